What follows belongs to an exercise in optimizing a design on an open flow for a short achievable clock period and few clock cycles; a production flow would make more cautious choices.
Only simulation tests tie the RTL to the original design; equivalence was not proved.
The runs stand in the order in which they began. Some may have run side by side, so a run need not build on the results above it, and the first need not be the original design.
Some runs may be left out. An edit can pass the tests and still lose a function that they never use.
Power and IR drop assume default switching activity.

==> design/flow/design.v <==
module nsd_cursor (
    input             clk,
    input             rst,
    input             host_valid,
    input             host_we,
    input             host_sel,
    input      [5:0]  host_addr,
    input      [31:0] host_wdata,
    output            host_ready,
    output reg        rd_valid,
    output reg [31:0] rd_data
);
    localparam [6:0] CAP = 7'd64;
    localparam [2:0] E_ILLEGAL = 3'd1;
    localparam [2:0] E_MODE    = 3'd2;
    localparam [2:0] E_ALIGN   = 3'd4;
    localparam [2:0] E_BOUNDS  = 3'd5;
    localparam [2:0] E_STRUCT  = 3'd6;
    localparam [2:0] OP_SKIP  = 3'd0;   
    localparam [2:0] OP_PROBE = 3'd1;   
    localparam [2:0] OP_READ  = 3'd2;   
    localparam [2:0] OP_EG    = 3'd3;   
    localparam [2:0] OP_PUT   = 3'd4;   
    reg [7:0]  bufm [0:63];
    reg [31:0] arg0, arg1, res;
    reg        st_f, st_t;
    reg [2:0]  err;
    reg [7:1]  esticky;
    reg [2:0]  carry;
    reg [6:0]  cur_byte;
    reg [2:0]  cur_bit;
    reg [6:0]  cur_limit;
    reg        esc_en;
    reg        busy;       
    reg        started;    
    reg [31:0] cmd;
    reg [2:0]  op;
    reg [6:0]  wb;         
    reg [2:0]  wt;         
    reg [31:0] cnt;        
    reg [31:0] acc;        
    reg [5:0]  k;          
    reg        suffix;     
    assign host_ready = !busy;
    wire acc_req = host_valid && host_ready;
    wire wr_reg  = acc_req && host_we && !host_sel;
    wire wr_buf  = acc_req && host_we && host_sel;
    wire rd_req  = acc_req && !host_we;
    function esc_at;
        input [6:0] i;
        input [6:0] lim;
        input       en;
        begin
            esc_at = en && (i >= 7'd2) && (i < lim) &&
                     (bufm[i[5:0]] == 8'h03) &&
                     (bufm[i[5:0] - 6'd1] == 8'h00) &&
                     (bufm[i[5:0] - 6'd2] == 8'h00);
        end
    endfunction
    wire       cur_bitval = bufm[wb[5:0]][3'd7 - wt];
    wire       at_end     = (wb >= cur_limit);
    wire       next_esc   = esc_at(wb + 7'd1, cur_limit, esc_en);
    wire [6:0] adv_b      = (wt != 3'd7) ? wb : (next_esc ? wb + 7'd2 : wb + 7'd1);
    wire [2:0] adv_t      = wt + 3'd1;
    wire [7:0] opc   = cmd[31:24];
    wire [5:0] nimm  = cmd[5:0];
    wire       zr_ok = (cmd[23:0] == 24'd0);
    wire       zi_ok = (cmd[23:6] == 18'd0) && (nimm <= 6'd32);
    wire       zm_ok = (cmd[23:1] == 23'd0);
    reg legal;
    always @(*) begin
        case (opc)
            8'h00, 8'h01, 8'h02, 8'h11, 8'h12, 8'h13, 8'h15, 8'h16,
            8'h17, 8'h18, 8'h20, 8'h22: legal = zr_ok;
            8'h14, 8'h24:               legal = zi_ok;
            8'h10:                      legal = zm_ok;
            default:                    legal = 1'b0;
        endcase
    end
    wire        cr_bad  = (arg0 > arg1) || (arg1 > {25'd0, CAP});
    wire [6:0]  cr_o    = arg0[6:0];
    wire [6:0]  cr_l    = arg1[6:0];
    wire        cr_esc0 = esc_at(cr_o, cr_l, cmd[0]);
    wire [35:0] pos_bits   = {26'd0, cur_byte, cur_bit};
    wire [35:0] lim_bits   = {26'd0, cur_limit, 3'd0};
    wire        put_oob    = pos_bits + {30'd0, nimm} > lim_bits;
    wire [32:0] skb_end    = {26'd0, cur_byte} + {1'b0, arg0};
    wire        skb_oob    = skb_end > {26'd0, cur_limit};
    wire [31:0] eg_code = ((32'd1 << k) - 32'd1) + acc;
    wire [31:0] eg_mag  = {1'b0, eg_code[31:1]} + {31'd0, eg_code[0]};   
    wire [31:0] eg_sgn  = eg_code[0] ? eg_mag : (32'd0 - eg_mag);
    reg [31:0] reg_rd;
    always @(*) begin
        case (host_addr)
            6'd0:    reg_rd = arg0;
            6'd1:    reg_rd = arg1;
            6'd2:    reg_rd = res;
            6'd3:    reg_rd = {30'd0, st_t, st_f};
            6'd4:    reg_rd = {29'd0, err};
            6'd5:    reg_rd = {24'd0, esticky, 1'b0};
            6'd6:    reg_rd = {29'd0, carry};
            6'd7:    reg_rd = {25'd0, cur_byte};
            6'd8:    reg_rd = {29'd0, cur_bit};
            6'd9:    reg_rd = {25'd0, cur_limit};
            6'd10:   reg_rd = {31'd0, esc_en};
            default: reg_rd = 32'd0;
        endcase
    end
    always @(posedge clk) begin
        if (rst) begin
            rd_valid <= 1'b0;
            rd_data  <= 32'd0;
        end else begin
            rd_valid <= rd_req;
            if (rd_req)
                rd_data <= host_sel ? {24'd0, bufm[host_addr]} : reg_rd;
        end
    end
    wire put_step = busy && started && (op == OP_PUT) && (cnt != 32'd0);
    wire put_val  = arg0[cnt[4:0] - 5'd1];
    always @(posedge clk) begin
        if (wr_buf)
            bufm[host_addr] <= host_wdata[7:0];
        else if (put_step)
            bufm[wb[5:0]][3'd7 - wt] <= put_val;
    end
    task finish_ok;
        input t;
        begin
            st_f    <= 1'b0;
            st_t    <= t;
            err     <= 3'd0;
            busy    <= 1'b0;
            started <= 1'b0;
        end
    endtask
    task finish_fault;
        input [2:0] code;
        begin
            st_f          <= 1'b1;
            st_t          <= 1'b0;
            err           <= code;
            esticky[code] <= 1'b1;
            busy          <= 1'b0;
            started       <= 1'b0;
        end
    endtask
    always @(posedge clk) begin
        if (rst) begin
            arg0      <= 32'd0;
            arg1      <= 32'd0;
            res       <= 32'd0;
            st_f      <= 1'b0;
            st_t      <= 1'b0;
            err       <= 3'd0;
            esticky   <= 7'd0;
            carry     <= 3'd0;
            cur_byte  <= 7'd0;
            cur_bit   <= 3'd0;
            cur_limit <= 7'd0;
            esc_en    <= 1'b0;
            busy      <= 1'b0;
            started   <= 1'b0;
            cmd       <= 32'd0;
            op        <= OP_SKIP;
            wb        <= 7'd0;
            wt        <= 3'd0;
            cnt       <= 32'd0;
            acc       <= 32'd0;
            k         <= 6'd0;
            suffix    <= 1'b0;
        end else if (!busy) begin
            if (wr_reg) begin
                case (host_addr)
                    6'd0:  arg0  <= host_wdata;
                    6'd1:  arg1  <= host_wdata;
                    6'd6:  carry <= host_wdata[2:0];
                    6'd12: begin
                        cmd     <= host_wdata;
                        busy    <= 1'b1;
                        started <= 1'b0;
                    end
                    default: ;
                endcase
            end
        end else if (!started) begin
            started <= 1'b1;
            wb      <= cur_byte;
            wt      <= cur_bit;
            acc     <= 32'd0;
            k       <= 6'd0;
            suffix  <= 1'b0;
            if (!legal) begin
                finish_fault(E_ILLEGAL);
            end else begin
                case (opc)
                    8'h00: finish_ok(1'b0);                        
                    8'h01: begin                                   
                        esticky <= 7'd0;
                        finish_ok(1'b0);
                    end
                    8'h02: begin                                   
                        res       <= 32'd0;
                        esticky   <= 7'd0;
                        carry     <= 3'd0;
                        cur_byte  <= 7'd0;
                        cur_bit   <= 3'd0;
                        cur_limit <= 7'd0;
                        esc_en    <= 1'b0;
                        finish_ok(1'b0);
                    end
                    8'h10: begin                                   
                        if (cr_bad) begin
                            finish_fault(E_BOUNDS);
                        end else begin
                            esc_en    <= cmd[0];
                            cur_limit <= cr_l;
                            cur_byte  <= cr_esc0 ? cr_o + 7'd1 : cr_o;
                            cur_bit   <= 3'd0;
                            finish_ok(1'b0);
                        end
                    end
                    8'h11: begin op <= OP_SKIP;  cnt <= 32'd1; end
                    8'h12: begin op <= OP_SKIP;  cnt <= arg0;  end
                    8'h13: begin op <= OP_READ;  cnt <= 32'd1; end
                    8'h14: begin op <= OP_READ;  cnt <= {26'd0, nimm}; end
                    8'h15: begin op <= OP_PROBE; cnt <= arg0;  end
                    8'h16, 8'h17, 8'h18: op <= OP_EG;
                    8'h20: begin                                   
                        if (esc_en) begin
                            finish_fault(E_MODE);
                        end else begin
                            if (cur_bit != 3'd0) begin
                                cur_byte <= cur_byte + 7'd1;
                                cur_bit  <= 3'd0;
                            end
                            finish_ok(1'b0);
                        end
                    end
                    8'h22: begin                                   
                        if (esc_en)
                            finish_fault(E_MODE);
                        else if (cur_bit != 3'd0)
                            finish_fault(E_ALIGN);
                        else if (skb_oob)
                            finish_fault(E_BOUNDS);
                        else begin
                            cur_byte <= skb_end[6:0];
                            finish_ok(1'b0);
                        end
                    end
                    8'h24: begin                                   
                        if (esc_en)
                            finish_fault(E_MODE);
                        else if (put_oob)
                            finish_fault(E_BOUNDS);
                        else begin
                            op  <= OP_PUT;
                            cnt <= {26'd0, nimm};
                        end
                    end
                    default: finish_fault(E_ILLEGAL);
                endcase
            end
        end else begin
            case (op)
                OP_SKIP, OP_PROBE, OP_READ: begin
                    if (cnt == 32'd0) begin
                        if (op == OP_PROBE) begin
                            res <= 32'd1;
                            finish_ok(1'b1);
                        end else begin
                            cur_byte <= wb;
                            cur_bit  <= wt;
                            if (opc == 8'h13) begin
                                res <= acc;
                                finish_ok(acc[0]);
                            end else begin
                                if (op == OP_READ)
                                    res <= acc;
                                finish_ok(1'b0);
                            end
                        end
                    end else if (at_end) begin
                        if (op == OP_PROBE) begin
                            res <= 32'd0;
                            finish_ok(1'b0);
                        end else begin
                            finish_fault(E_BOUNDS);
                        end
                    end else begin
                        acc <= {acc[30:0], cur_bitval};
                        wb  <= adv_b;
                        wt  <= adv_t;
                        cnt <= cnt - 32'd1;
                    end
                end
                OP_EG: begin
                    if (!suffix) begin
                        if (at_end) begin
                            if (opc == 8'h16) begin
                                res <= 32'd0;
                                finish_ok(1'b0);
                            end else
                                finish_fault(E_BOUNDS);
                        end else begin
                            wb <= adv_b;
                            wt <= adv_t;
                            if (cur_bitval) begin
                                suffix <= 1'b1;
                                cnt    <= {26'd0, k};
                            end else if (k == 6'd31) begin
                                if (opc == 8'h16) begin
                                    res <= 32'd0;
                                    finish_ok(1'b0);
                                end else
                                    finish_fault(E_STRUCT);
                            end else begin
                                k <= k + 6'd1;
                            end
                        end
                    end else begin
                        if (cnt == 32'd0) begin
                            if (opc == 8'h16) begin
                                res <= 32'd1;
                                finish_ok(1'b1);
                            end else begin
                                cur_byte <= wb;
                                cur_bit  <= wt;
                                res      <= (opc == 8'h18) ? eg_sgn : eg_code;
                                finish_ok(1'b0);
                            end
                        end else if (at_end) begin
                            if (opc == 8'h16) begin
                                res <= 32'd0;
                                finish_ok(1'b0);
                            end else
                                finish_fault(E_BOUNDS);
                        end else begin
                            acc <= {acc[30:0], cur_bitval};
                            wb  <= adv_b;
                            wt  <= adv_t;
                            cnt <= cnt - 32'd1;
                        end
                    end
                end
                OP_PUT: begin
                    if (cnt == 32'd0) begin
                        cur_byte <= wb;
                        cur_bit  <= wt;
                        finish_ok(1'b0);
                    end else begin
                        wb  <= adv_b;
                        wt  <= adv_t;
                        cnt <= cnt - 32'd1;
                    end
                end
                default: finish_fault(E_ILLEGAL);
            endcase
        end
    end
endmodule
==> design/flow/run.sh <==
#!/bin/bash
# synth_recipe.tcl (not shown) runs the flow's synth.tcl, then flattens the netlist and writes it again
# the make line also repeats each setting of config.mk as NAME=value (left out here)
make -C /OpenROAD-flow-scripts/flow DESIGN_CONFIG=/design/flow/config.mk WORK_HOME=/design/flow/orfs CLKGATE_MAP_FILE= SYNTH_SCRIPT=/design/flow/synth_recipe.tcl finish
==> design/flow/config.mk <==
export PLATFORM = sky130hd
export DESIGN_NAME = nsd_cursor
export DESIGN_NICKNAME = nsd_cursor
export VERILOG_FILES = /design/flow/design.v
export SDC_FILE = /design/flow/constraint.sdc
export NUM_CORES = 4
export LEC_CHECK = 0
export CAP_MARGIN = 20
export CORE_MARGIN = 2
export CORE_UTILIZATION = 40
export SLEW_MARGIN = 20
==> design/flow/constraint.sdc <==
create_clock -name core_clock -period 10.0 [get_ports {clk}]
set_input_delay 2.0000 -clock core_clock [delete_from_list [all_inputs] [get_ports {clk}]]
set_output_delay 2.0000 -clock core_clock [all_outputs]
set_load 0.01 [all_outputs]
==> flow_summary.yaml, run 1 <==
worst_setup_path:
  reg2reg_depth: 17
  critical_path.startpoint_type: "register"
  required_ns: 10.60
  critical_path_fanouts_max: 13
  worst_ep_arrival_time_ns: 7.56
  worstSetupPathType: "register to register"
  r2r-end: "res[31]$_SDFFE_PP0P_"
  setup.worst_path.end_class: "register"
  reg_to_reg_setup_timing_slack_ns: 3.04
  rr_startpoint: "k[4]$_SDFFE_PP0P_"
clock_network:
  post_cts.repair.setup_buffers: 0
  cts.sink_count: 802
  hold_buffers: 0
  clock_tree.root_cell: "clkbuf_16"
  clk_pin_slew_worst_paths_ns: 0.06
  cts_resized: 0
  cts_inserted_buffers: 90
  worstSkewPairLatency_ns: 0.75
  cts_tree: "done"
  cts_htree_levels: 3
  cts-root-to-sink-buffers: 3
final_layout:
  layout.nets: 5966
  finalNonFillerCells: 7728
  area.sequential_mm2: 0.0212
  syn2layout_area_growth_pct: 10.1
  n_fill_cell: 13706
  finalCoreUtilization: 0.442
  area_used_by_multi_input_combinational_logic_mm2: 0.0333
  post_route_cells_drive_above_1_share: 0.140
global_routing:
  grt_pass1_vias: 49432
  antenna_violations_before_repair: 15
  grt_overflow: 0
  grt_start_max_net_pins: 122
  grt_pass1_wl_um: 361000
  gr-usage-all-layers: 0.339
timing:
  finalSetupTns_ns: 0
  worst_slew_pin_tran_ns: 1.23
  max-slew-margin-rel: 0.174
  timing.final.crit_period_ns: 6.96
  max_freq_mhz: 144
  layout_worst_path_cycle_share: 0.696
  fin_worst_skew_ns: 0.0549
  setup_viol: 0
  maxSlewViolCount: 0
  grt_setup_unrepaired: "false"
  timing_hold_violations_final: 0
synth:
  synth_edf_count: 512
  sequential_share_of_the_synthesized_area: 0.374
  synthMuxAreaShare: 0.190
  synth_async_reset_ratio: 0
  synth_ff_type: "edfxtp_1"
  average_instance_area_after_synthesis_um2: 9.61
  yosys_register_bits: 802
  main_combinational_cell_family_by_area_after_synthesis: "simple AND/OR/NAND/NOR gates"
  synth_simple_gate_area_share: 0.200
  netlist_area_mm2: 0.0566
  synth-compound-area-share: 0.136
  post_synth_xor_area_fraction: 0.0210
  syn-num-nets: 6102
  yosysWarningCount: 1
  synth_adder_area_share: 0.0368
  post_synth_num_cell_types: 100
  syn-instance-count: 5894
floorplan:
  dieArea_mm2: 0.145
  floorplan.die.width_um: 380
  placeableCoreArea_mm2: 0.141
  die_y_um: 380
  placement_rows: 138
  ios: 77
  floorplan.initialDensity: 0.402
route:
  drt.antenna.violating_nets: 0
  via_count: 52406
  detail_route.wl_per_cell_um: 32.5
  drc_errors: 0
  detail_route.first_pass.iterations: 8
  drt-initial-drc-count: 7016
  postRouteWirelength_um: 251000
  post_drt_via_cell_ratio: 6.78
min_path:
  holdCritStartpoint: "rd_data[24]$_SDFFE_PP0P_"
  hold_class: "register to register"
  holdPathStages: 2
  worst_hold_path.endpoint: "rd_data[24]$_SDFFE_PP0P_"
placed_design:
  place_hpwl_um: 180000
  place_congestion: 1.06
  post-place-cells: 7556
  io_buffers: 76
outcome:
  outcome: "finished clean"
run:
  max_cap_viol_count: 0
power_and_ir_drop:
  power_density_mw_per_mm2: 119
  cellLeakagePower_nw: 19.7
  p_total_mw: 7.39
  highest_ir_drop_seen_on_vdd_mv: 0.160
==> Yosys cell counts, drive strengths merged, types with 25 or more instances <==
cell type / instances / area, um^2
or3: 43 / 269
nor2b: 42 / 263
nor4: 160 / 1030
nor3b: 25 / 188
a31oi: 60 / 375
edfxtp: 512 / 15400
a21o: 49 / 369
nand3: 196 / 981
and3: 32 / 200
mux4: 438 / 9860
xor2: 33 / 289
or4: 33 / 251
a21oi: 360 / 1800
nand4: 82 / 513
mux2i: 75 / 751
a211oi: 47 / 370
o211ai: 30 / 230
nand2b: 28 / 175
dfxtp: 290 / 5810
o21ai: 232 / 1160
ha: 162 / 2030
o21a: 26 / 195
xnor2: 100 / 902
clkbuf: 347 / 1300
nand2: 638 / 2390
and2: 41 / 257
inv: 197 / 739
nor3: 146 / 742
buf: 80 / 330
nor2: 928 / 3480
a22oi: 86 / 646
==> worst max-delay path by stage <==
stage	from	to	slack, ns	depth (start not counted)
2_1_floorplan	k[3]$_SDFFE_PP0P_	res[28]$_SDFFE_PP0P_	4.21	22
3_3_place_gp	k[3]$_SDFFE_PP0P_	res[31]$_SDFFE_PP0P_	3.37	18
3_5_place_dp	k[3]$_SDFFE_PP0P_	res[31]$_SDFFE_PP0P_	3.31	18
4_1_cts	k[4]$_SDFFE_PP0P_	res[31]$_SDFFE_PP0P_	3.23	17
5_1_grt	k[3]$_SDFFE_PP0P_	res[27]$_SDFFE_PP0P_	2.55	19
6_report	k[4]$_SDFFE_PP0P_	res[31]$_SDFFE_PP0P_	3.04	17
==> per-stage QoR <==
| stage | instance area (um^2) | setup slack (ns) | hold WS [ns] |
|---|---|---|---|
| floorplan | 56600 | 4.21 | 0.425 |
| global placement | 59300 | 3.37 | 0.441 |
| detailed placement | 59300 | 3.31 | 0.445 |
| CTS | 62300 | 3.23 | 0.452 |
| global route | 62300 | 2.55 | 0.471 |
| finish | 62300 | 3.04 | 0.448 |
==> cell families after synthesis <==
logic type | after synthesis
adder cells (fa/ha/maj) | 165
AO/OA/AOI/OAI | 1178
flip-flops | 802
XOR/XNOR | 133
buffers and inverters | 630
AND/OR/NAND/NOR | 2460
multiplexers | 526
==> routing by layer <==
layer  routed length (um)  share of wire  GRT usage  up-vias
li1                     -              -          -    22024
met1                91700           0.37      0.419    25935
met2               113000           0.45      0.529     3620
met3                25300           0.10     0.0719      813
met4                20800          0.083      0.238       14
met5                  104        0.00041          0        -
==> power by group <==
group | internal (mW) | switching (mW)
clock network | 1.92 | 1.52
registers | 3.52 | 0.00789
logic | 0.126 | 0.300
==> critical path, stage by stage (launching register included) <==
cell	delay, ns
dfxtp_1	0.39
nor2_1	0.65
nand3_1	0.16
ha_1	0.30
inv_1	0.04
ha_1	0.47
and3_1	0.32
a221o_1	0.40
a31oi_1	0.48
nand2_1	0.21
xnor2_1	0.30
or4_1	0.74
nor2_1	0.33
xnor2_1	0.20
nor4b_1	0.76
nor3b_1	0.61
a41oi_1	0.21
a31o_2	0.24
==> cell type report <==
| class | instances | area share |
|---|---|---|
| Inverter | 203 | 0.0122 |
| Sequential cell | 802 | 0.340 |
| Tap cell | 1890 | 0.0379 |
| Clock inverter | 43 | 0.00791 |
| Antenna cell | 5 | 0.000201 |
| Timing Repair Buffer | 199 | 0.0270 |
| Multi-Input combinational cell | 4462 | 0.534 |
| Clock buffer | 124 | 0.0404 |
==> registers in the layout, indices dropped and copies added, names as in the netlist, 5 cells and up, named ones only <==
name and flops:
cnt 32, arg1 32, cur_byte 7, bufm 512
arg0 32, wb 7, res 32, cur_limit 7
cmd 32, rd_data 32, esticky 5, k 6
acc 32
==> cell usage in the layout (no fill, tap or decap), types with 48 or more instances in the layout <==
| cell type | count |
|---|---|
| a22oi_1 | 86 |
| ha_1 | 161 |
| nand2_1 | 638 |
| nand4_1 | 82 |
| nand3_1 | 196 |
| dfxtp_1 | 282 |
| a31oi_1 | 57 |
| mux4_2 | 438 |
| nor4_1 | 154 |
| edfxtp_1 | 512 |
| a21oi_1 | 354 |
| o21ai_0 | 225 |
| nor2_1 | 924 |
| inv_1 | 194 |
| buf_4 | 123 |
| nor3_1 | 143 |
| mux2i_1 | 75 |
| a21o_1 | 48 |
| clkdlybuf4s50_1 | 71 |
| xnor2_1 | 97 |
| clkbuf_16 | 93 |
Testbench counts, summed over its fixed seeds: cycles 51,353.
==> inputs of run 2 (changes only) <==
==> design/flow/design.v (replaced) <==
module nsd_cursor (
    input             clk,
    input             rst,
    input             host_valid,
    input             host_we,
    input             host_sel,
    input      [5:0]  host_addr,
    input      [31:0] host_wdata,
    output            host_ready,
    output reg        rd_valid,
    output     [31:0] rd_data
);
    localparam [2:0] E_ILLEGAL = 3'd1;
    localparam [2:0] E_MODE    = 3'd2;
    localparam [2:0] E_ALIGN   = 3'd4;
    localparam [2:0] E_BOUNDS  = 3'd5;
    localparam [2:0] E_STRUCT  = 3'd6;
    reg [511:0] bm;           
    reg [31:0]  arg0, arg1, res;
    reg         st_f, st_t;
    reg [2:0]   err;
    reg [7:1]   esticky;
    reg [2:0]   carry;
    reg [6:0]   cur_byte;
    reg [2:0]   cur_bit;
    reg [6:0]   cur_limit;
    reg         esc_en;
    reg        pend;
    reg        multi;         
    reg        c_ill, c_clr, c_srst, c_cres, c_e;
    reg        c_skip1, c_skipn, c_rdbit, c_rdbits, c_canrd, c_canrdeg;
    reg        c_rdue, c_rdse, c_align, c_skb, c_put;
    reg        c_win;         
    reg        c_fav;         
    reg [5:0]  c_n;           
    reg [5:0]  c_sh;          
    reg        c_phase;       
    reg [31:0] rem;           
    reg [63:0] patr;          
    reg        bwr_d;         
    reg [2:0]  stab;          
    reg [63:0] wW;            
    reg [8:0]  wV;            
    reg [62:0] wNb;           
    reg [31:0] wZm;           
    reg        wS32;          
    reg        skb_oob_r;     
    reg [6:0]  skb_end_r;
    reg [9:0]  pav_r;         
    reg        cr_bad_r;      
    reg        cr_pe_r;
    reg [6:0]  cr_o_r, cr_o1_r, cr_l_r;
    reg [63:0] ea_r;          
    reg [31:0] ecg_r;         
    reg [6:0]  fEsc;          
    reg [9:0]  fAv;           
    wire win_ok = stab != 3'd0;
    wire fav_ok = stab[2];
    wire ready_ok    = !c_win || (win_ok && (!c_fav || fav_ok));
    wire will_finish = ready_ok && !multi;
    assign host_ready = !pend || will_finish;
    wire acc_req = host_valid && host_ready;
    wire wr_reg  = acc_req && host_we && !host_sel;
    wire wr_buf  = acc_req && host_we && host_sel;
    wire rd_req  = acc_req && !host_we;
    wire wr_cmd  = wr_reg && (host_addr == 6'd12);
    wire [63:0] pat;          
    wire [63:0] lmask;        
    wire [63:0] gtmask;       
    genvar gi, gj;
    generate
        for (gi = 0; gi < 64; gi = gi + 1) begin : g_pat
            if (gi < 2) begin : g_lo
                assign pat[gi] = 1'b0;
            end else begin : g_hi
                assign pat[gi] = (bm[8*gi +: 8] == 8'h03) &&
                                 (bm[8*(gi-1) +: 8] == 8'h00) &&
                                 (bm[8*(gi-2) +: 8] == 8'h00);
            end
            assign lmask[gi]  = (cur_limit > gi);
            assign gtmask[gi] = (cur_byte < gi);
        end
    endgenerate
    wire [63:0] escm = patr & lmask & {64{esc_en}};
    wire [7:0]  rb  [0:13];
    wire [12:0] ew;           
    wire [12:0] rd_ok;        
    wire [6:0]  bpl [0:12];
    wire [63:0] plane [0:7];
    wire [12:0] wpl   [0:7];
    generate
        for (gj = 0; gj < 8; gj = gj + 1) begin : g_plane
            for (gi = 0; gi < 64; gi = gi + 1) begin : g_pb
                assign plane[gj][gi] = bm[8*gi + gj];
            end
            wire [76:0] ext = {13'd0, plane[gj]};
            wire [76:0] sh  = ext >> cur_byte;
            assign wpl[gj] = sh[12:0];
        end
    endgenerate
    wire [76:0] ext_e = {13'd0, escm};
    wire [76:0] sh_e  = ext_e >> cur_byte;
    wire [76:0] ext_l = {13'd0, lmask};
    wire [76:0] sh_l  = ext_l >> cur_byte;
    assign ew    = sh_e[12:0];
    assign rd_ok = sh_l[12:0];
    generate
        for (gi = 0; gi <= 12; gi = gi + 1) begin : g_ok
            assign rb[gi]  = {wpl[7][gi], wpl[6][gi], wpl[5][gi], wpl[4][gi],
                              wpl[3][gi], wpl[2][gi], wpl[1][gi], wpl[0][gi]};
            assign bpl[gi] = cur_byte + gi;
        end
    endgenerate
    assign rb[13] = 8'd0;
    wire [7:0] gsh [0:12];
    generate
        for (gi = 0; gi <= 12; gi = gi + 1) begin : g_gsh
            wire [7:0] nxt;
            if (gi < 12) begin : g_n2
                assign nxt = ew[gi + 1] ? rb[gi + 2] : rb[gi + 1];
            end else begin : g_n1
                assign nxt = 8'd0;
            end
            wire [15:0] pr = {rb[gi], nxt} << cur_bit;
            assign gsh[gi] = pr[15:8];
        end
    endgenerate
    wire [3:0] grp = {|ew[12:10], |ew[9:7], |ew[6:4], |ew[3:1]};
    reg  [4:0] ecq [0:12];
    reg  [4:0] cq;
    reg        part;
    integer ii, gg;
    always @(*) begin
        ecq[0] = 5'b00001;
        for (ii = 1; ii <= 12; ii = ii + 1) begin
            cq = 5'b00001;
            for (gg = 0; gg < (ii - 1) / 3; gg = gg + 1)
                cq = grp[gg] ? {cq[3:0], 1'b0} : cq;
            part = 1'b0;
            for (gg = ((ii - 1) / 3) * 3 + 1; gg <= ii; gg = gg + 1)
                part = part | ew[gg];
            ecq[ii] = part ? {cq[3:0], 1'b0} : cq;
        end
    end
    reg [7:0] fw [0:7];
    reg [6:0] fnb [0:8];
    reg [8:0] fv;
    integer mm, ss;
    always @(*) begin
        fw[0]  = gsh[0];
        fnb[0] = cur_byte;
        fv[0]  = rd_ok[0];
        for (mm = 1; mm <= 8; mm = mm + 1) begin
            if (mm <= 7) fw[mm] = 8'd0;
            fnb[mm] = 7'd0;
            fv[mm]  = 1'b0;
            for (ss = 0; ss <= 4; ss = ss + 1) begin
                if (mm + ss <= 12) begin
                    if (!ew[mm + ss] && ecq[mm + ss][ss]) begin
                        if (mm <= 7) fw[mm] = fw[mm] | gsh[mm + ss];
                        fnb[mm] = fnb[mm] | bpl[mm + ss];
                        fv[mm]  = fv[mm]  | rd_ok[mm + ss];
                    end
                end
            end
        end
    end
    wire [63:0] win_w  = {fw[0], fw[1], fw[2], fw[3], fw[4], fw[5], fw[6], fw[7]};
    wire [62:0] win_nb = {fnb[8], fnb[7], fnb[6], fnb[5], fnb[4], fnb[3], fnb[2], fnb[1], fnb[0]};
    wire [31:0] win_zm;
    generate
        for (gi = 0; gi < 32; gi = gi + 1) begin : g_zm
            assign win_zm[gi] = ({1'b0, cur_bit} + (2 * gi) % 8 >= 8) ? fv[gi / 4 + 1] : fv[gi / 4];
        end
    endgenerate
    wire win_s32 = (cur_bit != 3'd0) ? fv[4] : fv[3];
    wire [6:0]  lrem    = cur_limit - cur_byte;
    wire [32:0] skb_end = {26'd0, cur_byte} + {1'b0, arg0};
    wire        skb_oob = skb_end > {26'd0, cur_limit};
    wire [9:0]  pav     = {lrem, 3'b000} - {7'd0, cur_bit};
    wire        cr_bad  = (arg0 > arg1) || (arg1 > 32'd64);
    wire        cr_pe   = pat[arg0[5:0]] && (arg0[6:0] < arg1[6:0]);
    function [3:0] pop8;
        input [7:0] x;
        reg [1:0] a, b, c, d;
        reg [2:0] e, f;
        begin
            a = {1'b0, x[0]} + {1'b0, x[1]};
            b = {1'b0, x[2]} + {1'b0, x[3]};
            c = {1'b0, x[4]} + {1'b0, x[5]};
            d = {1'b0, x[6]} + {1'b0, x[7]};
            e = {1'b0, a} + {1'b0, b};
            f = {1'b0, c} + {1'b0, d};
            pop8 = {1'b0, e} + {1'b0, f};
        end
    endfunction
    wire [31:0] ecg;
    generate
        for (gi = 0; gi < 8; gi = gi + 1) begin : g_pc
            assign ecg[4*gi +: 4] = pop8(ea_r[8*gi +: 8]);
        end
    endgenerate
    wire [4:0] es01 = {1'b0, ecg_r[3:0]}   + {1'b0, ecg_r[7:4]};
    wire [4:0] es23 = {1'b0, ecg_r[11:8]}  + {1'b0, ecg_r[15:12]};
    wire [4:0] es45 = {1'b0, ecg_r[19:16]} + {1'b0, ecg_r[23:20]};
    wire [4:0] es67 = {1'b0, ecg_r[27:24]} + {1'b0, ecg_r[31:28]};
    wire [6:0] n_esc = ({2'b0, es01} + {2'b0, es23}) + ({2'b0, es45} + {2'b0, es67});
    wire        has_bits = (cur_byte < cur_limit);
    wire [6:0]  n_fbytes = lrem - fEsc;
    wire [9:0]  full_av  = has_bits ? ({n_fbytes, 3'b000} - {7'd0, cur_bit}) : 10'd0;
    wire [63:0] sb;
    generate
        for (gi = 0; gi < 64; gi = gi + 1) begin : g_sb
            assign sb[gi] = wW[63 - gi];
        end
    endgenerate
    wire [31:0] seen;         
    wire [31:0] oh;
    assign seen[0] = 1'b0;
    generate
        for (gi = 1; gi < 32; gi = gi + 1) begin : g_seen
            assign seen[gi] = |sb[gi-1:0];
        end
        for (gi = 0; gi < 32; gi = gi + 1) begin : g_oh
            assign oh[gi] = sb[gi] && !seen[gi];
        end
    endgenerate
    wire eg_zero32  = !(|sb[31:0]);
    wire eg_ok      = |(sb[31:0] & wZm);
    wire eg_struct  = eg_zero32 && wS32;
    wire eg_bounds  = !eg_ok && !eg_struct;
    wire [31:0] zr [0:63];
    generate
        for (gi = 0; gi < 64; gi = gi + 1) begin : g_zr
            for (gj = 0; gj < 32; gj = gj + 1) begin : g_zri
                if (gj == 0) begin : g_z0
                    assign zr[gi][gj] = 1'b1;
                end else if (gi - gj < 0) begin : g_zall
                    if (gi == 0) begin : g_zn
                        assign zr[gi][gj] = 1'b1;
                    end else begin : g_zp
                        assign zr[gi][gj] = !(|sb[gi - 1:0]);
                    end
                end else begin : g_zmid
                    assign zr[gi][gj] = !(|sb[gi - 1:gi - gj]);
                end
            end
        end
    endgenerate
    wire [31:0] cand_ue [0:31];
    wire [31:0] cand_se [0:31];
    generate
        for (gi = 0; gi < 32; gi = gi + 1) begin : g_cand
            for (gj = 0; gj < 32; gj = gj + 1) begin : g_cb
                wire ue_b = (2 * gi - gj >= 0) ? sb[(2 * gi - gj) < 0 ? 0 : (2 * gi - gj)] : 1'b0;
                wire ue_z = zr[2 * gi + 1][gj];
                wire se_b = (2 * gi - 1 - gj >= 0) ? sb[(2 * gi - 1 - gj) < 0 ? 0 : (2 * gi - 1 - gj)] : 1'b0;
                wire se_z = zr[2 * gi][gj];
                assign cand_ue[gi][gj] = ue_b ^ ue_z;
                assign cand_se[gi][gj] = sb[2 * gi] ? !(se_b ^ se_z) : se_b;
            end
        end
    endgenerate
    reg [31:0] eg_ue, eg_se;
    integer zz;
    always @(*) begin
        eg_ue = 32'd0;
        eg_se = 32'd0;
        for (zz = 0; zz < 32; zz = zz + 1) begin
            eg_ue = eg_ue | ({32{oh[zz]}} & cand_ue[zz]);
            eg_se = eg_se | ({32{oh[zz]}} & cand_se[zz]);
        end
    end
    wire [6:0] egb_c [0:31];
    wire [2:0] egt_c [0:31];
    generate
        for (gi = 0; gi < 32; gi = gi + 1) begin : g_egp
            wire [3:0] lo = {1'b0, cur_bit} + (2 * gi + 1) % 8;
            assign egb_c[gi] = lo[3] ? wNb[7 * ((2 * gi + 1) / 8 + 1) +: 7]
                                     : wNb[7 * ((2 * gi + 1) / 8) +: 7];
            assign egt_c[gi] = lo[2:0];
        end
    endgenerate
    reg [6:0] eg_b;
    reg [2:0] eg_t;
    always @(*) begin
        eg_b = 7'd0;
        eg_t = 3'd0;
        for (zz = 0; zz < 32; zz = zz + 1) begin
            eg_b = eg_b | ({7{oh[zz]}} & egb_c[zz]);
            eg_t = eg_t | ({3{oh[zz]}} & egt_c[zz]);
        end
    end
    wire [31:0] rd_val  = wW[63:32] >> c_sh;
    wire [6:0]  fl_last = {1'b0, c_n} + {4'd0, cur_bit} - 7'd1;
    wire        fl_oob  = (c_n != 6'd0) && !wV[fl_last[6:3]];
    wire        a0_oob  = (arg0[31:10] != 22'd0) || (arg0[9:0] > fAv);
    wire [6:0]  step_f  = {4'd0, cur_bit} + {1'b0, c_n};
    reg  [6:0]  step_b;
    always @(*) begin
        case (step_f[6:3])
            4'd0: step_b = wNb[0  +: 7];
            4'd1: step_b = wNb[7  +: 7];
            4'd2: step_b = wNb[14 +: 7];
            4'd3: step_b = wNb[21 +: 7];
            4'd4: step_b = wNb[28 +: 7];
            4'd5: step_b = wNb[35 +: 7];
            4'd6: step_b = wNb[42 +: 7];
            4'd7: step_b = wNb[49 +: 7];
            default: step_b = wNb[56 +: 7];
        endcase
    end
    wire [2:0]  step_t  = step_f[2:0];
    wire        put_oob = {4'd0, c_n} > pav_r;
    wire [9:0]  put_pos = {cur_byte, cur_bit} + 10'd1;
    wire        put_bit = arg0[rem[4:0] - 5'd1];
    wire [31:0] rem_m56  = rem - 32'd56;
    wire        rem_last = rem < 32'd120;     
    wire go = pend && ready_ok;
    wire c_eg2   = c_rdue || c_rdse;
    wire f_ill   = c_ill;
    wire f_mode  = esc_en && (c_align || c_skb || (c_put && !c_phase));
    wire f_align = !esc_en && c_skb && (cur_bit != 3'd0);
    wire f_bnd   = (c_cres && cr_bad_r) ||
                   (c_skb && !esc_en && (cur_bit == 3'd0) && skb_oob_r) ||
                   (c_put && !c_phase && !esc_en && put_oob) ||
                   (c_skipn && c_fav && a0_oob) ||
                   (c_skipn && !c_fav && !c_phase && fl_oob) ||
                   ((c_skip1 || c_rdbit || c_rdbits) && fl_oob) ||
                   (c_eg2 && eg_bounds);
    wire f_str   = c_eg2 && eg_struct;
    wire fault   = f_ill || f_mode || f_align || f_bnd || f_str;
    reg  [31:0] res_nx;
    reg  [6:0]  cb_nx, cl_nx;
    reg  [2:0]  ct_nx;
    reg         ce_nx;
    reg         done;         
    reg         tval;
    reg         put_wr;       
    reg         ph_nx;
    reg         multi_nx;
    reg  [31:0] rem_nx;
    reg  [5:0]  cn_nx;
    reg         wres;         
    always @(*) begin
        res_nx   = res;
        cb_nx    = cur_byte;
        ct_nx    = cur_bit;
        cl_nx    = cur_limit;
        ce_nx    = esc_en;
        done     = 1'b1;
        tval     = 1'b0;
        put_wr   = 1'b0;
        ph_nx    = c_phase;
        multi_nx = multi;
        rem_nx   = rem;
        cn_nx    = c_n;
        wres     = 1'b0;
        if (c_srst) begin
            wres  = 1'b1;
            res_nx = 32'd0;
            cb_nx = 7'd0;
            ct_nx = 3'd0;
            cl_nx = 7'd0;
            ce_nx = 1'b0;
        end
        if (c_cres) begin
            ce_nx = c_e;
            cl_nx = cr_l_r;
            cb_nx = (c_e && cr_pe_r) ? cr_o1_r : cr_o_r;
            ct_nx = 3'd0;
        end
        if (c_align && cur_bit != 3'd0) begin
            cb_nx = cur_byte + 7'd1;
            ct_nx = 3'd0;
        end
        if (c_skb)
            cb_nx = skb_end_r;
        if (c_put) begin
            if (!c_phase) begin
                if (c_n != 6'd0) begin
                    done  = 1'b0;
                    ph_nx = 1'b1;
                end
            end else if (rem != 32'd0) begin
                done   = 1'b0;
                put_wr = 1'b1;
                cb_nx  = put_pos[9:3];
                ct_nx  = put_pos[2:0];
                rem_nx = rem - 32'd1;
                if (rem == 32'd1) multi_nx = 1'b0;
            end
        end
        if (c_canrd) begin
            wres   = 1'b1;
            tval   = c_fav ? !a0_oob : !fl_oob;
            res_nx = {31'd0, tval};
        end
        if (c_skipn || c_skip1 || c_rdbit || c_rdbits) begin
            cb_nx = step_b;
            ct_nx = step_t;
        end
        if (c_skipn && multi) begin
            done   = 1'b0;
            ph_nx  = 1'b1;
            rem_nx = rem_m56;
            if (rem_last) begin
                multi_nx = 1'b0;
                cn_nx    = rem_m56[5:0];
            end
        end
        if (c_rdbit || c_rdbits) begin
            wres   = 1'b1;
            res_nx = rd_val;
            tval   = c_rdbit && rd_val[0];
        end
        if (c_canrdeg) begin
            wres   = 1'b1;
            tval   = eg_ok;
            res_nx = {31'd0, eg_ok};
        end
        if (c_eg2) begin
            wres   = 1'b1;
            cb_nx  = eg_b;
            ct_nx  = eg_t;
            res_nx = c_rdse ? eg_se : eg_ue;
        end
    end
    reg [11:0] rsel;          
    reg [7:0]  rbuf;
    reg        brd;           
    reg [5:0]  brd_a;
    wire [7:0] buf_rd = bm[{brd_a, 3'b000} +: 8];
    always @(posedge clk) begin
        if (rst) begin
            rd_valid <= 1'b0;
            rsel     <= 12'd0;
            rbuf     <= 8'd0;
            brd      <= 1'b0;
        end else begin
            rd_valid <= (rd_req && !host_sel) || brd;
            brd      <= rd_req && host_sel;
            if (rd_req) begin
                rsel[0]  <= !host_sel && (host_addr == 6'd0);
                rsel[1]  <= !host_sel && (host_addr == 6'd1);
                rsel[2]  <= !host_sel && (host_addr == 6'd2);
                rsel[3]  <= !host_sel && (host_addr == 6'd3);
                rsel[4]  <= !host_sel && (host_addr == 6'd4);
                rsel[5]  <= !host_sel && (host_addr == 6'd5);
                rsel[6]  <= !host_sel && (host_addr == 6'd6);
                rsel[7]  <= !host_sel && (host_addr == 6'd7);
                rsel[8]  <= !host_sel && (host_addr == 6'd8);
                rsel[9]  <= !host_sel && (host_addr == 6'd9);
                rsel[10] <= !host_sel && (host_addr == 6'd10);
                rsel[11] <= 1'b0;
            end else if (brd) begin
                rsel     <= 12'h800;
                rbuf     <= buf_rd;
            end
        end
    end
    always @(posedge clk)
        if (rd_req) brd_a <= host_addr;
    assign rd_data = ({32{rsel[0]}}  & arg0) |
                     ({32{rsel[1]}}  & arg1) |
                     ({32{rsel[2]}}  & res) |
                     ({32{rsel[3]}}  & {30'd0, st_t, st_f}) |
                     ({32{rsel[4]}}  & {29'd0, err}) |
                     ({32{rsel[5]}}  & {24'd0, esticky, 1'b0}) |
                     ({32{rsel[6]}}  & {29'd0, carry}) |
                     ({32{rsel[7]}}  & {25'd0, cur_byte}) |
                     ({32{rsel[8]}}  & {29'd0, cur_bit}) |
                     ({32{rsel[9]}}  & {25'd0, cur_limit}) |
                     ({32{rsel[10]}} & {31'd0, esc_en}) |
                     ({32{rsel[11]}} & {24'd0, rbuf});
    always @(posedge clk) begin
        if (wr_buf)
            bm[{host_addr, 3'b000} +: 8] <= host_wdata[7:0];
        else if (go && !fault && put_wr)
            bm[{cur_byte[5:0], ~cur_bit}] <= put_bit;
    end
    wire [7:0] w_opc = host_wdata[31:24];
    wire [5:0] w_n   = host_wdata[5:0];
    wire       w_zr  = (host_wdata[23:0] == 24'd0);
    wire       w_zi  = (host_wdata[23:6] == 18'd0) && (w_n <= 6'd32);
    wire       w_zm  = (host_wdata[23:1] == 23'd0);
    reg        w_legal;
    always @(*) begin
        case (w_opc)
            8'h00, 8'h01, 8'h02, 8'h11, 8'h12, 8'h13, 8'h15, 8'h16,
            8'h17, 8'h18, 8'h20, 8'h22: w_legal = w_zr;
            8'h14, 8'h24:               w_legal = w_zi;
            8'h10:                      w_legal = w_zm;
            default:                    w_legal = 1'b0;
        endcase
    end
    wire w_ok     = w_legal;
    wire w_skip1  = w_ok && (w_opc == 8'h11);
    wire w_skipn  = w_ok && (w_opc == 8'h12);
    wire w_rdbit  = w_ok && (w_opc == 8'h13);
    wire w_rdbits = w_ok && (w_opc == 8'h14);
    wire w_canrd  = w_ok && (w_opc == 8'h15);
    wire w_canrdeg= w_ok && (w_opc == 8'h16);
    wire w_rdue   = w_ok && (w_opc == 8'h17);
    wire w_rdse   = w_ok && (w_opc == 8'h18);
    wire w_align  = w_ok && (w_opc == 8'h20);
    wire w_skb    = w_ok && (w_opc == 8'h22);
    wire w_put    = w_ok && (w_opc == 8'h24);
    wire w_a0big  = (arg0[31:6] != 26'd0);
    wire fin  = go && (fault || done);        
    wire upd  = go && !fault;                 
    always @(posedge clk) begin
        if (rst) begin
            arg0      <= 32'd0;
            arg1      <= 32'd0;
            res       <= 32'd0;
            st_f      <= 1'b0;
            st_t      <= 1'b0;
            err       <= 3'd0;
            esticky   <= 7'd0;
            carry     <= 3'd0;
            cur_byte  <= 7'd0;
            cur_bit   <= 3'd0;
            cur_limit <= 7'd0;
            esc_en    <= 1'b0;
            pend      <= 1'b0;
            multi     <= 1'b0;
            c_phase   <= 1'b0;
            stab      <= 3'd0;
            bwr_d     <= 1'b0;
        end else begin
            if (upd) begin
                if (wres) res <= res_nx;
                cur_byte  <= cb_nx;
                cur_bit   <= ct_nx;
                cur_limit <= cl_nx;
                esc_en    <= ce_nx;
                multi     <= multi_nx;
                c_phase   <= ph_nx;
            end
            if (fin) begin
                st_f <= fault;
                st_t <= !fault && tval;
                err  <= {f_align || f_bnd || f_str, f_mode || f_str, f_ill || f_bnd};
                esticky <= ((upd && (c_clr || c_srst)) ? 7'd0 : esticky) |
                           {1'b0, f_str, f_bnd, f_align, 1'b0, f_mode, f_ill};
                pend    <= 1'b0;
                c_phase <= 1'b0;
            end
            if (upd && c_srst)
                carry <= 3'd0;
            bwr_d     <= wr_buf || (upd && put_wr);
            if (go || wr_buf || bwr_d)
                stab <= 3'd0;
            else if (!stab[2])
                stab <= stab + 3'd1;
            if (wr_reg) begin
                case (host_addr)
                    6'd0:  arg0  <= host_wdata;
                    6'd1:  arg1  <= host_wdata;
                    6'd6:  carry <= host_wdata[2:0];
                    default: ;
                endcase
            end
            if (wr_cmd) begin
                pend    <= 1'b1;
                c_phase <= 1'b0;
                multi   <= ((w_skipn || w_canrd) && w_a0big) || w_put;
            end
        end
    end
    always @(posedge clk) begin
        patr      <= pat;
        wW        <= win_w;
        wV        <= fv;
        wNb       <= win_nb;
        wZm       <= win_zm;
        wS32      <= win_s32;
        skb_oob_r <= skb_oob;
        skb_end_r <= skb_end[6:0];
        pav_r     <= pav;
        cr_bad_r  <= cr_bad;
        cr_pe_r   <= cr_pe;
        cr_o_r    <= arg0[6:0];
        cr_o1_r   <= arg0[6:0] + 7'd1;
        cr_l_r    <= arg1[6:0];
        ea_r      <= patr & lmask & gtmask & {64{esc_en}};
        ecg_r     <= ecg;
        fEsc      <= n_esc;
        fAv       <= full_av;
        if (upd) begin
            rem <= rem_nx;
            c_n <= cn_nx;
            if (ph_nx) begin
                c_fav <= 1'b0;
                if (c_put) c_win <= 1'b0;
            end
        end
        if (wr_cmd) begin
            c_ill     <= !w_ok;
            c_clr     <= w_ok && (w_opc == 8'h01);
            c_srst    <= w_ok && (w_opc == 8'h02);
            c_cres    <= w_ok && (w_opc == 8'h10);
            c_e       <= host_wdata[0];
            c_skip1   <= w_skip1;
            c_skipn   <= w_skipn;
            c_rdbit   <= w_rdbit;
            c_rdbits  <= w_rdbits;
            c_canrd   <= w_canrd;
            c_canrdeg <= w_canrdeg;
            c_rdue    <= w_rdue;
            c_rdse    <= w_rdse;
            c_align   <= w_align;
            c_skb     <= w_skb;
            c_put     <= w_put;
            c_win     <= w_skip1 | w_skipn | w_rdbit | w_rdbits | w_canrd |
                         w_canrdeg | w_rdue | w_rdse | w_align | w_skb | w_put;
            c_fav     <= (w_skipn | w_canrd) & w_a0big;
            c_n       <= (w_skip1 | w_rdbit) ? 6'd1 :
                         (w_skipn | w_canrd) ? (w_a0big ? 6'd56 : arg0[5:0]) : w_n;
            c_sh      <= w_rdbit ? 6'd31 : (6'd32 - w_n);
            rem       <= w_put ? {26'd0, w_n} : arg0;
        end
    end
endmodule
--- a/design/flow/config.mk
+++ b/design/flow/config.mk
@@ -7,5 +7,8 @@
 export LEC_CHECK = 0
+export ABC_CLOCK_PERIOD_IN_PS = 4000
 export CAP_MARGIN = 20
 export CORE_MARGIN = 2
-export CORE_UTILIZATION = 40
+export CORE_UTILIZATION = 30
+export SETUP_SLACK_MARGIN = 5
 export SLEW_MARGIN = 20
+export TNS_END_PERCENT = 10
==> run 2 against run 1 <==
Effect of this change:
- synthesized cell count grew to 3.0 times the previous value
- synthesized area is 150% higher
- the run now fails in global routing (5_1_grt)
==> flow_summary.yaml, run 2 <==
synth:
  synthMuxAreaShare: 0.194
  post-synth-top-count-cell: "a21oi_1"
  syn-instance-count: 17431
  synth_simple_gate_area_share: 0.166
  synth_async_reset_ratio: 0
  main_combinational_cell_family_by_area_after_synthesis: "compound AO/OA/AOI/OAI gates"
  netlist_area_mm2: 0.142
  synth_edf_count: 580
  sequential_share_of_the_synthesized_area: 0.198
  yosysWarningCount: 4
  synth_ff_type: "edfxtp_1"
  yosys.area.top_type_share: 0.124
  post_synth_num_cell_types: 153
  synth.largest_area_cell: "mux4_2"
  syn-num-nets: 17962
  average_instance_area_after_synthesis_um2: 8.12
  synth-compound-area-share: 0.256
  synth_adder_area_share: 0.0461
  yosys_register_bits: 1109
  netlist_top_cells_count: "1768 x a21oi_1, 1740 x nor2_1, 1622 x nand2_1"
  synth_area_leaders: "mux4_2 12%, edfxtp_1 12%, dfxtp_1 7.5%"
  post_synth_xor_area_fraction: 0.0723
clock_network:
  cts_inserted_buffers: 145
  cts_htree_levels: 4
  cts.sink_count: 1109
  cts-root-to-sink-buffers: 4
  hold_buffers: 0
  clock_tree.root_cell: "clkbuf_16"
floorplan:
  die_y_um: 691
  ios: 77
  placement_rows: 252
  floorplan.die.width_um: 691
  floorplan.initialDensity: 0.301
placed_design:
  dpl_cell_area_mm2: 0.153
  place_congestion: 1.22
  place_hpwl_um: 964000
  io_buffers: 76
global_routing:
  grt_pass1_wl_um: 1860000
  gr-usage-all-layers: 0.573
  grt_start_max_net_pins: 174
  grt_overflow: 26
  grt_pass1_vias: 183175
outcome:
  stop_stage: "global routing (5_1_grt)"
  stop_error: "[ERROR GRT-0116] Global routing finished with congestion. Check the congestion regions in the DRC Viewer."
  outcome: "stopped before the end"
==> run 2: cell families after synthesis <==
family                   count (synthesis)
flip-flops                            1109
multiplexers                          1742
XOR/XNOR                              1168
AND/OR/NAND/NOR                       5170
adder cells (fa/ha/maj)                488
AO/OA/AOI/OAI                         5595
buffers and inverters                 2159
==> run 2: metrics by stage <==
stage	setup WS, ns	std cells	hold WS [ns]	utilization
after detailed placement	2.06	23180	0.418	0.324
after CTS	4.73	23595	0.441	0.343
after global placement	1.25	23151	0.418	0.323
after floorplan	4.83	17431	0.363	-
==> run 2: power by group through the flow <==
| stage | Clock [mW] | Combinational (mW) | Sequential [mW] |
|---|---|---|---|
| floorplan | 0 | 1.06 | 5.03 |
| global placement | 0 | 2.01 | 5.13 |
| detailed placement | 0 | 2.01 | 5.13 |
| CTS | 5.34 | 2.06 | 5.03 |
==> run 2: worst max-delay path by stage <==
stage                              from                   end  slack (ns)  depth (start not counted)
2_1_floorplan  cur_byte[3]$_SDFFE_PP0P_            rd_data[3]        4.83                         13
3_3_place_gp             wW[44]$_DFF_P_  res[27]$_SDFFE_PP0P_        1.25                         16
3_5_place_dp             wW[40]$_DFF_P_     bm[220]$_DFFE_PP_        2.06                         17
4_1_cts                  wW[61]$_DFF_P_  res[30]$_SDFFE_PP0P_        4.73                         19
==> run 2: layer usage <==
metal,GRT overflow,track usage
met5,0,0.127
met1,0,0.579
met4,9,0.574
met3,0,0.421
met2,17,0.727
==> run 2: timing repair <==
action                                  in CTS
gates resized for setup                    563
cloned                                      20
pin swaps                                   67
setup buffers                              135
endpoints found under the setup margin    1234
Testbench counts for the RTL of run 2, summed over its fixed seeds: cycles 11,718.
==> inputs of run 3 (changes only) <==
--- a/design/flow/design.v
+++ b/design/flow/design.v
@@ -39,2 +39,5 @@
     reg [63:0] patr;          
+    reg [63:0] lmask;         
+    reg [63:0] cr_lm_r;
+    reg [6:0]  cb_n;          
     reg        bwr_d;         
@@ -67,3 +70,3 @@
     wire [63:0] pat;          
-    wire [63:0] lmask;        
+    wire [63:0] cr_lm;        
     wire [63:0] gtmask;       
@@ -79,3 +82,3 @@
             end
-            assign lmask[gi]  = (cur_limit > gi);
+            assign cr_lm[gi]  = (arg1[6:0] > gi);
             assign gtmask[gi] = (cur_byte < gi);
@@ -84,3 +87,25 @@
     wire [63:0] escm = patr & lmask & {64{esc_en}};
-    wire [7:0]  rb  [0:13];
+    wire [7:0]  gb [0:63];
+    generate
+        for (gi = 0; gi < 64; gi = gi + 1) begin : g_g
+            wire [7:0] b0 = bm[8*gi +: 8];
+            wire [7:0] b1, b2;
+            wire       e1;
+            if (gi + 1 < 64) begin : g_b1
+                assign b1 = bm[8*(gi+1) +: 8];
+                assign e1 = escm[gi+1];
+            end else begin : g_b1z
+                assign b1 = 8'd0;
+                assign e1 = 1'b0;
+            end
+            if (gi + 2 < 64) begin : g_b2
+                assign b2 = bm[8*(gi+2) +: 8];
+            end else begin : g_b2z
+                assign b2 = 8'd0;
+            end
+            wire [15:0] pr = {b0, e1 ? b2 : b1} << cur_bit;
+            assign gb[gi] = pr[15:8];
+        end
+    endgenerate
+    wire [7:0]  gsh [0:12];
     wire [12:0] ew;           
@@ -88,11 +113,22 @@
     wire [6:0]  bpl [0:12];
-    wire [63:0] plane [0:7];
-    wire [12:0] wpl   [0:7];
+    wire [63:0] plane [0:9];
+    wire [12:0] wpl   [0:9];
     generate
-        for (gj = 0; gj < 8; gj = gj + 1) begin : g_plane
+        for (gj = 0; gj < 10; gj = gj + 1) begin : g_plane
             for (gi = 0; gi < 64; gi = gi + 1) begin : g_pb
-                assign plane[gj][gi] = bm[8*gi + gj];
+                if (gj < 8) begin : g_pg
+                    assign plane[gj][gi] = gb[gi][gj];
+                end else if (gj == 8) begin : g_pe
+                    assign plane[gj][gi] = escm[gi];
+                end else begin : g_pl
+                    assign plane[gj][gi] = lmask[gi];
+                end
             end
             wire [76:0] ext = {13'd0, plane[gj]};
-            wire [76:0] sh  = ext >> cur_byte;
+            wire [76:0] sh;
+            if (gj < 5) begin : g_s0
+                assign sh = ext >> cur_byte;
+            end else begin : g_s1
+                assign sh = ext >> (~cb_n);
+            end
             assign wpl[gj] = sh[12:0];
@@ -100,11 +136,7 @@
     endgenerate
-    wire [76:0] ext_e = {13'd0, escm};
-    wire [76:0] sh_e  = ext_e >> cur_byte;
-    wire [76:0] ext_l = {13'd0, lmask};
-    wire [76:0] sh_l  = ext_l >> cur_byte;
-    assign ew    = sh_e[12:0];
-    assign rd_ok = sh_l[12:0];
+    assign ew    = wpl[8];
+    assign rd_ok = wpl[9];
     generate
         for (gi = 0; gi <= 12; gi = gi + 1) begin : g_ok
-            assign rb[gi]  = {wpl[7][gi], wpl[6][gi], wpl[5][gi], wpl[4][gi],
+            assign gsh[gi] = {wpl[7][gi], wpl[6][gi], wpl[5][gi], wpl[4][gi],
                               wpl[3][gi], wpl[2][gi], wpl[1][gi], wpl[0][gi]};
@@ -113,56 +145,41 @@
     endgenerate
-    assign rb[13] = 8'd0;
-    wire [7:0] gsh [0:12];
+    wire [15:0] ent [0:4][0:13];    
     generate
-        for (gi = 0; gi <= 12; gi = gi + 1) begin : g_gsh
-            wire [7:0] nxt;
-            if (gi < 12) begin : g_n2
-                assign nxt = ew[gi + 1] ? rb[gi + 2] : rb[gi + 1];
-            end else begin : g_n1
-                assign nxt = 8'd0;
+        for (gi = 0; gi <= 13; gi = gi + 1) begin : g_e4
+            if (gi <= 12) begin : g_e4v
+                assign ent[4][gi] = {rd_ok[gi], bpl[gi], gsh[gi]};
+            end else begin : g_e4z
+                assign ent[4][gi] = 16'd0;
+            end
+        end
+        for (gj = 0; gj < 4; gj = gj + 1) begin : g_stage
+            for (gi = 0; gi <= 13; gi = gi + 1) begin : g_pos
+                wire rm;        
+                if (gi < 3 * (3 - gj) + 1) begin : g_below
+                    assign rm = 1'b0;
+                end else if (gi >= 3 * (3 - gj) + 3) begin : g_above
+                    assign rm = |ew[3 * (3 - gj) + 3:3 * (3 - gj) + 1];
+                end else begin : g_in
+                    assign rm = |ew[gi:3 * (3 - gj) + 1];
+                end
+                if (gi < 13) begin : g_mv
+                    assign ent[3 - gj][gi] = rm ? ent[4 - gj][gi + 1] : ent[4 - gj][gi];
+                end else begin : g_last
+                    assign ent[3 - gj][gi] = rm ? 16'd0 : ent[4 - gj][gi];
+                end
             end
-            wire [15:0] pr = {rb[gi], nxt} << cur_bit;
-            assign gsh[gi] = pr[15:8];
         end
     endgenerate
-    wire [3:0] grp = {|ew[12:10], |ew[9:7], |ew[6:4], |ew[3:1]};
-    reg  [4:0] ecq [0:12];
-    reg  [4:0] cq;
-    reg        part;
-    integer ii, gg;
-    always @(*) begin
-        ecq[0] = 5'b00001;
-        for (ii = 1; ii <= 12; ii = ii + 1) begin
-            cq = 5'b00001;
-            for (gg = 0; gg < (ii - 1) / 3; gg = gg + 1)
-                cq = grp[gg] ? {cq[3:0], 1'b0} : cq;
-            part = 1'b0;
-            for (gg = ((ii - 1) / 3) * 3 + 1; gg <= ii; gg = gg + 1)
-                part = part | ew[gg];
-            ecq[ii] = part ? {cq[3:0], 1'b0} : cq;
-        end
-    end
-    reg [7:0] fw [0:7];
-    reg [6:0] fnb [0:8];
-    reg [8:0] fv;
-    integer mm, ss;
-    always @(*) begin
-        fw[0]  = gsh[0];
-        fnb[0] = cur_byte;
-        fv[0]  = rd_ok[0];
-        for (mm = 1; mm <= 8; mm = mm + 1) begin
-            if (mm <= 7) fw[mm] = 8'd0;
-            fnb[mm] = 7'd0;
-            fv[mm]  = 1'b0;
-            for (ss = 0; ss <= 4; ss = ss + 1) begin
-                if (mm + ss <= 12) begin
-                    if (!ew[mm + ss] && ecq[mm + ss][ss]) begin
-                        if (mm <= 7) fw[mm] = fw[mm] | gsh[mm + ss];
-                        fnb[mm] = fnb[mm] | bpl[mm + ss];
-                        fv[mm]  = fv[mm]  | rd_ok[mm + ss];
-                    end
-                end
+    wire [7:0] fw  [0:7];
+    wire [6:0] fnb [0:8];
+    wire [8:0] fv;
+    generate
+        for (gi = 0; gi <= 8; gi = gi + 1) begin : g_f
+            if (gi <= 7) begin : g_fw
+                assign fw[gi] = ent[0][gi][7:0];
             end
+            assign fnb[gi] = ent[0][gi][14:8];
+            assign fv[gi]  = ent[0][gi][15];
         end
-    end
+    endgenerate
     wire [63:0] win_w  = {fw[0], fw[1], fw[2], fw[3], fw[4], fw[5], fw[6], fw[7]};
@@ -210,85 +227,71 @@
     wire [9:0]  full_av  = has_bits ? ({n_fbytes, 3'b000} - {7'd0, cur_bit}) : 10'd0;
-    wire [63:0] sb;
-    generate
-        for (gi = 0; gi < 64; gi = gi + 1) begin : g_sb
-            assign sb[gi] = wW[63 - gi];
-        end
-    endgenerate
-    wire [31:0] seen;         
-    wire [31:0] oh;
-    assign seen[0] = 1'b0;
-    generate
-        for (gi = 1; gi < 32; gi = gi + 1) begin : g_seen
-            assign seen[gi] = |sb[gi-1:0];
-        end
-        for (gi = 0; gi < 32; gi = gi + 1) begin : g_oh
-            assign oh[gi] = sb[gi] && !seen[gi];
+    function [1:0] lz2; input [1:0] x; lz2 = x[1] ? 2'd0 : (x[0] ? 2'd1 : 2'd2); endfunction
+    function [2:0] lz4;
+        input [3:0] x;
+        reg [1:0] h, l;
+        begin
+            h = lz2(x[3:2]); l = lz2(x[1:0]);
+            lz4 = h[1] ? {1'b0, 2'd2} + {1'b0, l} : {1'b0, h};
         end
-    endgenerate
-    wire eg_zero32  = !(|sb[31:0]);
-    wire eg_ok      = |(sb[31:0] & wZm);
-    wire eg_struct  = eg_zero32 && wS32;
-    wire eg_bounds  = !eg_ok && !eg_struct;
-    wire [31:0] zr [0:63];
-    generate
-        for (gi = 0; gi < 64; gi = gi + 1) begin : g_zr
-            for (gj = 0; gj < 32; gj = gj + 1) begin : g_zri
-                if (gj == 0) begin : g_z0
-                    assign zr[gi][gj] = 1'b1;
-                end else if (gi - gj < 0) begin : g_zall
-                    if (gi == 0) begin : g_zn
-                        assign zr[gi][gj] = 1'b1;
-                    end else begin : g_zp
-                        assign zr[gi][gj] = !(|sb[gi - 1:0]);
-                    end
-                end else begin : g_zmid
-                    assign zr[gi][gj] = !(|sb[gi - 1:gi - gj]);
-                end
-            end
+    endfunction
+    function [3:0] lz8;
+        input [7:0] x;
+        reg [2:0] h, l;
+        begin
+            h = lz4(x[7:4]); l = lz4(x[3:0]);
+            lz8 = h[2] ? {1'b0, 3'd4} + {1'b0, l} : {1'b0, h};
         end
-    endgenerate
-    wire [31:0] cand_ue [0:31];
-    wire [31:0] cand_se [0:31];
-    generate
-        for (gi = 0; gi < 32; gi = gi + 1) begin : g_cand
-            for (gj = 0; gj < 32; gj = gj + 1) begin : g_cb
-                wire ue_b = (2 * gi - gj >= 0) ? sb[(2 * gi - gj) < 0 ? 0 : (2 * gi - gj)] : 1'b0;
-                wire ue_z = zr[2 * gi + 1][gj];
-                wire se_b = (2 * gi - 1 - gj >= 0) ? sb[(2 * gi - 1 - gj) < 0 ? 0 : (2 * gi - 1 - gj)] : 1'b0;
-                wire se_z = zr[2 * gi][gj];
-                assign cand_ue[gi][gj] = ue_b ^ ue_z;
-                assign cand_se[gi][gj] = sb[2 * gi] ? !(se_b ^ se_z) : se_b;
-            end
+    endfunction
+    function [4:0] lz16;
+        input [15:0] x;
+        reg [3:0] h, l;
+        begin
+            h = lz8(x[15:8]); l = lz8(x[7:0]);
+            lz16 = h[3] ? {1'b0, 4'd8} + {1'b0, l} : {1'b0, h};
         end
-    endgenerate
-    reg [31:0] eg_ue, eg_se;
-    integer zz;
-    always @(*) begin
-        eg_ue = 32'd0;
-        eg_se = 32'd0;
-        for (zz = 0; zz < 32; zz = zz + 1) begin
-            eg_ue = eg_ue | ({32{oh[zz]}} & cand_ue[zz]);
-            eg_se = eg_se | ({32{oh[zz]}} & cand_se[zz]);
+    endfunction
+    function [5:0] lz32;
+        input [31:0] x;
+        reg [4:0] h, l;
+        begin
+            h = lz16(x[31:16]); l = lz16(x[15:0]);
+            lz32 = h[4] ? {1'b0, 5'd16} + {1'b0, l} : {1'b0, h};
         end
-    end
-    wire [6:0] egb_c [0:31];
-    wire [2:0] egt_c [0:31];
+    endfunction
+    wire        eg_zero32 = (wW[63:32] == 32'd0);
+    wire [31:0] wrev;
     generate
-        for (gi = 0; gi < 32; gi = gi + 1) begin : g_egp
-            wire [3:0] lo = {1'b0, cur_bit} + (2 * gi + 1) % 8;
-            assign egb_c[gi] = lo[3] ? wNb[7 * ((2 * gi + 1) / 8 + 1) +: 7]
-                                     : wNb[7 * ((2 * gi + 1) / 8) +: 7];
-            assign egt_c[gi] = lo[2:0];
+        for (gi = 0; gi < 32; gi = gi + 1) begin : g_rev
+            assign wrev[gi] = wW[63 - gi];
         end
     endgenerate
-    reg [6:0] eg_b;
-    reg [2:0] eg_t;
+    wire        eg_ok     = |(wrev & wZm);
+    wire        eg_struct = eg_zero32 && wS32;
+    wire        eg_bounds = !eg_ok && !eg_struct;
+    wire [5:0]  lz       = lz32(wW[63:32]);
+    wire [62:0] egs5     = lz[4] ? wW[63:1] : {32'd0, wW[63:33]};
+    wire [62:0] egs4     = lz[3] ? egs5 : {16'd0, egs5[62:16]};
+    wire [62:0] egs3     = lz[2] ? egs4 : {8'd0, egs4[62:8]};
+    wire [62:0] egs2     = lz[1] ? egs3 : {4'd0, egs3[62:4]};
+    wire [62:0] egs1     = lz[0] ? egs2 : {2'd0, egs2[62:2]};
+    wire [31:0] eg_v     = egs1[31:0];
+    wire [31:0] eg_ue    = eg_v - 32'd1;
+    wire [31:0] eg_half  = {1'b0, eg_v[31:1]};
+    wire [31:0] eg_se    = eg_v[0] ? (32'd0 - eg_half) : eg_half;
+    wire [6:0]  eg_f     = {4'd0, cur_bit} + {1'b0, lz[4:0], 1'b1};
+    reg  [6:0]  eg_b;
     always @(*) begin
-        eg_b = 7'd0;
-        eg_t = 3'd0;
-        for (zz = 0; zz < 32; zz = zz + 1) begin
-            eg_b = eg_b | ({7{oh[zz]}} & egb_c[zz]);
-            eg_t = eg_t | ({3{oh[zz]}} & egt_c[zz]);
-        end
+        case (eg_f[6:3])
+            4'd0: eg_b = wNb[0  +: 7];
+            4'd1: eg_b = wNb[7  +: 7];
+            4'd2: eg_b = wNb[14 +: 7];
+            4'd3: eg_b = wNb[21 +: 7];
+            4'd4: eg_b = wNb[28 +: 7];
+            4'd5: eg_b = wNb[35 +: 7];
+            4'd6: eg_b = wNb[42 +: 7];
+            4'd7: eg_b = wNb[49 +: 7];
+            default: eg_b = wNb[56 +: 7];
+        endcase
     end
+    wire [2:0]  eg_t     = eg_f[2:0];
     wire [31:0] rd_val  = wW[63:32] >> c_sh;
@@ -386,3 +389,5 @@
                 done   = 1'b0;
-                put_wr = 1'b1;
+                put_wr = pdec_ok;
+            end
+            if (c_phase && rem != 32'd0 && pdec_ok) begin
                 cb_nx  = put_pos[9:3];
@@ -428,7 +433,30 @@
     end
-    reg [11:0] rsel;          
-    reg [7:0]  rbuf;
+    wire fin  = go && (fault || done);        
+    wire upd  = go && !fault;                 
+    reg        rsel_res;      
+    reg [31:0] rd_r;          
     reg        brd;           
-    reg [5:0]  brd_a;
-    wire [7:0] buf_rd = bm[{brd_a, 3'b000} +: 8];
+    reg        dly;           
+    reg [5:0]  ra;            
+    wire [7:0] buf_rd = bm[{ra, 3'b000} +: 8];
+    wire       rd_late = (host_addr >= 6'd4) && (host_addr <= 6'd10);
+    wire [5:0] rsrc = dly ? ra : host_addr;
+    wire       st_f_nx = fin ? fault : st_f;
+    wire       st_t_nx = fin ? (!fault && tval) : st_t;
+    reg [31:0] reg_rd;
+    always @(*) begin
+        case (rsrc)
+            6'd0:    reg_rd = arg0;
+            6'd1:    reg_rd = arg1;
+            6'd3:    reg_rd = {30'd0, st_t_nx, st_f_nx};
+            6'd4:    reg_rd = {29'd0, err};
+            6'd5:    reg_rd = {24'd0, esticky, 1'b0};
+            6'd6:    reg_rd = {29'd0, carry};
+            6'd7:    reg_rd = {25'd0, cur_byte};
+            6'd8:    reg_rd = {29'd0, cur_bit};
+            6'd9:    reg_rd = {25'd0, cur_limit};
+            6'd10:   reg_rd = {31'd0, esc_en};
+            default: reg_rd = 32'd0;
+        endcase
+    end
     always @(posedge clk) begin
@@ -436,24 +464,22 @@
             rd_valid <= 1'b0;
-            rsel     <= 12'd0;
-            rbuf     <= 8'd0;
+            rsel_res <= 1'b0;
+            rd_r     <= 32'd0;
             brd      <= 1'b0;
+            dly      <= 1'b0;
         end else begin
-            rd_valid <= (rd_req && !host_sel) || brd;
-            brd      <= rd_req && host_sel;
-            if (rd_req) begin
-                rsel[0]  <= !host_sel && (host_addr == 6'd0);
-                rsel[1]  <= !host_sel && (host_addr == 6'd1);
-                rsel[2]  <= !host_sel && (host_addr == 6'd2);
-                rsel[3]  <= !host_sel && (host_addr == 6'd3);
-                rsel[4]  <= !host_sel && (host_addr == 6'd4);
-                rsel[5]  <= !host_sel && (host_addr == 6'd5);
-                rsel[6]  <= !host_sel && (host_addr == 6'd6);
-                rsel[7]  <= !host_sel && (host_addr == 6'd7);
-                rsel[8]  <= !host_sel && (host_addr == 6'd8);
-                rsel[9]  <= !host_sel && (host_addr == 6'd9);
-                rsel[10] <= !host_sel && (host_addr == 6'd10);
-                rsel[11] <= 1'b0;
+            rd_valid <= 1'b0;
+            brd      <= 1'b0;
+            dly      <= 1'b0;
+            if (rd_req && host_sel) begin
+                brd <= 1'b1;
+            end else if (rd_req && pend && rd_late) begin
+                dly <= 1'b1;
+            end else if (rd_req || dly) begin
+                rd_valid <= 1'b1;
+                rsel_res <= !dly && (host_addr == 6'd2);
+                rd_r     <= (!dly && host_addr == 6'd2) ? 32'd0 : reg_rd;
             end else if (brd) begin
-                rsel     <= 12'h800;
-                rbuf     <= buf_rd;
+                rd_valid <= 1'b1;
+                rsel_res <= 1'b0;
+                rd_r     <= {24'd0, buf_rd};
             end
@@ -462,20 +488,25 @@
     always @(posedge clk)
-        if (rd_req) brd_a <= host_addr;
-    assign rd_data = ({32{rsel[0]}}  & arg0) |
-                     ({32{rsel[1]}}  & arg1) |
-                     ({32{rsel[2]}}  & res) |
-                     ({32{rsel[3]}}  & {30'd0, st_t, st_f}) |
-                     ({32{rsel[4]}}  & {29'd0, err}) |
-                     ({32{rsel[5]}}  & {24'd0, esticky, 1'b0}) |
-                     ({32{rsel[6]}}  & {29'd0, carry}) |
-                     ({32{rsel[7]}}  & {25'd0, cur_byte}) |
-                     ({32{rsel[8]}}  & {29'd0, cur_bit}) |
-                     ({32{rsel[9]}}  & {25'd0, cur_limit}) |
-                     ({32{rsel[10]}} & {31'd0, esc_en}) |
-                     ({32{rsel[11]}} & {24'd0, rbuf});
+        if (rd_req) ra <= host_addr;
+    assign rd_data = rd_r | ({32{rsel_res}} & res);
+    reg [63:0] pbyte_oh;
+    reg [7:0]  pbit_oh;
+    reg        pdec_ok;       
+    wire       put_go = go && put_wr;
+    generate
+        for (gi = 0; gi < 64; gi = gi + 1) begin : g_bw
+            always @(posedge clk) begin
+                if (wr_buf && host_addr == gi)
+                    bm[8*gi +: 8] <= host_wdata[7:0];
+                else if (put_go && pbyte_oh[gi]) begin : g_bit
+                    integer k;
+                    for (k = 0; k < 8; k = k + 1)
+                        if (pbit_oh[k]) bm[8*gi + k] <= put_bit;
+                end
+            end
+        end
+    endgenerate
     always @(posedge clk) begin
-        if (wr_buf)
-            bm[{host_addr, 3'b000} +: 8] <= host_wdata[7:0];
-        else if (go && !fault && put_wr)
-            bm[{cur_byte[5:0], ~cur_bit}] <= put_bit;
+        pbyte_oh <= 64'd1 << cur_byte[5:0];
+        pbit_oh  <= 8'd1 << (~cur_bit);
+        pdec_ok  <= !(upd && put_wr);
     end
@@ -509,4 +540,2 @@
     wire w_a0big  = (arg0[31:6] != 26'd0);
-    wire fin  = go && (fault || done);        
-    wire upd  = go && !fault;                 
     always @(posedge clk) begin
@@ -530,2 +559,4 @@
             bwr_d     <= 1'b0;
+            lmask     <= 64'd0;
+            cb_n      <= 7'h7f;
         end else begin
@@ -534,2 +565,5 @@
                 cur_byte  <= cb_nx;
+                cb_n      <= ~cb_nx;
+                if (c_srst) lmask <= 64'd0;
+                if (c_cres) lmask <= cr_lm_r;
                 cur_bit   <= ct_nx;
@@ -586,2 +620,3 @@
         cr_l_r    <= arg1[6:0];
+        cr_lm_r   <= cr_lm;
         ea_r      <= patr & lmask & gtmask & {64{esc_en}};
--- a/design/flow/config.mk
+++ b/design/flow/config.mk
@@ -8,7 +8,7 @@
 export ABC_CLOCK_PERIOD_IN_PS = 4000
-export CAP_MARGIN = 20
+export CAP_MARGIN = 50
 export CORE_MARGIN = 2
-export CORE_UTILIZATION = 30
+export CORE_UTILIZATION = 25
 export SETUP_SLACK_MARGIN = 5
-export SLEW_MARGIN = 20
+export SLEW_MARGIN = 50
 export TNS_END_PERCENT = 10
==> run 3 against run 2 <==
Effect of this change:
- now clean on timing, DRC and antenna
- synthesized cell count is 8.2% lower
- synthesized area is 1.3% lower
==> flow_summary.yaml, run 3 <==
min_path:
  worst_hold_path.endpoint: "lmask[60]$_SDFFE_PP0P_"
  holdCritStartpoint: "cr_lm_r[60]$_DFF_P_"
  hold_class: "register to register"
  holdPathStages: 2
floorplan:
  floorplan.die.width_um: 752
  ios: 77
  die_y_um: 752
  dieArea_mm2: 0.565
  placeableCoreArea_mm2: 0.557
  placement_rows: 274
  floorplan.initialDensity: 0.251
placed_design:
  io_buffers: 76
  place_hpwl_um: 818000
  place_congestion: 1.13
synth:
  netlist_area_mm2: 0.140
  synth_edf_count: 580
  yosys.area.top_type_share: 0.189
  sequential_share_of_the_synthesized_area: 0.232
  yosysWarningCount: 1
  yosys_register_bits: 1331
  post_synth_num_cell_types: 121
  post_synth_xor_area_fraction: 0.0131
  syn-instance-count: 15999
  synth.largest_area_cell: "mux4_2"
  synth_ff_type: "dfxtp_1"
  post-synth-top-count-cell: "nand2_1"
  synth_async_reset_ratio: 0
  synthMuxAreaShare: 0.306
  netlist_top_cells_count: "2624 x nand2_1, 1321 x nor2_1, 1224 x mux2i_1"
  syn-num-nets: 16247
  synth_adder_area_share: 0.0215
  average_instance_area_after_synthesis_um2: 8.73
  synth_simple_gate_area_share: 0.174
  synth-compound-area-share: 0.194
  synth_area_leaders: "mux4_2 19%, edfxtp_1 12%, dfxtp_1 11%"
  main_combinational_cell_family_by_area_after_synthesis: "multiplexers"
worst_setup_path:
  critical_path.startpoint_type: "register"
  timing.critical_path.buf_inv: 6
  timing.critical_path.slowest_stage_cell: "a31oi_1"
  reg_to_reg_setup_timing_slack_ns: 4.50
  reg2reg_depth: 16
  required_ns: 10.81
  rr_startpoint: "cur_bit[2]$_SDFFE_PP0P_"
  worst_ep_arrival_time_ns: 6.31
  r2r-end: "wW[11]$_DFF_P_"
  critPathMaxStageDelay_ns: 0.62
  cells_along_the_critical_path: "inv_8 -> buf_12 -> buf_16 -> buf_8 -> nor2_2 -> buf_6 -> buf_4 -> a22oi_1 -> o21ai_2 -> mux4_2 -> nor3_1 -> a31oi_1 -> nand4_1 -> o21ai_0 -> a21oi_1 -> o21bai_1"
  worstSetupPathType: "register to register"
  cp_top_family: "buffers and inverters"
  cp-startpoint: "cur_bit[2]$_SDFFE_PP0P_"
  setup.worst_path.end_class: "register"
  critical_path_fanouts_max: 60
route:
  detail_route.wl_per_cell_um: 45.6
  postRouteWirelength_um: 1070000
  detail_route.first_pass.iterations: 10
  drt.antenna.violating_nets: 0
  via_count: 155827
  drc_errors: 0
  drt-initial-drc-count: 27189
  post_drt_via_cell_ratio: 6.66
final_layout:
  layout.nets: 15747
  n_fill_cell: 58960
  final_common_cell: "nand2_1"
  layout_common_cells: "2571 x nand2_1, 1233 x nor2_1, 1175 x mux4_2"
  syn2layout_area_growth_pct: 17.3
  number_of_flip_flops_in_the_largest_register: 512
  register_ranked_first_by_flip_flop_count: "bm"
  post_route_cells_drive_above_1_share: 0.234
timing:
  layout_worst_path_cycle_share: 0.550
  fin_worst_skew_ns: 0.122
  max_freq_mhz: 182
  setup_viol: 0
  maxSlewViolCount: 0
  hold-worst-slack_ns: 0.414
  worst_slew_pin_tran_ns: 0.969
  grt_setup_unrepaired: "true"
  timing.final.crit_period_ns: 5.50
  finalSetupTns_ns: 0
  max-slew-margin-rel: 0.353
  timing_hold_violations_final: 0
global_routing:
  grt_start_max_net_pins: 114
  gr-usage-all-layers: 0.359
  grt_pass1_vias: 138418
  grt_pass1_wl_um: 1380000
  grt_overflow: 0
  antenna_violations_before_repair: 238
clock_network:
  cts.sink_count: 1331
  clk_pin_slew_worst_paths_ns: 0.06
  cts-root-to-sink-buffers: 4
  clock_tree.root_cell: "clkbuf_16"
  cts_tree: "done"
  worstSkewPairLatency_ns: 1.01
  cts_htree_levels: 4
  cts_inserted_buffers: 172
run:
  max_cap_viol_count: 0
outcome:
  outcome: "finished clean"
run 3: cell count changes after synthesis, sizes merged, moves of 128 or more:
cell and change:
nand3 -129, dfxtp +222, o21a +548, inv -128, nor2 -423, mux2i +499, a21oi -1052, o22ai -927
nand2 +1000, ha -284, mux4 +392, xnor2 -949
run 3: cell type report:
cell class / instances / area [um^2] / area share
diodes: 302 / 756 / 0.00461
clock buffers: 231 / 4880 / 0.0298
clock inverters: 88 / 980 / 0.00598
inverters: 350 / 1460 / 0.00893
multi-input cells: 12645 / 104000 / 0.633
flip-flops and latches: 1331 / 32600 / 0.199
well taps: 7452 / 9320 / 0.0569
repair buffers: 998 / 10200 / 0.0622
repair inverters: 1 / 8.76 / 0.0000535
run 3: metrics by stage:
step	setup WS (ns)	utilization	instances	area (um^2)
4_1_cts	4.85	0.288	22984	160000
3_5_place_dp	3.45	0.272	22566	152000
3_3_place_gp	2.30	0.268	22495	149000
2_1_floorplan	5.00	-	15999	140000
6_report	4.50	0.294	23398	164000
5_1_grt	4.77	0.293	23206	163000
run 3: worst register-to-register path, delay by kind of cell (launching register included):
family                 cells  cell delay [ns]
AO/OA/AOI/OAI              6             1.70
AND/OR/NAND/NOR            3             0.67
flip-flops                 1             0.61
multiplexers               1             0.39
buffers and inverters      6             1.95
run 3: worst max path at each step:
stage / depth (start not counted) / slack, ns / endpoint
6_report: 16 / 4.50 / wW[11]$_DFF_P_
5_1_grt: 18 / 4.77 / wW[3]$_DFF_P_
4_1_cts: 15 / 4.85 / wW[23]$_DFF_P_
3_5_place_dp: 17 / 3.45 / res[22]$_SDFFE_PP0P_
3_3_place_gp: 5 / 2.30 / bm[355]$_DFFE_PP_
2_1_floorplan: 18 / 5.00 / fAv[9]$_SDFF_PP0_
run 3: routing by layer:
| metal | global-route usage | share of wire | wire length (um) |
|---|---|---|---|
| met5 | 0.00514 | 0.0011 | 1220 |
| met2 | 0.503 | 0.40 | 425000 |
| met1 | 0.435 | 0.36 | 389000 |
| met3 | 0.153 | 0.14 | 151000 |
| met4 | 0.266 | 0.094 | 101000 |
run 3: cell families (layout without fill, tap and decap cells):
group                      after synthesis  after routing
AOI/OAI and AO/OA                     3964           3966
adders and majority gates              206            206
buffers and inverters                 2029           1668
muxes                                 2760           2760
xor gates and xnor gates               209            209
and+or+nand+nor                       5500           5504
DFF                                   1331           1331
other                                    0            302
run 3: what timing repair did:
| action | 4_1_cts | 5_1_grt |
|---|---|---|
| pin swaps | 31 | 30 |
| hold buffers | 0 | 0 |
| endpoints found under the setup margin | 312 | 198 |
| setup buffers | 79 | 68 |
| resized for setup | 375 | 254 |
| cloned | 20 | 20 |
Testbench counts for the RTL of run 3, summed over its fixed seeds: cycles 11,728.
Power of run 3 is not shown: the default activity estimate is doubtful for this run.

-- separate check: timing with driven ports --
In the flow no input, the clock included, has a driving cell. The finished layouts below were timed again as built, in two steps.
Step 1 sets driving cells, clkbuf_16 on the clock port and buf_2 on the other inputs (assumed; they add their load-dependent delay and slew).
Step 2, shift: input delay + t, output delay - t, t = (earliest + latest rising clock arrival at the registers) / 2. This alone moves slack from input paths to output paths.
a / b / c = ideal / step 1 / step 2; a / b = the first two.
run | shift t [ns] | setup WS [ns] | latest minus earliest clock arrival (ns)
run 1 | 0.804 | 3.043 / 3.043 / 3.043 | 0.056 / 0.056
run 3 | 1.080 | 4.498 / 4.498 / 4.150 | 0.121 / 0.122
After both steps every run listed still meets setup and hold. The setup slack of run 3, which loses most, moves by 0.000 ns with the drivers and by -0.348 ns with both steps.
